Background: an optimization exercise with open tools, aiming at small area, a short achievable clock period and few clock cycles per item. Do not read the settings as production practice. Function was checked by simulation only, so behaviour that the tests miss may differ from the original. Runs are listed by start time; runs that overlapped did not see each other's results, and the first one shown may already differ from the original design. Some runs may be left out. An edit can pass the tests and still lose a function that they never use.

`flow/config.mk`:
```
export PLATFORM = sky130hd
export DESIGN_NAME = poee_engine
export DESIGN_NICKNAME = poee_engine
export VERILOG_FILES = /design/flow/design.v
export SDC_FILE = /design/flow/constraint.sdc
export NUM_CORES = 4
export LEC_CHECK = 0
export CAP_MARGIN = 20
export CORE_MARGIN = 2
export CORE_UTILIZATION = 40
export SLEW_MARGIN = 20
export SYNTH_MEMORY_MAX_BITS = 16384
```
`flow/constraint.sdc`:
```
create_clock -name core_clock -period 44.0 [get_ports {clk}]
set_input_delay 8.8000 -clock core_clock [delete_from_list [all_inputs] [get_ports {clk}]]
set_output_delay 8.8000 -clock core_clock [all_outputs]
set_load 0.01 [all_outputs]
```
`flow/design.v`:
```
module poee_sin (
    input  wire        [9:0]  idx,
    output reg  signed [15:0] val
);
    reg  [8:0]  qi;
    reg  [14:0] sinq;
    always @(*) begin
        case (qi)
      9'd0: sinq = 15'd0;
      9'd1: sinq = 15'd201;
      9'd2: sinq = 15'd402;
      9'd3: sinq = 15'd603;
      9'd4: sinq = 15'd804;
      9'd5: sinq = 15'd1005;
      9'd6: sinq = 15'd1206;
      9'd7: sinq = 15'd1407;
      9'd8: sinq = 15'd1608;
      9'd9: sinq = 15'd1809;
      9'd10: sinq = 15'd2009;
      9'd11: sinq = 15'd2210;
      9'd12: sinq = 15'd2410;
      9'd13: sinq = 15'd2611;
      9'd14: sinq = 15'd2811;
      9'd15: sinq = 15'd3012;
      9'd16: sinq = 15'd3212;
      9'd17: sinq = 15'd3412;
      9'd18: sinq = 15'd3612;
      9'd19: sinq = 15'd3811;
      9'd20: sinq = 15'd4011;
      9'd21: sinq = 15'd4210;
      9'd22: sinq = 15'd4410;
      9'd23: sinq = 15'd4609;
      9'd24: sinq = 15'd4808;
      9'd25: sinq = 15'd5007;
      9'd26: sinq = 15'd5205;
      9'd27: sinq = 15'd5404;
      9'd28: sinq = 15'd5602;
      9'd29: sinq = 15'd5800;
      9'd30: sinq = 15'd5998;
      9'd31: sinq = 15'd6195;
      9'd32: sinq = 15'd6393;
      9'd33: sinq = 15'd6590;
      9'd34: sinq = 15'd6786;
      9'd35: sinq = 15'd6983;
      9'd36: sinq = 15'd7179;
      9'd37: sinq = 15'd7375;
      9'd38: sinq = 15'd7571;
      9'd39: sinq = 15'd7767;
      9'd40: sinq = 15'd7962;
      9'd41: sinq = 15'd8157;
      9'd42: sinq = 15'd8351;
      9'd43: sinq = 15'd8545;
      9'd44: sinq = 15'd8739;
      9'd45: sinq = 15'd8933;
      9'd46: sinq = 15'd9126;
      9'd47: sinq = 15'd9319;
      9'd48: sinq = 15'd9512;
      9'd49: sinq = 15'd9704;
      9'd50: sinq = 15'd9896;
      9'd51: sinq = 15'd10087;
      9'd52: sinq = 15'd10278;
      9'd53: sinq = 15'd10469;
      9'd54: sinq = 15'd10659;
      9'd55: sinq = 15'd10849;
      9'd56: sinq = 15'd11039;
      9'd57: sinq = 15'd11228;
      9'd58: sinq = 15'd11417;
      9'd59: sinq = 15'd11605;
      9'd60: sinq = 15'd11793;
      9'd61: sinq = 15'd11980;
      9'd62: sinq = 15'd12167;
      9'd63: sinq = 15'd12353;
      9'd64: sinq = 15'd12539;
      9'd65: sinq = 15'd12725;
      9'd66: sinq = 15'd12910;
      9'd67: sinq = 15'd13094;
      9'd68: sinq = 15'd13279;
      9'd69: sinq = 15'd13462;
      9'd70: sinq = 15'd13645;
      9'd71: sinq = 15'd13828;
      9'd72: sinq = 15'd14010;
      9'd73: sinq = 15'd14191;
      9'd74: sinq = 15'd14372;
      9'd75: sinq = 15'd14553;
      9'd76: sinq = 15'd14732;
      9'd77: sinq = 15'd14912;
      9'd78: sinq = 15'd15090;
      9'd79: sinq = 15'd15269;
      9'd80: sinq = 15'd15446;
      9'd81: sinq = 15'd15623;
      9'd82: sinq = 15'd15800;
      9'd83: sinq = 15'd15976;
      9'd84: sinq = 15'd16151;
      9'd85: sinq = 15'd16325;
      9'd86: sinq = 15'd16499;
      9'd87: sinq = 15'd16673;
      9'd88: sinq = 15'd16846;
      9'd89: sinq = 15'd17018;
      9'd90: sinq = 15'd17189;
      9'd91: sinq = 15'd17360;
      9'd92: sinq = 15'd17530;
      9'd93: sinq = 15'd17700;
      9'd94: sinq = 15'd17869;
      9'd95: sinq = 15'd18037;
      9'd96: sinq = 15'd18204;
      9'd97: sinq = 15'd18371;
      9'd98: sinq = 15'd18537;
      9'd99: sinq = 15'd18703;
      9'd100: sinq = 15'd18868;
      9'd101: sinq = 15'd19032;
      9'd102: sinq = 15'd19195;
      9'd103: sinq = 15'd19357;
      9'd104: sinq = 15'd19519;
      9'd105: sinq = 15'd19680;
      9'd106: sinq = 15'd19841;
      9'd107: sinq = 15'd20000;
      9'd108: sinq = 15'd20159;
      9'd109: sinq = 15'd20317;
      9'd110: sinq = 15'd20475;
      9'd111: sinq = 15'd20631;
      9'd112: sinq = 15'd20787;
      9'd113: sinq = 15'd20942;
      9'd114: sinq = 15'd21096;
      9'd115: sinq = 15'd21250;
      9'd116: sinq = 15'd21403;
      9'd117: sinq = 15'd21554;
      9'd118: sinq = 15'd21705;
      9'd119: sinq = 15'd21856;
      9'd120: sinq = 15'd22005;
      9'd121: sinq = 15'd22154;
      9'd122: sinq = 15'd22301;
      9'd123: sinq = 15'd22448;
      9'd124: sinq = 15'd22594;
      9'd125: sinq = 15'd22739;
      9'd126: sinq = 15'd22884;
      9'd127: sinq = 15'd23027;
      9'd128: sinq = 15'd23170;
      9'd129: sinq = 15'd23311;
      9'd130: sinq = 15'd23452;
      9'd131: sinq = 15'd23592;
      9'd132: sinq = 15'd23731;
      9'd133: sinq = 15'd23870;
      9'd134: sinq = 15'd24007;
      9'd135: sinq = 15'd24143;
      9'd136: sinq = 15'd24279;
      9'd137: sinq = 15'd24413;
      9'd138: sinq = 15'd24547;
      9'd139: sinq = 15'd24680;
      9'd140: sinq = 15'd24811;
      9'd141: sinq = 15'd24942;
      9'd142: sinq = 15'd25072;
      9'd143: sinq = 15'd25201;
      9'd144: sinq = 15'd25329;
      9'd145: sinq = 15'd25456;
      9'd146: sinq = 15'd25582;
      9'd147: sinq = 15'd25708;
      9'd148: sinq = 15'd25832;
      9'd149: sinq = 15'd25955;
      9'd150: sinq = 15'd26077;
      9'd151: sinq = 15'd26198;
      9'd152: sinq = 15'd26319;
      9'd153: sinq = 15'd26438;
      9'd154: sinq = 15'd26556;
      9'd155: sinq = 15'd26674;
      9'd156: sinq = 15'd26790;
      9'd157: sinq = 15'd26905;
      9'd158: sinq = 15'd27019;
      9'd159: sinq = 15'd27133;
      9'd160: sinq = 15'd27245;
      9'd161: sinq = 15'd27356;
      9'd162: sinq = 15'd27466;
      9'd163: sinq = 15'd27575;
      9'd164: sinq = 15'd27683;
      9'd165: sinq = 15'd27790;
      9'd166: sinq = 15'd27896;
      9'd167: sinq = 15'd28001;
      9'd168: sinq = 15'd28105;
      9'd169: sinq = 15'd28208;
      9'd170: sinq = 15'd28310;
      9'd171: sinq = 15'd28411;
      9'd172: sinq = 15'd28510;
      9'd173: sinq = 15'd28609;
      9'd174: sinq = 15'd28706;
      9'd175: sinq = 15'd28803;
      9'd176: sinq = 15'd28898;
      9'd177: sinq = 15'd28992;
      9'd178: sinq = 15'd29085;
      9'd179: sinq = 15'd29177;
      9'd180: sinq = 15'd29268;
      9'd181: sinq = 15'd29358;
      9'd182: sinq = 15'd29447;
      9'd183: sinq = 15'd29534;
      9'd184: sinq = 15'd29621;
      9'd185: sinq = 15'd29706;
      9'd186: sinq = 15'd29791;
      9'd187: sinq = 15'd29874;
      9'd188: sinq = 15'd29956;
      9'd189: sinq = 15'd30037;
      9'd190: sinq = 15'd30117;
      9'd191: sinq = 15'd30195;
      9'd192: sinq = 15'd30273;
      9'd193: sinq = 15'd30349;
      9'd194: sinq = 15'd30424;
      9'd195: sinq = 15'd30498;
      9'd196: sinq = 15'd30571;
      9'd197: sinq = 15'd30643;
      9'd198: sinq = 15'd30714;
      9'd199: sinq = 15'd30783;
      9'd200: sinq = 15'd30852;
      9'd201: sinq = 15'd30919;
      9'd202: sinq = 15'd30985;
      9'd203: sinq = 15'd31050;
      9'd204: sinq = 15'd31113;
      9'd205: sinq = 15'd31176;
      9'd206: sinq = 15'd31237;
      9'd207: sinq = 15'd31297;
      9'd208: sinq = 15'd31356;
      9'd209: sinq = 15'd31414;
      9'd210: sinq = 15'd31470;
      9'd211: sinq = 15'd31526;
      9'd212: sinq = 15'd31580;
      9'd213: sinq = 15'd31633;
      9'd214: sinq = 15'd31685;
      9'd215: sinq = 15'd31736;
      9'd216: sinq = 15'd31785;
      9'd217: sinq = 15'd31833;
      9'd218: sinq = 15'd31880;
      9'd219: sinq = 15'd31926;
      9'd220: sinq = 15'd31971;
      9'd221: sinq = 15'd32014;
      9'd222: sinq = 15'd32057;
      9'd223: sinq = 15'd32098;
      9'd224: sinq = 15'd32137;
      9'd225: sinq = 15'd32176;
      9'd226: sinq = 15'd32213;
      9'd227: sinq = 15'd32250;
      9'd228: sinq = 15'd32285;
      9'd229: sinq = 15'd32318;
      9'd230: sinq = 15'd32351;
      9'd231: sinq = 15'd32382;
      9'd232: sinq = 15'd32412;
      9'd233: sinq = 15'd32441;
      9'd234: sinq = 15'd32469;
      9'd235: sinq = 15'd32495;
      9'd236: sinq = 15'd32521;
      9'd237: sinq = 15'd32545;
      9'd238: sinq = 15'd32567;
      9'd239: sinq = 15'd32589;
      9'd240: sinq = 15'd32609;
      9'd241: sinq = 15'd32628;
      9'd242: sinq = 15'd32646;
      9'd243: sinq = 15'd32663;
      9'd244: sinq = 15'd32678;
      9'd245: sinq = 15'd32692;
      9'd246: sinq = 15'd32705;
      9'd247: sinq = 15'd32717;
      9'd248: sinq = 15'd32728;
      9'd249: sinq = 15'd32737;
      9'd250: sinq = 15'd32745;
      9'd251: sinq = 15'd32752;
      9'd252: sinq = 15'd32757;
      9'd253: sinq = 15'd32761;
      9'd254: sinq = 15'd32765;
      9'd255: sinq = 15'd32766;
      9'd256: sinq = 15'd32767;
      default: sinq = 15'd0;
        endcase
    end
    wire [8:0] lo = idx[8:0];
    always @(*) begin
        if (lo <= 9'd256) qi = lo;
        else              qi = 9'd0 - lo;    
        if (idx[9]) val = -$signed({1'b0, sinq});
        else        val =  $signed({1'b0, sinq});
    end
endmodule
module poee_gen (
    input  wire        [1:0]  wave,
    input  wire        [31:0] ph,
    output reg  signed [15:0] o
);
    wire        [9:0]  idx  = ph[31:22];
    wire        [15:0] fr   = ph[21:6];
    wire signed [15:0] y0, y1;
    poee_sin u_sin0 (.idx(idx),         .val(y0));
    poee_sin u_sin1 (.idx(idx + 10'd1), .val(y1));
    wire signed [16:0] dy    = y1 - y0;
    wire signed [33:0] dprod = dy * $signed({1'b0, fr});
    wire signed [33:0] dq    = dprod[33] ? -((-dprod) >>> 16) : (dprod >>> 16);
    wire signed [15:0] sine  = y0 + dq[15:0];
    wire        [31:0] aph   = ph[31] ? (32'd0 - ph) : ph;
    wire        [16:0] u     = aph[31:15];
    wire signed [17:0] tri_v = $signed({1'b0, u}) - 18'sd32768;
    always @(*) begin
        case (wave)
            2'd0: o = sine;
            2'd1: o = ph[31:16];
            2'd2: begin
                if (ph < 32'h80000000)       o = -16'sd32767;
                else if (ph == 32'h80000000) o = 16'sd0;
                else                         o = 16'sd32767;
            end
            default: begin
                if (tri_v > 18'sd32767) o = 16'sd32767;
                else                    o = tri_v[15:0];
            end
        endcase
    end
endmodule
module poee_div (
    input  wire        clk,
    input  wire        rst,
    input  wire        start,
    input  wire [40:0] num,
    input  wire [24:0] den,
    output reg         done,
    output wire [40:0] quo
);
    reg [40:0] q;       
    reg [25:0] rem;
    reg [24:0] d;
    reg [5:0]  count;
    reg        busy;
    wire [25:0] trial = {rem[24:0], q[40]};
    wire        fits  = trial >= {1'b0, d};
    assign quo = q;
    always @(posedge clk) begin
        if (rst) begin
            q     <= 41'd0;
            rem   <= 26'd0;
            d     <= 25'd0;
            count <= 6'd0;
            busy  <= 1'b0;
            done  <= 1'b0;
        end else begin
            done <= 1'b0;
            if (start) begin
                q     <= num;
                rem   <= 26'd0;
                d     <= den;
                count <= 6'd41;
                busy  <= 1'b1;
            end else if (busy) begin
                rem   <= fits ? trial - {1'b0, d} : trial;
                q     <= {q[39:0], fits};
                count <= count - 6'd1;
                if (count == 6'd1) begin
                    busy <= 1'b0;
                    done <= 1'b1;
                end
            end
        end
    end
endmodule
module poee_engine (
    input  wire        clk,
    input  wire        rst,
    input  wire        cmd_valid,
    output wire        cmd_ready,
    input  wire        cmd_release,      
    input  wire [3:0]  cmd_slot,
    input  wire [1:0]  cmd_wave,
    input  wire [31:0] cmd_finc,
    input  wire [6:0]  cmd_vel,
    input  wire [23:0] cmd_attack,
    input  wire [23:0] cmd_decay,
    input  wire [15:0] cmd_sustain,
    input  wire [23:0] cmd_rlen,
    input  wire        fill_valid,
    output wire        fill_ready,
    input  wire [15:0] fill_n,
    input  wire [7:0]  fill_cthr,
    input  wire [15:0] fill_vol,
    output wire        out_valid,
    input  wire        out_ready,
    output reg  [15:0] out_sample,
    output wire [15:0] active
);
    localparam [2:0] EPH_ATT = 3'd0, EPH_DEC = 3'd1, EPH_SUS = 3'd2,
                     EPH_REL = 3'd3, EPH_DONE = 3'd4;
    localparam [3:0] S_IDLE   = 4'd0,
                     S_REL_G  = 4'd1,
                     S_REL_GW = 4'd2,
                     S_REL_RE = 4'd3,
                     S_REL_RW = 4'd4,
                     S_VOICE  = 4'd5,
                     S_VDIVW  = 4'd6,
                     S_MIXV   = 4'd7,
                     S_MIX    = 4'd8,
                     S_MIXW   = 4'd9,
                     S_OUT    = 4'd10,
                     S_SWEEP  = 4'd11;
    reg        v_act  [0:15];
    reg [1:0]  v_wave [0:15];
    reg [31:0] v_finc [0:15];
    reg [15:0] v_velq [0:15];
    reg [31:0] v_ph   [0:15];    
    reg [23:0] v_a    [0:15];
    reg [23:0] v_d    [0:15];
    reg [15:0] v_s    [0:15];
    reg [23:0] v_r    [0:15];
    reg [2:0]  v_eph  [0:15];
    reg [24:0] v_cnt  [0:15];
    reg [15:0] v_grel [0:15];
    reg [24:0] v_re   [0:15];
    reg [3:0]  state;
    reg [3:0]  cur;            
    reg [6:0]  rel_v1;         
    reg [16:0] g;              
    reg signed [20:0] acc;     
    reg [15:0] n_left;
    reg [4:0]  cnt_l;          
    reg [7:0]  den_l;
    reg [15:0] vol_l;
    integer i, k;
    genvar gi;
    generate
        for (gi = 0; gi < 16; gi = gi + 1) begin : g_act
            assign active[gi] = v_act[gi];
        end
    endgenerate
    assign cmd_ready  = (state == S_IDLE);
    assign fill_ready = (state == S_IDLE) && !cmd_valid;
    assign out_valid  = (state == S_OUT);
    wire        c_act  = v_act[cur];
    wire [1:0]  c_wave = v_wave[cur];
    wire [31:0] c_finc = v_finc[cur];
    wire [15:0] c_velq = v_velq[cur];
    wire [31:0] c_ph   = v_ph[cur];
    wire [23:0] c_a    = v_a[cur];
    wire [23:0] c_d    = v_d[cur];
    wire [15:0] c_s    = v_s[cur];
    wire [23:0] c_r    = v_r[cur];
    wire [2:0]  c_eph  = v_eph[cur];
    wire [24:0] c_cnt  = v_cnt[cur];
    wire [15:0] c_grel = v_grel[cur];
    wire [24:0] c_re   = v_re[cur];
    reg [40:0] g_num;
    reg [24:0] g_den;
    always @(*) begin
        case (c_eph)
            EPH_ATT: begin
                g_num = {1'b0, c_cnt, 15'd0};                        
                g_den = {1'b0, c_a};
            end
            EPH_DEC: begin
                g_num = (41'd32768 - {25'd0, c_s}) * {16'd0, c_cnt};  
                g_den = {1'b0, c_d};
            end
            default: begin
                g_num = {25'd0, c_grel} * {16'd0, c_re - c_cnt};     
                g_den = c_re;
            end
        endcase
    end
    wire [13:0] rel_fac = 14'd13335 - 14'd100 * {7'd0, rel_v1};
    wire [40:0] re_num  = {17'd0, c_r} * {27'd0, rel_fac};
    reg         div_start;
    reg  [40:0] div_num;
    reg  [24:0] div_den;
    wire        div_done;
    wire [40:0] div_q;
    poee_div u_div (
        .clk(clk), .rst(rst), .start(div_start),
        .num(div_num), .den(div_den), .done(div_done), .quo(div_q)
    );
    wire [16:0] g_from_q = (c_eph == EPH_DEC) ? (17'd32768 - div_q[16:0]) : div_q[16:0];
    wire signed [15:0] osc;
    poee_gen u_gen (.wave(c_wave), .ph(c_ph), .o(osc));
    wire signed [33:0] p1 = osc * $signed({1'b0, g});
    wire signed [33:0] e  = p1[33] ? -((-p1) >>> 15) : (p1 >>> 15);
    wire signed [34:0] p2 = $signed(e[16:0]) * $signed({1'b0, c_velq});
    wire signed [34:0] c  = p2[34] ? -((-p2) >>> 15) : (p2 >>> 15);
    wire [20:0] acc_abs = acc[20] ? (21'd0 - acc) : acc;
    wire signed [21:0] m  = acc[20] ? -$signed({1'b0, div_q[20:0]}) : $signed({1'b0, div_q[20:0]});
    wire signed [39:0] p3 = m * $signed({1'b0, vol_l});
    wire signed [39:0] y  = p3[39] ? -((-p3) >>> 15) : (p3 >>> 15);
    wire [15:0] y_clamped = (y > 40'sd32767)  ? 16'h7fff :
                            (y < -40'sd32768) ? 16'h8000 : y[15:0];
    reg [4:0] nact;
    always @(*) begin
        nact = 5'd0;
        for (k = 0; k < 16; k = k + 1)
            nact = nact + {4'd0, v_act[k]};
    end
    wire [21:0] velq_new = {cmd_vel, 15'd0} / 22'd127;
    always @(*) begin
        div_start = 1'b0;
        div_num   = g_num;
        div_den   = g_den;
        case (state)
            S_REL_G:  div_start = (c_eph != EPH_SUS);
            S_REL_RE: begin
                div_start = 1'b1;
                div_num   = re_num;
                div_den   = 25'd12700;
            end
            S_VOICE:  div_start = c_act && (c_eph != EPH_DONE) && (c_eph != EPH_SUS);
            S_MIX: begin
                div_start = (cnt_l != 5'd0);
                div_num   = {20'd0, acc_abs};
                div_den   = {17'd0, den_l};
            end
            default: ;
        endcase
    end
    always @(posedge clk) begin
        if (rst) begin
            state      <= S_IDLE;
            cur        <= 4'd0;
            rel_v1     <= 7'd0;
            g          <= 17'd0;
            acc        <= 21'sd0;
            n_left     <= 16'd0;
            cnt_l      <= 5'd0;
            den_l      <= 8'd0;
            vol_l      <= 16'd0;
            out_sample <= 16'd0;
            for (i = 0; i < 16; i = i + 1) begin
                v_act[i]  <= 1'b0;
                v_wave[i] <= 2'd0;
                v_finc[i] <= 32'd0;
                v_velq[i] <= 16'd0;
                v_ph[i]   <= 32'd0;
                v_a[i]    <= 24'd0;
                v_d[i]    <= 24'd0;
                v_s[i]    <= 16'd0;
                v_r[i]    <= 24'd0;
                v_eph[i]  <= 3'd0;
                v_cnt[i]  <= 25'd0;
                v_grel[i] <= 16'd0;
                v_re[i]   <= 25'd0;
            end
        end else begin
            case (state)
                S_IDLE: begin
                    if (cmd_valid) begin
                        cur <= cmd_slot;
                        if (!cmd_release) begin
                            v_act[cmd_slot]  <= 1'b1;
                            v_wave[cmd_slot] <= cmd_wave;
                            v_finc[cmd_slot] <= cmd_finc;
                            v_velq[cmd_slot] <= velq_new[15:0];
                            v_ph[cmd_slot]   <= 32'd0;
                            v_a[cmd_slot]    <= cmd_attack;
                            v_d[cmd_slot]    <= cmd_decay;
                            v_s[cmd_slot]    <= (cmd_sustain > 16'd32768) ? 16'd32768 : cmd_sustain;
                            v_r[cmd_slot]    <= cmd_rlen;
                            v_cnt[cmd_slot]  <= 25'd0;
                            v_grel[cmd_slot] <= 16'd0;
                            v_re[cmd_slot]   <= 25'd0;
                            if (cmd_attack != 24'd0)     v_eph[cmd_slot] <= EPH_ATT;
                            else if (cmd_decay != 24'd0) v_eph[cmd_slot] <= EPH_DEC;
                            else                         v_eph[cmd_slot] <= EPH_SUS;
                        end else begin
                            rel_v1 <= (cmd_vel == 7'd0) ? 7'd1 : cmd_vel;
                            state  <= S_REL_G;
                        end
                    end else if (fill_valid) begin
                        n_left <= fill_n;
                        vol_l  <= fill_vol;
                        cnt_l  <= nact;
                        den_l  <= ({3'd0, nact} > fill_cthr) ? {3'd0, nact} : fill_cthr;
                        cur    <= 4'd0;
                        acc    <= 21'sd0;
                        state  <= (fill_n == 16'd0) ? S_SWEEP : S_VOICE;
                    end
                end
                S_REL_G: begin
                    if (c_eph == EPH_SUS) begin
                        g     <= {1'b0, c_s};
                        state <= S_REL_RE;
                    end else begin
                        state <= S_REL_GW;
                    end
                end
                S_REL_GW: begin
                    if (div_done) begin
                        g     <= g_from_q;
                        state <= S_REL_RE;
                    end
                end
                S_REL_RE: state <= S_REL_RW;
                S_REL_RW: begin
                    if (div_done) begin
                        v_grel[cur] <= g[15:0];
                        v_re[cur]   <= div_q[24:0];
                        v_cnt[cur]  <= 25'd0;
                        v_eph[cur]  <= (div_q[24:0] != 25'd0) ? EPH_REL : EPH_DONE;
                        state       <= S_IDLE;
                    end
                end
                S_VOICE: begin
                    if (!c_act || c_eph == EPH_DONE) begin
                        if (cur == 4'd15) state <= S_MIX;
                        else              cur   <= cur + 4'd1;
                    end else if (c_eph == EPH_SUS) begin
                        g     <= {1'b0, c_s};
                        state <= S_MIXV;
                    end else begin
                        state <= S_VDIVW;
                    end
                end
                S_VDIVW: begin
                    if (div_done) begin
                        g     <= g_from_q;
                        state <= S_MIXV;
                    end
                end
                S_MIXV: begin
                    acc <= acc + c[20:0];
                    v_ph[cur] <= c_ph + c_finc;
                    case (c_eph)
                        EPH_ATT: begin
                            if (c_cnt + 25'd1 == {1'b0, c_a}) begin
                                v_cnt[cur] <= 25'd0;
                                v_eph[cur] <= (c_d != 24'd0) ? EPH_DEC : EPH_SUS;
                            end else begin
                                v_cnt[cur] <= c_cnt + 25'd1;
                            end
                        end
                        EPH_DEC: begin
                            if (c_cnt + 25'd1 == {1'b0, c_d}) begin
                                v_cnt[cur] <= 25'd0;
                                v_eph[cur] <= EPH_SUS;
                            end else begin
                                v_cnt[cur] <= c_cnt + 25'd1;
                            end
                        end
                        EPH_REL: begin
                            if (c_cnt + 25'd1 == c_re) begin
                                v_cnt[cur] <= 25'd0;
                                v_eph[cur] <= EPH_DONE;
                            end else begin
                                v_cnt[cur] <= c_cnt + 25'd1;
                            end
                        end
                        default: ;
                    endcase
                    if (cur == 4'd15) state <= S_MIX;
                    else begin
                        cur   <= cur + 4'd1;
                        state <= S_VOICE;
                    end
                end
                S_MIX: begin
                    if (cnt_l == 5'd0) begin
                        out_sample <= 16'd0;
                        state      <= S_OUT;
                    end else begin
                        state <= S_MIXW;
                    end
                end
                S_MIXW: begin
                    if (div_done) begin
                        out_sample <= y_clamped;
                        state      <= S_OUT;
                    end
                end
                S_OUT: begin
                    if (out_ready) begin
                        if (n_left == 16'd1) begin
                            state <= S_SWEEP;
                        end else begin
                            n_left <= n_left - 16'd1;
                            cur    <= 4'd0;
                            acc    <= 21'sd0;
                            state  <= S_VOICE;
                        end
                    end
                end
                S_SWEEP: begin
                    for (i = 0; i < 16; i = i + 1)
                        if (v_eph[i] == EPH_DONE) v_act[i] <= 1'b0;
                    state <= S_IDLE;
                end
                default: state <= S_IDLE;
            endcase
        end
    end
endmodule
```
`flow/run.sh`:
```
#!/bin/bash
# synth_recipe.tcl (not shown) runs the flow's synth.tcl, then flattens the netlist and writes it again
# the make line also repeats each setting of config.mk as NAME=value (left out here)
make -C /OpenROAD-flow-scripts/flow DESIGN_CONFIG=/design/flow/config.mk WORK_HOME=/design/flow/orfs CLKGATE_MAP_FILE= SYNTH_SCRIPT=/design/flow/synth_recipe.tcl finish
```
==> notes.md, run 1 <==
H-tree depth 5; CTS Sinks 3,929; router iterations before antenna repair 8; worst-path maximum fanout 27; Highest Clock Rate ~25 MHz; starting density of the core 0.401; final number of max-transition violations 0; Final period util 0.925; DRC 0; I/O Buffers 213; # setup viols final 0; status finished clean; Post-Syn Area per Cell 11.4 um2; most common cell after layout, fill and taps aside edfxtp_1; min-delay src u_div.d[7]; CTS tree built; vias in the first global route 197,000; post-DR vias/cell 5.87; Clock transition at path regs 0.06 ns; TritonCTS Buffers 417; largest net degree at the start of global routing 241; hpwl dp 608 mm; data required time of the worst path between 40 and 50 ns; RePlAce Congestion 0.940; final hold viol count 0; Tot GR Track Use 0.263; Finished Cell Area 300,000 um2; core area ~690,000 um2; post-route minimum period just over 40 ns; Hold Crit Class flop to flop; synth unique cells 127; Die Width 833 um; global route total overflow 0; dpl cell area between 200,000 and 300,000 um2; Max-cap violations 0; Worst path slowest cell dfxtp_4; Startpoint Class flop; Post-synth top flop edfxtp_1; worst-case clock buffer depth 4; WL final 925 mm; non-filler cells, final 33,100; Avg WL per Cell 27.9 um; relative slew slack 0.194; die height 833 um; Top-Level Pins 214; share of cells above drive strength 1 0.111; most frequent CP cell fa_1; clk latency of the worst-skew pair 1.11 ns; Gate Count Post-Synth ~24,000; Tightest Pin Transition 1.21 ns; kind of end point of the critical path flop; Post-Synthesis Cell Area ~270,000 um2; most frequent cells in the layout edfxtp_1 (3,696), nor2_1 (2,916), inv_1 (2,545), fa_1 (2,055), nand2_1 (2,044); syn_nets 27,300; Inst Count DP 32,300; first-pass GRT wire length 1360 mm; slowest stage delay, CP around 0.77 ns; post-CTS setup buffers 0; initial antenna violation count 46; sequential share of the synthesized area 0.421; Post-synth ARST share 0; root buffer cell clkbuf_16; Worst Skew between 0.15 and 0.2 ns; DIE AREA slightly below 700,000 um2; Antenna Nets Post-Route 0; Synth Warn # 4; DR iter-0 viols 22,600; Worst Path Arrival a little over 40 ns; total vias in the final route 194,000; final net count ~27,000; hold slack 0.458 ns; setup TNS 0 ns; Crit Path Category flop to flop; row count 304; unrepaired setup endpoints after global routing no; Yosys reg bits approximately 3,900; number of synthesized flops with an enable pin 3,696; Area Growth Syn to Fin 9.28%
[kinds of logic (layout without fill, tap and decap cells)]
family	after synthesis	in the layout	synth area share
buffers and inverters	4345	4191	0.0623
and+or+nand+nor	8489	8489	0.147
AOI/OAI and AO/OA	2316	2316	0.0560
other	0	19	0
adders and majority gates	3050	3050	0.195
xor gates and xnor gates	666	666	0.0214
DFF	3929	3929	0.421
muxes	1287	1287	0.0975
[critical path: cells and delay by family (launching register included)]
kind                       cells  cell delay (ns)
adders and majority gates     28            12.12
AOI/OAI and AO/OA             66            14.53
xor gates and xnor gates      10             2.59
DFF                            1             0.77
buffers and inverters         18             2.54
and+or+nand+nor               34             7.90
[final timing paths]
kind	cells after the start	end	slack (ns)
worst max-delay path	156	acc[20]	3.30
worst min-delay path	2	u_div.d[7]	0.46
worst max register to register	156	acc[20]	3.30
worst min register to register	2	u_div.d[7]	0.46
[sequential cells by signal, indices dropped and copies added (netlist names), 17 cells and up, named ones only]
| register | flops |
|---|---|
| v_eph | 48 |
| v_wave | 32 |
| v_finc | 512 |
| u_div.q | 41 |
| v_s | 256 |
| v_re | 400 |
| v_ph | 512 |
| v_d | 384 |
| v_cnt | 400 |
| u_div.d | 25 |
| v_a | 384 |
| g | 17 |
| v_r | 384 |
| acc | 21 |
| u_div.rem | 25 |
| v_velq | 128 |
| v_grel | 256 |
[per-layer routing]
| layer | up-vias | track usage | wire length, um |
|---|---|---|---|
| met1 | 100000 | 0.354 | 365000 |
| met4 | 20 | 0.121 | 51000 |
| li1 | 82300 | - | - |
| met3 | 1742 | 0.0464 | 85000 |
| met2 | 9801 | 0.417 | 424000 |
| met5 | - | 0.000478 | 126 |
[metrics by stage]
step / worst slack (ns) / utilization
floorplan: 7.72 / -
global placement: 4.10 / 0.419
detailed placement: 3.51 / 0.419
CTS: 3.35 / 0.438
global route: 0.0165 / 0.438
finish: 3.30 / 0.438
[synthesized netlist by cell type, types with 224 or more instances]
cell,count,share of area
edfxtp_1,3696,0.40
nor2_1,2927,0.040
inv_1,2560,0.035
nand2_1,2068,0.028
fa_1,2055,0.15
and3_1,1783,0.041
clkbuf_1,1382,0.019
mux4_2,1108,0.091
ha_1,990,0.045
a21oi_1,572,0.010
and2_1,536,0.012
o21ai_0,445,0.0081
xnor2_1,433,0.014
dfxtp_1,233,0.017
xor2_1,229,0.0073
nand3_1,224,0.0041
[what timing repair did]
action | in CTS | in global routing
gates resized for setup | 0 | 1
endpoints found under the hold margin | 0 | 0
setup endpoints to repair | 0 | 1
hold buffers | 0 | 0
[final cells by class]
cell class | instances | area [um2]
Antenna cell | 19 | 47.5
Clock buffer | 526 | 10900
Clock inverter | 248 | 2220
Fill cell | 63400 | 385000
Inverter | 2589 | 9830
Multi-Input combinational cell | 15800 | 143000
Sequential cell | 3929 | 116000
Tap cell | 9180 | 11500
Timing Repair Buffer | 828 | 6910
Testbench counts, summed over its fixed seeds: cycles 2,630,554, items 5,120.
Power of run 1 is not shown: default switching activity piles up to over one toggle a cycle in this logic, so the estimate is an artifact.
==> run 2: changes to the inputs <==
==> flow/design.v (replaced) <==
module poee_sin (
    input  wire [7:0]  k,
    output reg  [14:0] sq,
    output reg  [7:0]  dq
);
    always @(*) begin
        case (k)
            8'd0: begin sq = 15'd0; dq = 8'd201; end
            8'd1: begin sq = 15'd201; dq = 8'd201; end
            8'd2: begin sq = 15'd402; dq = 8'd201; end
            8'd3: begin sq = 15'd603; dq = 8'd201; end
            8'd4: begin sq = 15'd804; dq = 8'd201; end
            8'd5: begin sq = 15'd1005; dq = 8'd201; end
            8'd6: begin sq = 15'd1206; dq = 8'd201; end
            8'd7: begin sq = 15'd1407; dq = 8'd201; end
            8'd8: begin sq = 15'd1608; dq = 8'd201; end
            8'd9: begin sq = 15'd1809; dq = 8'd200; end
            8'd10: begin sq = 15'd2009; dq = 8'd201; end
            8'd11: begin sq = 15'd2210; dq = 8'd200; end
            8'd12: begin sq = 15'd2410; dq = 8'd201; end
            8'd13: begin sq = 15'd2611; dq = 8'd200; end
            8'd14: begin sq = 15'd2811; dq = 8'd201; end
            8'd15: begin sq = 15'd3012; dq = 8'd200; end
            8'd16: begin sq = 15'd3212; dq = 8'd200; end
            8'd17: begin sq = 15'd3412; dq = 8'd200; end
            8'd18: begin sq = 15'd3612; dq = 8'd199; end
            8'd19: begin sq = 15'd3811; dq = 8'd200; end
            8'd20: begin sq = 15'd4011; dq = 8'd199; end
            8'd21: begin sq = 15'd4210; dq = 8'd200; end
            8'd22: begin sq = 15'd4410; dq = 8'd199; end
            8'd23: begin sq = 15'd4609; dq = 8'd199; end
            8'd24: begin sq = 15'd4808; dq = 8'd199; end
            8'd25: begin sq = 15'd5007; dq = 8'd198; end
            8'd26: begin sq = 15'd5205; dq = 8'd199; end
            8'd27: begin sq = 15'd5404; dq = 8'd198; end
            8'd28: begin sq = 15'd5602; dq = 8'd198; end
            8'd29: begin sq = 15'd5800; dq = 8'd198; end
            8'd30: begin sq = 15'd5998; dq = 8'd197; end
            8'd31: begin sq = 15'd6195; dq = 8'd198; end
            8'd32: begin sq = 15'd6393; dq = 8'd197; end
            8'd33: begin sq = 15'd6590; dq = 8'd196; end
            8'd34: begin sq = 15'd6786; dq = 8'd197; end
            8'd35: begin sq = 15'd6983; dq = 8'd196; end
            8'd36: begin sq = 15'd7179; dq = 8'd196; end
            8'd37: begin sq = 15'd7375; dq = 8'd196; end
            8'd38: begin sq = 15'd7571; dq = 8'd196; end
            8'd39: begin sq = 15'd7767; dq = 8'd195; end
            8'd40: begin sq = 15'd7962; dq = 8'd195; end
            8'd41: begin sq = 15'd8157; dq = 8'd194; end
            8'd42: begin sq = 15'd8351; dq = 8'd194; end
            8'd43: begin sq = 15'd8545; dq = 8'd194; end
            8'd44: begin sq = 15'd8739; dq = 8'd194; end
            8'd45: begin sq = 15'd8933; dq = 8'd193; end
            8'd46: begin sq = 15'd9126; dq = 8'd193; end
            8'd47: begin sq = 15'd9319; dq = 8'd193; end
            8'd48: begin sq = 15'd9512; dq = 8'd192; end
            8'd49: begin sq = 15'd9704; dq = 8'd192; end
            8'd50: begin sq = 15'd9896; dq = 8'd191; end
            8'd51: begin sq = 15'd10087; dq = 8'd191; end
            8'd52: begin sq = 15'd10278; dq = 8'd191; end
            8'd53: begin sq = 15'd10469; dq = 8'd190; end
            8'd54: begin sq = 15'd10659; dq = 8'd190; end
            8'd55: begin sq = 15'd10849; dq = 8'd190; end
            8'd56: begin sq = 15'd11039; dq = 8'd189; end
            8'd57: begin sq = 15'd11228; dq = 8'd189; end
            8'd58: begin sq = 15'd11417; dq = 8'd188; end
            8'd59: begin sq = 15'd11605; dq = 8'd188; end
            8'd60: begin sq = 15'd11793; dq = 8'd187; end
            8'd61: begin sq = 15'd11980; dq = 8'd187; end
            8'd62: begin sq = 15'd12167; dq = 8'd186; end
            8'd63: begin sq = 15'd12353; dq = 8'd186; end
            8'd64: begin sq = 15'd12539; dq = 8'd186; end
            8'd65: begin sq = 15'd12725; dq = 8'd185; end
            8'd66: begin sq = 15'd12910; dq = 8'd184; end
            8'd67: begin sq = 15'd13094; dq = 8'd185; end
            8'd68: begin sq = 15'd13279; dq = 8'd183; end
            8'd69: begin sq = 15'd13462; dq = 8'd183; end
            8'd70: begin sq = 15'd13645; dq = 8'd183; end
            8'd71: begin sq = 15'd13828; dq = 8'd182; end
            8'd72: begin sq = 15'd14010; dq = 8'd181; end
            8'd73: begin sq = 15'd14191; dq = 8'd181; end
            8'd74: begin sq = 15'd14372; dq = 8'd181; end
            8'd75: begin sq = 15'd14553; dq = 8'd179; end
            8'd76: begin sq = 15'd14732; dq = 8'd180; end
            8'd77: begin sq = 15'd14912; dq = 8'd178; end
            8'd78: begin sq = 15'd15090; dq = 8'd179; end
            8'd79: begin sq = 15'd15269; dq = 8'd177; end
            8'd80: begin sq = 15'd15446; dq = 8'd177; end
            8'd81: begin sq = 15'd15623; dq = 8'd177; end
            8'd82: begin sq = 15'd15800; dq = 8'd176; end
            8'd83: begin sq = 15'd15976; dq = 8'd175; end
            8'd84: begin sq = 15'd16151; dq = 8'd174; end
            8'd85: begin sq = 15'd16325; dq = 8'd174; end
            8'd86: begin sq = 15'd16499; dq = 8'd174; end
            8'd87: begin sq = 15'd16673; dq = 8'd173; end
            8'd88: begin sq = 15'd16846; dq = 8'd172; end
            8'd89: begin sq = 15'd17018; dq = 8'd171; end
            8'd90: begin sq = 15'd17189; dq = 8'd171; end
            8'd91: begin sq = 15'd17360; dq = 8'd170; end
            8'd92: begin sq = 15'd17530; dq = 8'd170; end
            8'd93: begin sq = 15'd17700; dq = 8'd169; end
            8'd94: begin sq = 15'd17869; dq = 8'd168; end
            8'd95: begin sq = 15'd18037; dq = 8'd167; end
            8'd96: begin sq = 15'd18204; dq = 8'd167; end
            8'd97: begin sq = 15'd18371; dq = 8'd166; end
            8'd98: begin sq = 15'd18537; dq = 8'd166; end
            8'd99: begin sq = 15'd18703; dq = 8'd165; end
            8'd100: begin sq = 15'd18868; dq = 8'd164; end
            8'd101: begin sq = 15'd19032; dq = 8'd163; end
            8'd102: begin sq = 15'd19195; dq = 8'd162; end
            8'd103: begin sq = 15'd19357; dq = 8'd162; end
            8'd104: begin sq = 15'd19519; dq = 8'd161; end
            8'd105: begin sq = 15'd19680; dq = 8'd161; end
            8'd106: begin sq = 15'd19841; dq = 8'd159; end
            8'd107: begin sq = 15'd20000; dq = 8'd159; end
            8'd108: begin sq = 15'd20159; dq = 8'd158; end
            8'd109: begin sq = 15'd20317; dq = 8'd158; end
            8'd110: begin sq = 15'd20475; dq = 8'd156; end
            8'd111: begin sq = 15'd20631; dq = 8'd156; end
            8'd112: begin sq = 15'd20787; dq = 8'd155; end
            8'd113: begin sq = 15'd20942; dq = 8'd154; end
            8'd114: begin sq = 15'd21096; dq = 8'd154; end
            8'd115: begin sq = 15'd21250; dq = 8'd153; end
            8'd116: begin sq = 15'd21403; dq = 8'd151; end
            8'd117: begin sq = 15'd21554; dq = 8'd151; end
            8'd118: begin sq = 15'd21705; dq = 8'd151; end
            8'd119: begin sq = 15'd21856; dq = 8'd149; end
            8'd120: begin sq = 15'd22005; dq = 8'd149; end
            8'd121: begin sq = 15'd22154; dq = 8'd147; end
            8'd122: begin sq = 15'd22301; dq = 8'd147; end
            8'd123: begin sq = 15'd22448; dq = 8'd146; end
            8'd124: begin sq = 15'd22594; dq = 8'd145; end
            8'd125: begin sq = 15'd22739; dq = 8'd145; end
            8'd126: begin sq = 15'd22884; dq = 8'd143; end
            8'd127: begin sq = 15'd23027; dq = 8'd143; end
            8'd128: begin sq = 15'd23170; dq = 8'd141; end
            8'd129: begin sq = 15'd23311; dq = 8'd141; end
            8'd130: begin sq = 15'd23452; dq = 8'd140; end
            8'd131: begin sq = 15'd23592; dq = 8'd139; end
            8'd132: begin sq = 15'd23731; dq = 8'd139; end
            8'd133: begin sq = 15'd23870; dq = 8'd137; end
            8'd134: begin sq = 15'd24007; dq = 8'd136; end
            8'd135: begin sq = 15'd24143; dq = 8'd136; end
            8'd136: begin sq = 15'd24279; dq = 8'd134; end
            8'd137: begin sq = 15'd24413; dq = 8'd134; end
            8'd138: begin sq = 15'd24547; dq = 8'd133; end
            8'd139: begin sq = 15'd24680; dq = 8'd131; end
            8'd140: begin sq = 15'd24811; dq = 8'd131; end
            8'd141: begin sq = 15'd24942; dq = 8'd130; end
            8'd142: begin sq = 15'd25072; dq = 8'd129; end
            8'd143: begin sq = 15'd25201; dq = 8'd128; end
            8'd144: begin sq = 15'd25329; dq = 8'd127; end
            8'd145: begin sq = 15'd25456; dq = 8'd126; end
            8'd146: begin sq = 15'd25582; dq = 8'd126; end
            8'd147: begin sq = 15'd25708; dq = 8'd124; end
            8'd148: begin sq = 15'd25832; dq = 8'd123; end
            8'd149: begin sq = 15'd25955; dq = 8'd122; end
            8'd150: begin sq = 15'd26077; dq = 8'd121; end
            8'd151: begin sq = 15'd26198; dq = 8'd121; end
            8'd152: begin sq = 15'd26319; dq = 8'd119; end
            8'd153: begin sq = 15'd26438; dq = 8'd118; end
            8'd154: begin sq = 15'd26556; dq = 8'd118; end
            8'd155: begin sq = 15'd26674; dq = 8'd116; end
            8'd156: begin sq = 15'd26790; dq = 8'd115; end
            8'd157: begin sq = 15'd26905; dq = 8'd114; end
            8'd158: begin sq = 15'd27019; dq = 8'd114; end
            8'd159: begin sq = 15'd27133; dq = 8'd112; end
            8'd160: begin sq = 15'd27245; dq = 8'd111; end
            8'd161: begin sq = 15'd27356; dq = 8'd110; end
            8'd162: begin sq = 15'd27466; dq = 8'd109; end
            8'd163: begin sq = 15'd27575; dq = 8'd108; end
            8'd164: begin sq = 15'd27683; dq = 8'd107; end
            8'd165: begin sq = 15'd27790; dq = 8'd106; end
            8'd166: begin sq = 15'd27896; dq = 8'd105; end
            8'd167: begin sq = 15'd28001; dq = 8'd104; end
            8'd168: begin sq = 15'd28105; dq = 8'd103; end
            8'd169: begin sq = 15'd28208; dq = 8'd102; end
            8'd170: begin sq = 15'd28310; dq = 8'd101; end
            8'd171: begin sq = 15'd28411; dq = 8'd99; end
            8'd172: begin sq = 15'd28510; dq = 8'd99; end
            8'd173: begin sq = 15'd28609; dq = 8'd97; end
            8'd174: begin sq = 15'd28706; dq = 8'd97; end
            8'd175: begin sq = 15'd28803; dq = 8'd95; end
            8'd176: begin sq = 15'd28898; dq = 8'd94; end
            8'd177: begin sq = 15'd28992; dq = 8'd93; end
            8'd178: begin sq = 15'd29085; dq = 8'd92; end
            8'd179: begin sq = 15'd29177; dq = 8'd91; end
            8'd180: begin sq = 15'd29268; dq = 8'd90; end
            8'd181: begin sq = 15'd29358; dq = 8'd89; end
            8'd182: begin sq = 15'd29447; dq = 8'd87; end
            8'd183: begin sq = 15'd29534; dq = 8'd87; end
            8'd184: begin sq = 15'd29621; dq = 8'd85; end
            8'd185: begin sq = 15'd29706; dq = 8'd85; end
            8'd186: begin sq = 15'd29791; dq = 8'd83; end
            8'd187: begin sq = 15'd29874; dq = 8'd82; end
            8'd188: begin sq = 15'd29956; dq = 8'd81; end
            8'd189: begin sq = 15'd30037; dq = 8'd80; end
            8'd190: begin sq = 15'd30117; dq = 8'd78; end
            8'd191: begin sq = 15'd30195; dq = 8'd78; end
            8'd192: begin sq = 15'd30273; dq = 8'd76; end
            8'd193: begin sq = 15'd30349; dq = 8'd75; end
            8'd194: begin sq = 15'd30424; dq = 8'd74; end
            8'd195: begin sq = 15'd30498; dq = 8'd73; end
            8'd196: begin sq = 15'd30571; dq = 8'd72; end
            8'd197: begin sq = 15'd30643; dq = 8'd71; end
            8'd198: begin sq = 15'd30714; dq = 8'd69; end
            8'd199: begin sq = 15'd30783; dq = 8'd69; end
            8'd200: begin sq = 15'd30852; dq = 8'd67; end
            8'd201: begin sq = 15'd30919; dq = 8'd66; end
            8'd202: begin sq = 15'd30985; dq = 8'd65; end
            8'd203: begin sq = 15'd31050; dq = 8'd63; end
            8'd204: begin sq = 15'd31113; dq = 8'd63; end
            8'd205: begin sq = 15'd31176; dq = 8'd61; end
            8'd206: begin sq = 15'd31237; dq = 8'd60; end
            8'd207: begin sq = 15'd31297; dq = 8'd59; end
            8'd208: begin sq = 15'd31356; dq = 8'd58; end
            8'd209: begin sq = 15'd31414; dq = 8'd56; end
            8'd210: begin sq = 15'd31470; dq = 8'd56; end
            8'd211: begin sq = 15'd31526; dq = 8'd54; end
            8'd212: begin sq = 15'd31580; dq = 8'd53; end
            8'd213: begin sq = 15'd31633; dq = 8'd52; end
            8'd214: begin sq = 15'd31685; dq = 8'd51; end
            8'd215: begin sq = 15'd31736; dq = 8'd49; end
            8'd216: begin sq = 15'd31785; dq = 8'd48; end
            8'd217: begin sq = 15'd31833; dq = 8'd47; end
            8'd218: begin sq = 15'd31880; dq = 8'd46; end
            8'd219: begin sq = 15'd31926; dq = 8'd45; end
            8'd220: begin sq = 15'd31971; dq = 8'd43; end
            8'd221: begin sq = 15'd32014; dq = 8'd43; end
            8'd222: begin sq = 15'd32057; dq = 8'd41; end
            8'd223: begin sq = 15'd32098; dq = 8'd39; end
            8'd224: begin sq = 15'd32137; dq = 8'd39; end
            8'd225: begin sq = 15'd32176; dq = 8'd37; end
            8'd226: begin sq = 15'd32213; dq = 8'd37; end
            8'd227: begin sq = 15'd32250; dq = 8'd35; end
            8'd228: begin sq = 15'd32285; dq = 8'd33; end
            8'd229: begin sq = 15'd32318; dq = 8'd33; end
            8'd230: begin sq = 15'd32351; dq = 8'd31; end
            8'd231: begin sq = 15'd32382; dq = 8'd30; end
            8'd232: begin sq = 15'd32412; dq = 8'd29; end
            8'd233: begin sq = 15'd32441; dq = 8'd28; end
            8'd234: begin sq = 15'd32469; dq = 8'd26; end
            8'd235: begin sq = 15'd32495; dq = 8'd26; end
            8'd236: begin sq = 15'd32521; dq = 8'd24; end
            8'd237: begin sq = 15'd32545; dq = 8'd22; end
            8'd238: begin sq = 15'd32567; dq = 8'd22; end
            8'd239: begin sq = 15'd32589; dq = 8'd20; end
            8'd240: begin sq = 15'd32609; dq = 8'd19; end
            8'd241: begin sq = 15'd32628; dq = 8'd18; end
            8'd242: begin sq = 15'd32646; dq = 8'd17; end
            8'd243: begin sq = 15'd32663; dq = 8'd15; end
            8'd244: begin sq = 15'd32678; dq = 8'd14; end
            8'd245: begin sq = 15'd32692; dq = 8'd13; end
            8'd246: begin sq = 15'd32705; dq = 8'd12; end
            8'd247: begin sq = 15'd32717; dq = 8'd11; end
            8'd248: begin sq = 15'd32728; dq = 8'd9; end
            8'd249: begin sq = 15'd32737; dq = 8'd8; end
            8'd250: begin sq = 15'd32745; dq = 8'd7; end
            8'd251: begin sq = 15'd32752; dq = 8'd5; end
            8'd252: begin sq = 15'd32757; dq = 8'd4; end
            8'd253: begin sq = 15'd32761; dq = 8'd4; end
            8'd254: begin sq = 15'd32765; dq = 8'd1; end
            8'd255: begin sq = 15'd32766; dq = 8'd1; end
            default: begin sq = 15'd0; dq = 8'd0; end
        endcase
    end
endmodule
module poee_recip (
    input  wire [7:0]  d,
    output reg  [28:0] m
);
    always @(*) begin
        case (d)
            8'd1: m = 29'd268435456;
            8'd2: m = 29'd134217728;
            8'd3: m = 29'd89478486;
            8'd4: m = 29'd67108864;
            8'd5: m = 29'd53687092;
            8'd6: m = 29'd44739243;
            8'd7: m = 29'd38347923;
            8'd8: m = 29'd33554432;
            8'd9: m = 29'd29826162;
            8'd10: m = 29'd26843546;
            8'd11: m = 29'd24403224;
            8'd12: m = 29'd22369622;
            8'd13: m = 29'd20648882;
            8'd14: m = 29'd19173962;
            8'd15: m = 29'd17895698;
            8'd16: m = 29'd16777216;
            8'd17: m = 29'd15790321;
            8'd18: m = 29'd14913081;
            8'd19: m = 29'd14128182;
            8'd20: m = 29'd13421773;
            8'd21: m = 29'd12782641;
            8'd22: m = 29'd12201612;
            8'd23: m = 29'd11671107;
            8'd24: m = 29'd11184811;
            8'd25: m = 29'd10737419;
            8'd26: m = 29'd10324441;
            8'd27: m = 29'd9942054;
            8'd28: m = 29'd9586981;
            8'd29: m = 29'd9256396;
            8'd30: m = 29'd8947849;
            8'd31: m = 29'd8659209;
            8'd32: m = 29'd8388608;
            8'd33: m = 29'd8134408;
            8'd34: m = 29'd7895161;
            8'd35: m = 29'd7669585;
            8'd36: m = 29'd7456541;
            8'd37: m = 29'd7255013;
            8'd38: m = 29'd7064091;
            8'd39: m = 29'd6882961;
            8'd40: m = 29'd6710887;
            8'd41: m = 29'd6547207;
            8'd42: m = 29'd6391321;
            8'd43: m = 29'd6242686;
            8'd44: m = 29'd6100806;
            8'd45: m = 29'd5965233;
            8'd46: m = 29'd5835554;
            8'd47: m = 29'd5711393;
            8'd48: m = 29'd5592406;
            8'd49: m = 29'd5478275;
            8'd50: m = 29'd5368710;
            8'd51: m = 29'd5263441;
            8'd52: m = 29'd5162221;
            8'd53: m = 29'd5064820;
            8'd54: m = 29'd4971027;
            8'd55: m = 29'd4880645;
            8'd56: m = 29'd4793491;
            8'd57: m = 29'd4709394;
            8'd58: m = 29'd4628198;
            8'd59: m = 29'd4549754;
            8'd60: m = 29'd4473925;
            8'd61: m = 29'd4400582;
            8'd62: m = 29'd4329605;
            8'd63: m = 29'd4260881;
            8'd64: m = 29'd4194304;
            8'd65: m = 29'd4129777;
            8'd66: m = 29'd4067204;
            8'd67: m = 29'd4006500;
            8'd68: m = 29'd3947581;
            8'd69: m = 29'd3890369;
            8'd70: m = 29'd3834793;
            8'd71: m = 29'd3780782;
            8'd72: m = 29'd3728271;
            8'd73: m = 29'd3677199;
            8'd74: m = 29'd3627507;
            8'd75: m = 29'd3579140;
            8'd76: m = 29'd3532046;
            8'd77: m = 29'd3486175;
            8'd78: m = 29'd3441481;
            8'd79: m = 29'd3397918;
            8'd80: m = 29'd3355444;
            8'd81: m = 29'd3314018;
            8'd82: m = 29'd3273604;
            8'd83: m = 29'd3234163;
            8'd84: m = 29'd3195661;
            8'd85: m = 29'd3158065;
            8'd86: m = 29'd3121343;
            8'd87: m = 29'd3085466;
            8'd88: m = 29'd3050403;
            8'd89: m = 29'd3016129;
            8'd90: m = 29'd2982617;
            8'd91: m = 29'd2949841;
            8'd92: m = 29'd2917777;
            8'd93: m = 29'd2886403;
            8'd94: m = 29'd2855697;
            8'd95: m = 29'd2825637;
            8'd96: m = 29'd2796203;
            8'd97: m = 29'd2767376;
            8'd98: m = 29'd2739138;
            8'd99: m = 29'd2711470;
            8'd100: m = 29'd2684355;
            8'd101: m = 29'd2657777;
            8'd102: m = 29'd2631721;
            8'd103: m = 29'd2606170;
            8'd104: m = 29'd2581111;
            8'd105: m = 29'd2556529;
            8'd106: m = 29'd2532410;
            8'd107: m = 29'd2508743;
            8'd108: m = 29'd2485514;
            8'd109: m = 29'd2462711;
            8'd110: m = 29'd2440323;
            8'd111: m = 29'd2418338;
            8'd112: m = 29'd2396746;
            8'd113: m = 29'd2375536;
            8'd114: m = 29'd2354697;
            8'd115: m = 29'd2334222;
            8'd116: m = 29'd2314099;
            8'd117: m = 29'd2294321;
            8'd118: m = 29'd2274877;
            8'd119: m = 29'd2255761;
            8'd120: m = 29'd2236963;
            8'd121: m = 29'd2218475;
            8'd122: m = 29'd2200291;
            8'd123: m = 29'd2182403;
            8'd124: m = 29'd2164803;
            8'd125: m = 29'd2147484;
            8'd126: m = 29'd2130441;
            8'd127: m = 29'd2113666;
            8'd128: m = 29'd2097152;
            8'd129: m = 29'd2080896;
            8'd130: m = 29'd2064889;
            8'd131: m = 29'd2049126;
            8'd132: m = 29'd2033602;
            8'd133: m = 29'd2018312;
            8'd134: m = 29'd2003250;
            8'd135: m = 29'd1988411;
            8'd136: m = 29'd1973791;
            8'd137: m = 29'd1959383;
            8'd138: m = 29'd1945185;
            8'd139: m = 29'd1931191;
            8'd140: m = 29'd1917397;
            8'd141: m = 29'd1903798;
            8'd142: m = 29'd1890391;
            8'd143: m = 29'd1877172;
            8'd144: m = 29'd1864136;
            8'd145: m = 29'd1851280;
            8'd146: m = 29'd1838600;
            8'd147: m = 29'd1826092;
            8'd148: m = 29'd1813754;
            8'd149: m = 29'd1801581;
            8'd150: m = 29'd1789570;
            8'd151: m = 29'd1777719;
            8'd152: m = 29'd1766023;
            8'd153: m = 29'd1754481;
            8'd154: m = 29'd1743088;
            8'd155: m = 29'd1731842;
            8'd156: m = 29'd1720741;
            8'd157: m = 29'd1709780;
            8'd158: m = 29'd1698959;
            8'd159: m = 29'd1688274;
            8'd160: m = 29'd1677722;
            8'd161: m = 29'd1667301;
            8'd162: m = 29'd1657009;
            8'd163: m = 29'd1646844;
            8'd164: m = 29'd1636802;
            8'd165: m = 29'd1626882;
            8'd166: m = 29'd1617082;
            8'd167: m = 29'd1607398;
            8'd168: m = 29'd1597831;
            8'd169: m = 29'd1588376;
            8'd170: m = 29'd1579033;
            8'd171: m = 29'd1569798;
            8'd172: m = 29'd1560672;
            8'd173: m = 29'd1551651;
            8'd174: m = 29'd1542733;
            8'd175: m = 29'd1533917;
            8'd176: m = 29'd1525202;
            8'd177: m = 29'd1516585;
            8'd178: m = 29'd1508065;
            8'd179: m = 29'd1499640;
            8'd180: m = 29'd1491309;
            8'd181: m = 29'd1483069;
            8'd182: m = 29'd1474921;
            8'd183: m = 29'd1466861;
            8'd184: m = 29'd1458889;
            8'd185: m = 29'd1451003;
            8'd186: m = 29'd1443202;
            8'd187: m = 29'd1435484;
            8'd188: m = 29'd1427849;
            8'd189: m = 29'd1420294;
            8'd190: m = 29'd1412819;
            8'd191: m = 29'd1405422;
            8'd192: m = 29'd1398102;
            8'd193: m = 29'd1390858;
            8'd194: m = 29'd1383688;
            8'd195: m = 29'd1376593;
            8'd196: m = 29'd1369569;
            8'd197: m = 29'd1362617;
            8'd198: m = 29'd1355735;
            8'd199: m = 29'd1348922;
            8'd200: m = 29'd1342178;
            8'd201: m = 29'd1335500;
            8'd202: m = 29'd1328889;
            8'd203: m = 29'd1322343;
            8'd204: m = 29'd1315861;
            8'd205: m = 29'd1309442;
            8'd206: m = 29'd1303085;
            8'd207: m = 29'd1296790;
            8'd208: m = 29'd1290556;
            8'd209: m = 29'd1284381;
            8'd210: m = 29'd1278265;
            8'd211: m = 29'd1272206;
            8'd212: m = 29'd1266205;
            8'd213: m = 29'd1260261;
            8'd214: m = 29'd1254372;
            8'd215: m = 29'd1248538;
            8'd216: m = 29'd1242757;
            8'd217: m = 29'd1237030;
            8'd218: m = 29'd1231356;
            8'd219: m = 29'd1225733;
            8'd220: m = 29'd1220162;
            8'd221: m = 29'd1214641;
            8'd222: m = 29'd1209169;
            8'd223: m = 29'd1203747;
            8'd224: m = 29'd1198373;
            8'd225: m = 29'd1193047;
            8'd226: m = 29'd1187768;
            8'd227: m = 29'd1182536;
            8'd228: m = 29'd1177349;
            8'd229: m = 29'd1172208;
            8'd230: m = 29'd1167111;
            8'd231: m = 29'd1162059;
            8'd232: m = 29'd1157050;
            8'd233: m = 29'd1152084;
            8'd234: m = 29'd1147161;
            8'd235: m = 29'd1142279;
            8'd236: m = 29'd1137439;
            8'd237: m = 29'd1132640;
            8'd238: m = 29'd1127881;
            8'd239: m = 29'd1123161;
            8'd240: m = 29'd1118482;
            8'd241: m = 29'd1113841;
            8'd242: m = 29'd1109238;
            8'd243: m = 29'd1104673;
            8'd244: m = 29'd1100146;
            8'd245: m = 29'd1095655;
            8'd246: m = 29'd1091202;
            8'd247: m = 29'd1086784;
            8'd248: m = 29'd1082402;
            8'd249: m = 29'd1078055;
            8'd250: m = 29'd1073742;
            8'd251: m = 29'd1069464;
            8'd252: m = 29'd1065221;
            8'd253: m = 29'd1061010;
            8'd254: m = 29'd1056833;
            8'd255: m = 29'd1052689;
            default: m = 29'd0;
        endcase
    end
endmodule
module poee_gen_a (
    input  wire [1:0]  wave,
    input  wire [31:0] ph,
    output reg         sgn,
    output reg  [15:0] m,
    output wire [7:0]  x,
    output wire        sub
);
    wire [7:0]  k  = ph[30] ? ~ph[29:22] : ph[29:22];
    wire [14:0] sq;
    wire [7:0]  dq;
    poee_sin u_sin (.k(k), .sq(sq), .dq(dq));
    wire [23:0] dprod = dq * ph[21:6];
    wire [7:0]  t     = dprod[23:16];
    wire [15:0] sqd   = {1'b0, sq} + (ph[30] ? {8'd0, dq} : 16'd0);
    assign x   = (wave != 2'd0) ? 8'd0 : t;
    assign sub = (wave == 2'd0) && ph[30];
    wire [15:0] wmag  = ph[31] ? (16'd0 - ph[31:16]) : ph[31:16];
    wire [16:0] un    = 17'd0 - {ph[31:15]} - {16'd0, (ph[14:0] != 15'd0)};
    wire [16:0] u     = ph[31] ? un : {1'b0, ph[31:15]};
    wire [16:0] tneg  = 17'd32768 - u;       
    wire [16:0] tpos  = u - 17'd32768;       
    always @(*) begin
        case (wave)
            2'd0: begin
                sgn = ph[31];
                m   = sqd;
            end
            2'd1: begin
                sgn = ph[31];
                m   = wmag;
            end
            2'd2: begin
                sgn = !ph[31];
                m   = (ph == 32'h80000000) ? 16'd0 : 16'd32767;
            end
            default: begin
                if (!u[16] && !u[15]) begin
                    sgn = 1'b1;
                    m   = tneg[15:0];
                end else begin
                    sgn = 1'b0;
                    m   = (tpos > 17'd32767) ? 16'd32767 : tpos[15:0];
                end
            end
        endcase
    end
endmodule
module poee_gen_b (
    input  wire [15:0] m,
    input  wire [7:0]  x,
    input  wire        sub,
    output wire [15:0] mag
);
    assign mag = sub ? (m - {8'd0, x}) : (m + {8'd0, x});
endmodule
module poee_div (
    input  wire        clk,
    input  wire        flush,
    input  wire        in_v,
    input  wire [15:0] num,
    input  wire [24:0] den,
    input  wire [5:0]  in_tag,
    output wire        out_v,
    output wire [5:0]  out_tag,
    output wire [15:0] quo,
    output wire [15:0] rem,
    output wire        busy         
);
    function [17:0] r4;
        input [15:0] r;
        input [1:0]  b;
        input [15:0] d;
        input [17:0] d3;
        input        big;
        reg   [17:0] t;
        reg   [18:0] s1, s2, s3;
        begin
            t  = {r, b};
            s1 = {1'b0, t} - {3'd0, d};
            s2 = {1'b0, t} - {2'd0, d, 1'b0};
            s3 = {1'b0, t} - {1'b0, d3};
            if (big)         r4 = {2'd0, t[15:0]};
            else if (!s3[18]) r4 = {2'd3, s3[15:0]};
            else if (!s2[18]) r4 = {2'd2, s2[15:0]};
            else if (!s1[18]) r4 = {2'd1, s1[15:0]};
            else              r4 = {2'd0, t[15:0]};
        end
    endfunction
    wire        big1 = (den[24:16] != 9'd0);
    wire [15:0] d1   = den[15:0];
    wire [17:0] d31  = {2'd0, d1} + {1'b0, d1, 1'b0};
    wire [17:0] s1a = r4(16'd0,      num[15:14], d1, d31, big1);
    wire [17:0] s1b = r4(s1a[15:0],  num[13:12], d1, d31, big1);
    reg         v2, big2;
    reg  [5:0]  tag2;
    reg  [15:0] rm2, dd2;
    reg  [17:0] d32;
    reg  [11:0] n2;
    reg  [3:0]  q2;
    always @(posedge clk) begin
        v2   <= in_v && !flush;
        tag2 <= in_tag;
        big2 <= big1;
        dd2  <= d1;
        d32  <= d31;
        rm2  <= s1b[15:0];
        n2   <= num[11:0];
        q2   <= {s1a[17:16], s1b[17:16]};
    end
    wire [17:0] s2a = r4(rm2,        n2[11:10], dd2, d32, big2);
    wire [17:0] s2b = r4(s2a[15:0],  n2[9:8],   dd2, d32, big2);
    reg         v3, big3;
    reg  [5:0]  tag3;
    reg  [15:0] rm3, dd3;
    reg  [17:0] d33;
    reg  [7:0]  n3;
    reg  [7:0]  q3;
    always @(posedge clk) begin
        v3   <= v2 && !flush;
        tag3 <= tag2;
        big3 <= big2;
        dd3  <= dd2;
        d33  <= d32;
        rm3  <= s2b[15:0];
        n3   <= n2[7:0];
        q3   <= {q2, s2a[17:16], s2b[17:16]};
    end
    wire [17:0] s3a = r4(rm3,        n3[7:6], dd3, d33, big3);
    wire [17:0] s3b = r4(s3a[15:0],  n3[5:4], dd3, d33, big3);
    reg         v4, big4;
    reg  [5:0]  tag4;
    reg  [15:0] rm4, dd4;
    reg  [17:0] d34;
    reg  [3:0]  n4;
    reg  [11:0] q4;
    always @(posedge clk) begin
        v4   <= v3 && !flush;
        tag4 <= tag3;
        big4 <= big3;
        dd4  <= dd3;
        d34  <= d33;
        rm4  <= s3b[15:0];
        n4   <= n3[3:0];
        q4   <= {q3, s3a[17:16], s3b[17:16]};
    end
    wire [17:0] s4a = r4(rm4,        n4[3:2], dd4, d34, big4);
    wire [17:0] s4b = r4(s4a[15:0],  n4[1:0], dd4, d34, big4);
    assign busy    = v2 || v3 || v4;
    assign out_v   = v4;
    assign out_tag = tag4;
    assign quo     = {q4, s4a[17:16], s4b[17:16]};
    assign rem     = s4b[15:0];
endmodule
module poee_rediv (
    input  wire        clk,
    input  wire        flush,
    input  wire        start,       
    input  wire [23:0] r,
    input  wire [6:0]  v1,          
    output reg         done,
    output reg  [24:0] re,
    output wire        busy
);
    wire [11:0] f    = 12'd2667 - {1'b0, v1, 4'd0} - {3'd0, v1, 2'd0};    
    wire [35:0] prod = r * f;
    reg         v1r, v2r;
    reg  [35:0] x;
    assign busy = v1r || v2r;
    reg  [31:0] q2;
    wire [33:0] y  = x[35:2];
    wire [36:0] y6 = {1'b0, y, 2'b0} + {2'b0, y, 1'b0};
    wire [69:0] py = {36'd0, y} + {33'd0, y6} + {29'd0, y6, 4'd0} + {25'd0, y6, 8'd0} +
                     {21'd0, y6, 12'd0} + {17'd0, y6, 16'd0} + {13'd0, y6, 20'd0} +
                     {9'd0, y6, 24'd0} + {5'd0, y6, 28'd0} + {1'd0, y6, 32'd0};
    wire [71:0] pq = {40'd0, q2} + {36'd0, q2, 4'd0} + {29'd0, q2, 11'd0} +
                     {22'd0, q2, 18'd0} + {15'd0, q2, 25'd0} + {8'd0, q2, 32'd0};
    always @(posedge clk) begin
        if (flush) begin
            v1r  <= 1'b0;
            v2r  <= 1'b0;
            done <= 1'b0;
        end else begin
            v1r  <= start;
            v2r  <= v1r;
            done <= v2r;
        end
        x  <= prod;
        q2 <= py[68:37];
        re <= pq[63:39];
    end
endmodule
module poee_engine (
    input  wire        clk,
    input  wire        rst,
    input  wire        cmd_valid,
    output wire        cmd_ready,
    input  wire        cmd_release,      
    input  wire [3:0]  cmd_slot,
    input  wire [1:0]  cmd_wave,
    input  wire [31:0] cmd_finc,
    input  wire [6:0]  cmd_vel,
    input  wire [23:0] cmd_attack,
    input  wire [23:0] cmd_decay,
    input  wire [15:0] cmd_sustain,
    input  wire [23:0] cmd_rlen,
    input  wire        fill_valid,
    output wire        fill_ready,
    input  wire [15:0] fill_n,
    input  wire [7:0]  fill_cthr,
    input  wire [15:0] fill_vol,
    output reg         out_valid,
    input  wire        out_ready,
    output reg  [15:0] out_sample,
    output wire [15:0] active
);
    localparam [2:0] EPH_ATT = 3'd0, EPH_DEC = 3'd1, EPH_SUS = 3'd2,
                     EPH_REL = 3'd3, EPH_DONE = 3'd4;
    localparam [1:0] K_QA = 2'd0,    
                     K_QN = 2'd1,    
                     K_QD = 2'd2;    
    localparam [3:0] CAP = 4'd8;     
    integer i;
    reg        rst_r;
    reg        ready_r;
    reg        on_go, rel_go, fill_go;      
    reg [3:0]  c_slot;
    reg [1:0]  c_wave;
    reg [31:0] c_finc;
    reg [6:0]  c_vel;
    reg [23:0] c_a, c_d, c_rl;
    reg [15:0] c_s;
    reg [15:0] f_n;
    reg [7:0]  f_cthr;
    reg [15:0] f_vol;
    assign cmd_ready  = ready_r;
    assign fill_ready = ready_r;
    always @(posedge clk) begin
        rst_r   <= rst;
        on_go   <= !rst && ready_r && cmd_valid && !cmd_release;
        rel_go  <= !rst && ready_r && cmd_valid && cmd_release;
        fill_go <= !rst && ready_r && fill_valid;
        c_slot  <= cmd_slot;
        c_wave  <= cmd_wave;
        c_finc  <= cmd_finc;
        c_vel   <= cmd_vel;
        c_a     <= cmd_attack;
        c_d     <= cmd_decay;
        c_s     <= cmd_sustain;
        c_rl    <= cmd_rlen;
        f_n     <= fill_n;
        f_cthr  <= fill_cthr;
        f_vol   <= fill_vol;
    end
    reg        v_act  [0:15];
    reg [1:0]  v_wave [0:15];
    reg [31:0] v_finc [0:15];
    reg [31:0] v_ph   [0:15];
    reg [6:0]  v_vel  [0:15];
    reg [2:0]  v_eph  [0:15];
    reg [15:0] v_g    [0:15];     
    reg [24:0] v_r    [0:15];     
    reg [24:0] v_dv   [0:15];     
    reg [15:0] v_q    [0:15];     
    reg [15:0] v_rm   [0:15];
    reg [15:0] v_qd   [0:15];     
    reg [15:0] v_rmd  [0:15];
    reg [23:0] v_d    [0:15];
    reg [15:0] v_s    [0:15];
    reg [23:0] v_rl   [0:15];
    genvar gi;
    generate
        for (gi = 0; gi < 16; gi = gi + 1) begin : g_act
            assign active[gi] = v_act[gi];
        end
    endgenerate
    wire        s_big  = c_s[15] && (c_s[14:0] != 15'd0);
    wire [15:0] s_cl   = s_big ? 16'd32768 : c_s;
    wire [15:0] s_rest = 16'd32768 - s_cl;        
    wire        a_nz   = (c_a != 24'd0);
    wire        d_nz   = (c_d != 24'd0);
    wire [2:0]  on_eph = a_nz ? EPH_ATT : (d_nz ? EPH_DEC : EPH_SUS);
    wire [15:0] on_g   = a_nz ? 16'd0 : (d_nz ? 16'd32768 : s_cl);
    wire [23:0] on_dv  = a_nz ? c_a : c_d;
    reg  [3:0]  rl_slot;
    reg  [15:0] rl_g;
    reg         rl_wait;
    wire        rd_done;
    wire [24:0] rd_re;
    wire        rl_fin = rl_wait && rd_done;     
    wire        rl_z   = (rd_re == 25'd0);
    wire        rl_gz  = (rl_g == 16'd0);
    wire [24:0] rl_dv  = rl_gz ? (rd_re + 25'd1) : rd_re;
    wire [24:0] rl_r0  = rl_gz ? 25'd0 : (rd_re - 25'd1);
    reg         h_v;
    reg  [15:0] h_num;
    reg  [23:0] h_den;
    reg  [3:0]  h_slot;
    wire        dv_out_v, dv_busy;
    wire [5:0]  dv_out_tag;
    wire [15:0] dv_q, dv_rm;
    reg         filling;
    reg  [15:0] am;              
    reg  [15:0] cur;             
    reg  [15:0] iss_left;        
    reg  [15:0] out_left;        
    reg         last_out;        
    reg  [3:0]  cr;              
    reg  [7:0]  den_l;
    reg  [28:0] rcp_l;
    reg         zero_l;
    reg  [15:0] vol_l;
    wire start_ok = filling && (iss_left != 16'd0) && (cr < CAP);
    wire cur_nz   = (cur != 16'd0);
    wire am_nz    = (am != 16'd0);
    wire s_start  = !cur_nz && start_ok;
    wire [15:0] src  = cur_nz ? cur : ((s_start && am_nz) ? am : 16'd0);
    wire [15:0] lowb = src & (~src + 16'd1);          
    wire [15:0] rest = src & ~lowb;
    reg  [3:0]  lidx;
    always @(*) begin
        lidx = 4'd0;
        for (i = 15; i >= 0; i = i - 1)
            if (lowb[i]) lidx = i[3:0];
    end
    reg         i_v, i_last, i_empty;
    reg  [3:0]  i_idx;
    always @(posedge clk) begin
        if (rst_r) begin
            i_v   <= 1'b0;
            cur   <= 16'd0;
        end else begin
            i_v     <= (src != 16'd0) || (s_start && !am_nz);
            i_last  <= (rest == 16'd0);
            i_empty <= (src == 16'd0);
            i_idx   <= lidx;
            cur     <= rest;
        end
    end
    wire        b_step = i_v && !i_empty;
    wire [31:0] b_ph   = v_ph[i_idx];
    wire [31:0] b_finc = v_finc[i_idx];
    wire [1:0]  b_wave = v_wave[i_idx];
    wire [6:0]  b_vel  = v_vel[i_idx];
    wire [2:0]  b_eph  = v_eph[i_idx];
    wire [15:0] b_g    = v_g[i_idx];
    wire [24:0] b_r    = v_r[i_idx];
    wire [24:0] b_dv   = v_dv[i_idx];
    wire [15:0] b_q    = v_q[i_idx];
    wire [15:0] b_rm   = v_rm[i_idx];
    wire [15:0] b_qd   = v_qd[i_idx];
    wire [15:0] b_rmd  = v_rmd[i_idx];
    wire [23:0] b_d    = v_d[i_idx];
    wire [15:0] b_s    = v_s[i_idx];
    wire        up    = (b_eph == EPH_ATT);
    wire [25:0] t     = {1'b0, b_r} + {10'd0, b_rm};
    wire [25:0] tw    = {1'b0, b_r} + {10'd0, b_rm} + {1'b1, ~b_dv} + 26'd1;    
    wire        wrap  = !tw[25];
    wire [24:0] r_new = wrap ? tw[24:0] : t[24:0];
    wire [15:0] ga    = b_g + b_q;
    wire [15:0] gb    = b_g + b_q + 16'd1;
    wire        cin   = up ? wrap : !wrap;
    wire [15:0] g_new = cin ? gb : ga;
    wire        e_att = cin ? (gb == 16'd32768) : (ga == 16'd32768);
    wire        e_dec = cin ? (gb == b_s) : (ga == b_s);
    wire        e_rel = (cin ? (gb == 16'd0) : (ga == 16'd0)) && (tw == {26{1'b1}});
    wire        b_dnz = (b_d != 24'd0);
    reg  [2:0]  n_eph;
    reg  [15:0] n_g;
    reg  [24:0] n_r;
    reg         n_todec;
    always @(*) begin
        n_eph   = b_eph;
        n_g     = b_g;
        n_r     = b_r;
        n_todec = 1'b0;
        case (b_eph)
            EPH_ATT: begin
                if (e_att) begin
                    if (b_dnz) begin
                        n_eph   = EPH_DEC;
                        n_g     = 16'd32768;
                        n_r     = 25'd0;
                        n_todec = 1'b1;
                    end else begin
                        n_eph = EPH_SUS;
                        n_g   = b_s;
                    end
                end else begin
                    n_g = g_new;
                    n_r = r_new;
                end
            end
            EPH_DEC: begin
                if (e_dec) n_eph = EPH_SUS;
                n_g = g_new;
                n_r = r_new;
            end
            EPH_REL: begin
                if (e_rel) n_eph = EPH_DONE;
                n_g = g_new;
                n_r = r_new;
            end
            default: ;
        endcase
    end
    wire        a_sgn;
    wire [15:0] a_m;
    wire [7:0]  a_x;
    wire        a_sub;
    poee_gen_a u_ga (.wave(b_wave), .ph(b_ph), .sgn(a_sgn), .m(a_m), .x(a_x), .sub(a_sub));
    wire        sweep_now;
    always @(posedge clk) begin
        for (i = 0; i < 16; i = i + 1) begin
            if (rst_r) begin
                v_act[i] <= 1'b0;
                v_eph[i] <= EPH_DONE;
                v_g[i]   <= 16'd0;
            end else if (on_go && c_slot == i) begin
                v_act[i]  <= 1'b1;
                v_eph[i]  <= on_eph;
                v_g[i]    <= on_g;
                v_r[i]    <= 25'd0;
                v_dv[i]   <= {1'b0, on_dv};
                v_wave[i] <= c_wave;
                v_finc[i] <= c_finc;
                v_vel[i]  <= c_vel;
                v_d[i]    <= c_d;
                v_s[i]    <= s_cl;
                v_rl[i]   <= c_rl;
                v_ph[i]   <= 32'd0;
            end else if (rl_fin && rl_slot == i) begin
                if (rl_z) begin
                    v_eph[i] <= EPH_DONE;
                    v_g[i]   <= 16'd0;
                end else begin
                    v_eph[i] <= EPH_REL;
                end
                v_r[i]  <= rl_r0;
                v_dv[i] <= rl_dv;
            end else if (b_step && i_idx == i) begin
                v_ph[i]  <= b_ph + b_finc;
                v_eph[i] <= n_eph;
                v_g[i]   <= n_g;
                v_r[i]   <= n_r;
                if (n_todec) v_dv[i] <= {1'b0, b_d};
            end else if (sweep_now && v_eph[i] == EPH_DONE) begin
                v_act[i] <= 1'b0;
            end
            if (dv_out_v && dv_out_tag == {K_QA, i[3:0]}) begin
                v_q[i]  <= dv_q;
                v_rm[i] <= dv_rm;
            end else if (dv_out_v && dv_out_tag == {K_QN, i[3:0]}) begin
                v_q[i]  <= ~dv_q;
                v_rm[i] <= dv_rm;
            end else if (rl_fin && rl_slot == i && rl_gz) begin
                v_q[i]  <= 16'hffff;
                v_rm[i] <= 16'd1;
            end else if (b_step && i_idx == i && n_todec) begin
                if (dv_out_v && dv_out_tag == {K_QD, i[3:0]}) begin
                    v_q[i]  <= ~dv_q;
                    v_rm[i] <= dv_rm;
                end else begin
                    v_q[i]  <= b_qd;
                    v_rm[i] <= b_rmd;
                end
            end
            if (dv_out_v && dv_out_tag == {K_QD, i[3:0]}) begin
                v_qd[i]  <= ~dv_q;
                v_rmd[i] <= dv_rm;
            end
        end
    end
    always @(posedge clk) begin
        if (rst_r) begin
            h_v <= 1'b0;
        end else begin
            h_v <= on_go && a_nz && d_nz;
        end
        h_num  <= s_rest;
        h_den  <= c_d;
        h_slot <= c_slot;
    end
    reg         dv_in_v;
    reg  [15:0] dv_num;
    reg  [24:0] dv_den;
    reg  [5:0]  dv_tag;
    always @(*) begin
        if (on_go) begin
            dv_in_v = a_nz || d_nz;
            dv_num  = a_nz ? 16'd32768 : s_rest;
            dv_den  = {1'b0, on_dv};
            dv_tag  = {a_nz ? K_QA : K_QN, c_slot};
        end else if (h_v) begin
            dv_in_v = 1'b1;
            dv_num  = h_num;
            dv_den  = {1'b0, h_den};
            dv_tag  = {K_QD, h_slot};
        end else begin
            dv_in_v = rl_fin && !rl_z && !rl_gz;
            dv_num  = rl_g;
            dv_den  = rd_re;
            dv_tag  = {K_QN, rl_slot};
        end
    end
    poee_div u_div (
        .clk(clk), .flush(rst_r), .in_v(dv_in_v), .num(dv_num), .den(dv_den),
        .in_tag(dv_tag), .out_v(dv_out_v), .out_tag(dv_out_tag), .quo(dv_q), .rem(dv_rm),
        .busy(dv_busy)
    );
    wire [6:0] rel_v1 = (c_vel == 7'd0) ? 7'd1 : c_vel;
    wire       rd_busy;
    poee_rediv u_rediv (
        .clk(clk), .flush(rst_r), .start(rel_go), .r(v_rl[c_slot]), .v1(rel_v1),
        .done(rd_done), .re(rd_re), .busy(rd_busy)
    );
    always @(posedge clk) begin
        if (rst_r) begin
            rl_wait <= 1'b0;
        end else if (rel_go) begin
            rl_wait <= 1'b1;
        end else if (rd_done) begin
            rl_wait <= 1'b0;
        end
        if (rel_go) begin
            rl_slot <= c_slot;
            rl_g    <= v_g[c_slot];
        end
    end
    wire [4:0] nact = v_act[0] + v_act[1] + v_act[2] + v_act[3] + v_act[4] + v_act[5] +
                      v_act[6] + v_act[7] + v_act[8] + v_act[9] + v_act[10] + v_act[11] +
                      v_act[12] + v_act[13] + v_act[14] + v_act[15];
    reg  [15:0] actv;
    always @(*) for (i = 0; i < 16; i = i + 1) actv[i] = v_act[i];
    wire n_nz     = (f_n != 16'd0);
    wire pop      = out_valid && out_ready;
    wire fin_arm  = filling && out_valid && last_out;
    wire fill_fin = fin_arm && out_ready;
    assign sweep_now = (fill_go && !n_nz) || fill_fin;
    wire [28:0] rcp;
    poee_recip u_rcp (.d(den_l), .m(rcp));
    always @(posedge clk) begin
        if (rst_r) begin
            filling <= 1'b0;
        end else begin
            if (fill_go && n_nz) filling <= 1'b1;
            else if (fill_fin)   filling <= 1'b0;
        end
        if (fill_go) begin
            am       <= actv;
            iss_left <= f_n;
            out_left <= f_n;
            last_out <= (f_n == 16'd1);
            den_l    <= ({3'd0, nact} > f_cthr) ? {3'd0, nact} : f_cthr;
            zero_l   <= (nact == 5'd0);
            vol_l    <= f_vol;
        end else begin
            if (s_start) iss_left <= iss_left - 16'd1;
            if (pop) begin
                out_left <= out_left - 16'd1;
                last_out <= (out_left == 16'd2);
            end
        end
        rcp_l <= rcp;
    end
    always @(posedge clk) begin
        if (rst)
            ready_r <= 1'b0;
        else if (rst_r)
            ready_r <= 1'b1;
        else if (ready_r)
            ready_r <= !(cmd_valid || fill_valid);
        else if (on_go || rl_fin || (fill_go && !n_nz))
            ready_r <= 1'b1;
        else if (fin_arm)
            ready_r <= out_ready;
    end
    reg         c_v, c_last, c_sgn, c_sub;
    reg  [15:0] c_m, c_g;
    reg  [7:0]  c_x;
    reg  [6:0]  c_vl;
    always @(posedge clk) begin
        if (rst_r) c_v <= 1'b0;
        else       c_v <= i_v;
        c_last <= i_last;
        c_sgn  <= a_sgn;
        c_sub  <= a_sub;
        c_m    <= i_empty ? 16'd0 : a_m;
        c_x    <= i_empty ? 8'd0 : a_x;
        c_g    <= b_g;
        c_vl   <= b_vel;
    end
    wire [15:0] o_mag;
    poee_gen_b u_gb (.m(c_m), .x(c_x), .sub(c_sub), .mag(o_mag));
    reg         d_v, d_last, d_sgn;
    reg  [15:0] d_mag, d_g;
    reg  [6:0]  d_vl;
    always @(posedge clk) begin
        if (rst_r) d_v <= 1'b0;
        else       d_v <= c_v;
        d_last <= c_last;
        d_sgn  <= c_sgn;
        d_mag  <= o_mag;
        d_g    <= c_g;
        d_vl   <= c_vl;
    end
    wire [29:0] eprod = d_mag[14:0] * d_g[14:0];
    reg  [15:0] e_val;
    always @(*) begin
        if (d_g[15])        e_val = d_mag;
        else if (d_mag[15]) e_val = d_g;
        else                e_val = {1'b0, eprod[29:15]};
    end
    reg         e_v, e_last, e_sgn;
    reg  [15:0] e_mag;
    reg  [6:0]  e_vl;
    always @(posedge clk) begin
        if (rst_r) e_v <= 1'b0;
        else       e_v <= d_v;
        e_last <= d_last;
        e_sgn  <= d_sgn;
        e_mag  <= e_val;
        e_vl   <= d_vl;
    end
    wire [21:0] pv   = e_mag[14:0] * e_vl;
    wire [1:0]  vt   = (e_vl == 7'd127) ? 2'd2 : {1'b0, e_vl[6]};
    wire [30:0] cp   = {1'b0, pv, 8'd0} + {8'd0, pv, 1'b0} + {16'd0, e_mag[14:0]} * vt;
    wire [15:0] velq = {e_vl, 8'd0} + {8'd0, e_vl, 1'b0} + {14'd0, vt};
    wire [15:0] cmag = e_mag[15] ? velq : {1'b0, cp[29:15]};
    reg         f_v, f_last;
    reg  [20:0] f_c;
    always @(posedge clk) begin
        if (rst_r) f_v <= 1'b0;
        else       f_v <= e_v;
        f_last <= e_last;
        f_c    <= e_sgn ? (21'd0 - {5'd0, cmag}) : {5'd0, cmag};
    end
    reg  [20:0] accu;
    reg         s_v;
    reg  signed [20:0] acc;
    wire [20:0] accn = accu + f_c;
    always @(posedge clk) begin
        if (rst_r) begin
            accu <= 21'd0;
            s_v  <= 1'b0;
        end else begin
            s_v <= f_v && f_last;
            if (f_v) accu <= f_last ? 21'd0 : accn;
        end
        acc <= accn;
    end
    wire signed [50:0] mp = acc * $signed({1'b0, rcp_l}) + $signed({23'd0, {28{acc[20]}}});
    reg  signed [20:0] m;
    reg         m_v;
    always @(posedge clk) begin
        if (rst_r) m_v <= 1'b0;
        else       m_v <= s_v;
        m <= mp[48:28];
    end
    wire signed [37:0] yp = m * $signed({1'b0, vol_l}) + $signed({23'd0, {15{m[20]}}});
    wire [22:0] yv = yp[37:15];
    reg  [15:0] y;
    always @(*) begin
        if (zero_l)
            y = 16'd0;
        else if (!yv[22])
            y = (yv[21:15] != 7'd0) ? 16'h7fff : yv[15:0];
        else
            y = (yv[21:15] != 7'h7f) ? 16'h8000 : yv[15:0];
    end
    reg [15:0] q_mem [0:7];
    reg [2:0]  q_wp, q_rp;
    reg [3:0]  q_n;
    wire       head_free = !out_valid || out_ready;
    wire       q_has     = (q_n != 4'd0);
    wire       q_take    = q_has || m_v;             
    wire [15:0] q_next   = q_has ? q_mem[q_rp] : y;
    always @(posedge clk) begin
        if (m_v) q_mem[q_wp] <= y;
        if (rst_r) begin
            q_wp <= 3'd0;
            q_rp <= 3'd0;
            q_n  <= 4'd0;
            cr   <= 4'd0;
        end else begin
            if (m_v) q_wp <= q_wp + 3'd1;
            if (head_free && q_take) begin
                q_rp <= q_rp + 3'd1;
                q_n  <= q_n + {3'd0, m_v} - 4'd1;
            end else begin
                q_n  <= q_n + {3'd0, m_v};
            end
            if (pop) cr <= cr + {3'd0, s_start} - 4'd1;
            else     cr <= cr + {3'd0, s_start};
        end
        if (rst || rst_r) begin
            out_valid <= 1'b0;
        end else if (head_free) begin
            out_valid  <= q_take;
            out_sample <= q_next;
        end
    end
endmodule
==> notes.md, run 2 <==
total vias in the final route 274,000 (+41%); Worst path slowest cell and4b_4; worst-case clock buffer depth 4 (unchanged); CTS tree built; TritonCTS Buffers 584 (+40%); core area 823,000 um2 (+20%); Worst Path Arrival 14.62 ns (-26.93 ns); Post-Syn Area per Cell 10.5 um2 (-8.0%); Avg WL per Cell 33.0 um (+18%); WL final 1400 mm (+51%); setup TNS 0 ns (unchanged); Yosys reg bits 5,384 (+37%); vias in the first global route 263,000 (+34%); CTS Sinks 5,384 (+37%); number of synthesized flops with an enable pin 4,260 (+15%); Max-cap violations 0 (unchanged); post-route minimum period 13.83 ns (-26.87 ns); data required time of the worst path 44.79 ns (-0.06 ns); Post-synth ARST share 0 (unchanged); root buffer cell clkbuf_16; RePlAce Congestion 0.998 (+6.1%); Die Width 913 um (+9.6%); Startpoint Class flop; router iterations before antenna repair 13 (+5); top cell type's share of synthesized area 0.387 (-0.0169); clk latency of the worst-skew pair 1.19 ns (+0.08 ns); first-pass GRT wire length 1960 mm (+44%); synth unique cells 131 (+3.1%); area of the multi-input gates 165,000 um2 (+15%); post-CTS setup buffers 0 (unchanged); status finished clean; most frequent cells in the layout edfxtp_1 (4,260), nor2_1 (2,731), a21oi_1 (2,525), inv_1 (2,237), nand2_1 (2,189); hold_buf cts 0 (unchanged); most frequent CP cell buf_4; filler instances 76,400 (+20%); most common cell after layout, fill and taps aside edfxtp_1; Post-Synthesis Cell Area 331,000 um2 (+20%); Final period util 0.314 (-0.611); global route total overflow 0 (unchanged); H-tree depth 6 (+1); Tot GR Track Use 0.322 (+0.0592); syn_nets 34,900 (+28%); initial antenna violation count 124 (+170%); Worst Skew 0.116 ns (-0.0370 ns); kind of end point of the critical path flop; share of cells above drive strength 1 0.0816 (-0.0292); Gate Count Post-Synth 31,500 (+31%); I/O Buffers 213 (unchanged); Synth Warn # 38 (+34); Tightest Pin Transition 1.37 ns (+0.161 ns); top flop regs v_finc: 512 flops, v_ph: 512 flops; worst-path maximum fanout 103 (+280%); final net count 34,400 (+28%); # setup viols final 0 (unchanged); register area 150,000 um2 (+30%); Crit Path Category flop to flop; sequential share of the synthesized area 0.455 (+0.0342); PostCTS Resize Cnt 0 (unchanged); Hold Crit Class flop to flop; Synth area leader edfxtp_1; final hold viol count 0 (unchanged); Post-synth top flop edfxtp_1; Synth top cells by count edfxtp_1 (4,260), nor2_1 (2,860), a21oi_1 (2,546), inv_1 (2,240), nand2_1 (2,213); Area Growth Syn to Fin 11.0%; largest net degree at the start of global routing 161 (-33%); slowest stage delay, CP 0.87 ns (+0.10 ns); die height 913 um (+9.6%); post-DR vias/cell 6.47 (+10%); Clock transition at path regs 0.07 ns (about the same); hpwl dp 910 mm (+50%); DRC 0 (unchanged); unrepaired setup endpoints after global routing no; DIE AREA 834,000 um2 (+20%); Top-Level Pins 214 (unchanged); starting density of the core 0.402 (+0.000594); DR iter-0 viols 43,400 (+92%); final number of max-transition violations 0 (unchanged); relative slew slack 0.0837 (-0.110); Highest Clock Rate 72.3 MHz (+190%); row count 333 (+9.5%); Synth area leaders edfxtp_1 (39%), fa_1 (10%), dfxtp_1 (6.8%); most frequent cell after synthesis edfxtp_1; Antenna Nets Post-Route 0 (unchanged)
## run 2: cell types whose count changed in the layout (fill, tap and decap cells not counted), moves of 451 or more
cell	change
a21oi_1	+1959
a22oi_1	+907
and3_1	-1637
nand3_1	+451
a22o_1	+613
mux4_2	-1055
dfxtp_1	+870
edfxtp_1	+564
o21ai_0	+1132
ha_1	+573
## run 2: path summary, 6_finish.rpt
check	from	to	slack, ns	cells past startpoint
worst max-delay path	i_idx[3]	v_q[4][7]	30.17	34
worst min-delay path	c_g[14]	d_g[14]	0.32	0
worst max register to register	i_idx[3]	v_q[4][7]	30.17	34
worst min register to register	c_g[14]	d_g[14]	0.32	0
## run 2: layer usage
metal  wire length [um]  global-route usage
met4             102000               0.189
met2             597000               0.482
met1             510000               0.409
met5                886             0.00251
met3             189000               0.103
## run 2: cell families (layout without fill, tap and decap cells)
family	after synthesis	count (layout)	synth area share
AND/OR/NAND/NOR	8056	8056	0.112
XOR/XNOR	780	780	0.0210
multiplexers	317	317	0.0119
other	0	109	0
flip-flops	5384	5384	0.455
buffers and inverters	4569	4500	0.0538
AO/OA/AOI/OAI	9127	9127	0.185
adder cells (fa/ha/maj)	3257	3257	0.162
## run 2: layout make-up
type / count / area share
inverter: 2272 / 0.0233
antenna: 109 / 0.000743
clock inverter: 286 / 0.00882
multi-input combinational: 21500 / 0.449
timing repair buffer: 1170 / 0.0270
clock buffer: 772 / 0.0437
sequential: 5384 / 0.410
tap: 10900 / 0.0371
## run 2: per-stage QoR
step	cell area, um2	setup WS, ns	util	hold slack (ns)	cells
2_1_floorplan	331000	32.80	-	0.310	31500
3_3_place_gp	347000	30.71	0.421	0.311	41200
3_5_place_dp	347000	30.74	0.422	0.312	41200
4_1_cts	366000	30.69	0.445	0.321	42300
5_1_grt	367000	29.99	0.446	0.326	42300
6_report	367000	30.17	0.446	0.322	42400
## run 2: critical path, delay by kind of cell (launching register included)
family | cells | cell delay [ns]
compound gates | 15 | 4.68
simple gates | 8 | 2.90
flops | 1 | 0.59
buf+inv | 7 | 3.77
fa+ha+maj | 2 | 0.54
xor+xnor | 2 | 0.65
Testbench counts for the RTL of run 2, summed over its fixed seeds: cycles 56,672, items 5,120.
Power of run 2 is left out for the same reason.

[what the ideal ports hide]
In the flow no input, the clock included, has a driving cell. The finished layouts below were timed again as built, in two steps. Step 1 (the two cells are an assumption about what drives the block):
set clk [get_ports {clk}]
set_driving_cell -lib_cell sky130_fd_sc_hd__clkbuf_16 $clk
set_driving_cell -lib_cell sky130_fd_sc_hd__buf_2 [delete_from_list [all_inputs] $clk]
Step 2 also shifts input and output timing later by t, the mid clock arrival at the registers, as if the neighbouring blocks saw the same clock. Slacks: no drivers / after step 1 / after step 2; pairs: no drivers / after step 1.
run | shift t [ns] | setup WS [ns] | worst setup path after step 2 | worst slew at a driven data input, ns
run 1 | 1.171 | 3.304 / 3.304 / 3.304 | register to register | 0.25
run 2 | 1.284 | 30.170 / 30.170 / 30.170 | register to register | 0.27
After both steps every run listed still meets setup and hold.
